From an optimization exercise on the open Yosys and OpenROAD flow, aimed at a short achievable clock period and few clock cycles; shortcuts taken in it are not production practice. The RTL was checked by simulation tests, not by an equivalence proof against the original design. Order is by start time. A run may have started before the one above it ended, and the first run may already hold edits. Some runs may be left out. An edit can pass the tests and still lose a function that they never use. Power figures rest on the tool's default switching activity, not on a simulated workload.

==> flow/design.v <==
module rhp_codec (
    input  wire        clk,
    input  wire        rst,
    input  wire        reg_we,
    input  wire [7:0]  reg_addr,
    input  wire [31:0] reg_wdata,
    output reg  [31:0] reg_rdata,
    output wire        busy,
    output reg         tbuf_en,
    output reg         tbuf_we,
    output reg  [7:0]  tbuf_addr,
    output reg  [7:0]  tbuf_wdata,
    input  wire [7:0]  tbuf_rdata,
    output reg         mbuf_en,
    output reg         mbuf_we,
    output reg  [8:0]  mbuf_addr,
    output reg  [7:0]  mbuf_wdata,
    input  wire [7:0]  mbuf_rdata,
    output reg         fbuf_en,
    output reg         fbuf_we,
    output reg  [8:0]  fbuf_addr,
    output reg  [7:0]  fbuf_wdata,
    input  wire [7:0]  fbuf_rdata
);
    localparam [7:0] OP_NOP     = 8'h00;
    localparam [7:0] OP_CLRERR  = 8'h01;
    localparam [7:0] OP_CKSUM   = 8'h10;
    localparam [7:0] OP_CKCOMP  = 8'h11;
    localparam [7:0] OP_CKVER   = 8'h12;
    localparam [7:0] OP_MPACK   = 8'h20;
    localparam [7:0] OP_MPARSE  = 8'h21;
    localparam [7:0] OP_FPACKT  = 8'h30;
    localparam [7:0] OP_FPACKM  = 8'h31;
    localparam [7:0] OP_FPARSE  = 8'h32;
    localparam [7:0] OP_SRESET  = 8'hFF;
    localparam [7:0] E_ILLCMD    = 8'd1;
    localparam [7:0] E_LEN       = 8'd3;
    localparam [7:0] E_ODD       = 8'd4;
    localparam [7:0] E_FTYPE     = 8'd5;
    localparam [7:0] E_MTYPE     = 8'd6;
    localparam [7:0] E_UNTERM    = 8'd7;
    localparam [7:0] E_TOOLONG   = 8'd8;
    localparam [7:0] E_MALFORMED = 8'd9;
    localparam [1:0] BUF_T = 2'd0, BUF_M = 2'd1, BUF_F = 2'd2;
    localparam [4:0]
        S_IDLE     = 5'd0,
        S_DECODE   = 5'd1,
        S_CK_RD    = 5'd2,
        S_CK_USE   = 5'd3,
        S_SCAN_RD  = 5'd4,
        S_SCAN_USE = 5'd5,
        S_SCAN_END = 5'd6,
        S_MP_WR    = 5'd7,
        S_MP_TWR   = 5'd8,
        S_FP_WR    = 5'd9,
        S_FP_SWR   = 5'd10,
        S_FH_RD    = 5'd11,
        S_FH_USE   = 5'd12,
        S_FH_CHK   = 5'd13,
        S_IP_RD    = 5'd14,
        S_IP_USE   = 5'd15,
        S_IP_CHK   = 5'd16,
        S_FC_RD    = 5'd17,
        S_FC_USE   = 5'd18,
        S_COMMIT   = 5'd19,
        S_CP_RD    = 5'd20,
        S_CP_WR    = 5'd21;
    reg [7:0]  r_cmd;
    reg        st_err, st_esticky, st_ckok, st_pad;
    reg [7:0]  r_errcode, r_errinfo;
    reg [15:0] r_flen, r_mlen, r_tlen;
    reg [7:0]  r_ftype;
    reg [15:0] r_portid;
    reg [3:0]  r_mtype;
    reg [15:0] r_srcport, r_dstport;
    reg [31:0] r_ident;
    reg [15:0] r_ckres, r_flenc;
    reg [7:0]  r_pf_ver, r_pf_type, r_pf_len;
    reg [15:0] r_pf_port, r_pf_ck;
    reg [3:0]  r_pm_type;
    reg [13:0] r_pm_src, r_pm_dst;
    reg [31:0] r_pm_ident;
    reg [4:0]  state;
    reg [7:0]  op;
    reg [8:0]  idx;         
    reg [8:0]  lim;         
    reg [15:0] sum;         
    reg [7:0]  lo;          
    reg [8:0]  plen;        
    reg [8:0]  mlen_out;    
    reg [7:0]  fh [0:4];
    reg [7:0]  ib [0:7];
    reg [8:0]  in_n;        
    reg        in_frame;    
    reg [15:0] ck_rd;       
    reg [1:0]  cp_src;
    reg [8:0]  cp_saddr;
    reg [8:0]  cp_daddr;
    reg        cp_to_m, cp_to_t;
    reg [8:0]  cp_cnt;
    reg        cp_more;     
    assign busy = (state != S_IDLE);
    function [15:0] fold;
        input [15:0] s;
        input [15:0] w;
        reg   [16:0] t;
        begin
            t    = {1'b0, s} + {1'b0, w};
            fold = t[15:0] + {15'd0, t[16]};
        end
    endfunction
    always @(*) begin
        case (reg_addr)
            8'h00: reg_rdata = {24'd0, r_cmd};
            8'h01: reg_rdata = {28'd0, st_pad, st_ckok, st_esticky, st_err};
            8'h02: reg_rdata = {24'd0, r_errcode};
            8'h03: reg_rdata = {24'd0, r_errinfo};
            8'h04: reg_rdata = {16'd0, r_flen};
            8'h05: reg_rdata = {16'd0, r_mlen};
            8'h06: reg_rdata = {16'd0, r_tlen};
            8'h08: reg_rdata = {24'd0, r_ftype};
            8'h09: reg_rdata = {16'd0, r_portid};
            8'h0A: reg_rdata = {28'd0, r_mtype};
            8'h0B: reg_rdata = {16'd0, r_srcport};
            8'h0C: reg_rdata = {16'd0, r_dstport};
            8'h0D: reg_rdata = r_ident;
            8'h10: reg_rdata = {16'd0, r_ckres};
            8'h11: reg_rdata = {16'd0, r_flenc};
            8'h18: reg_rdata = {24'd0, r_pf_ver};
            8'h19: reg_rdata = {24'd0, r_pf_type};
            8'h1A: reg_rdata = {16'd0, r_pf_port};
            8'h1B: reg_rdata = {24'd0, r_pf_len};
            8'h1C: reg_rdata = {16'd0, r_pf_ck};
            8'h20: reg_rdata = {28'd0, r_pm_type};
            8'h21: reg_rdata = {18'd0, r_pm_src};
            8'h22: reg_rdata = {18'd0, r_pm_dst};
            8'h23: reg_rdata = r_pm_ident;
            default: reg_rdata = 32'd0;
        endcase
    end
    wire        fp_src_m   = (op == OP_FPACKM);
    wire        scan_src_m = (op == OP_FPACKM);
    wire [8:0]  scan_last  = scan_src_m ? 9'd260 : 9'd255;
    wire [7:0]  scan_byte  = scan_src_m ? mbuf_rdata : tbuf_rdata;
    wire [13:0] mp_s = r_srcport[13:0];
    wire [13:0] mp_d = r_dstport[13:0];
    wire [7:0]  mp_h0 = {mp_s[3:0], r_mtype};
    wire [7:0]  mp_h1 = mp_s[11:4];
    wire [7:0]  mp_h2 = {mp_d[5:0], mp_s[13:12]};
    wire [7:0]  mp_h3 = mp_d[13:6];
    reg [7:0] mp_byte;
    always @(*) begin
        case (idx)
            9'd0: mp_byte = mp_h0;
            9'd1: mp_byte = mp_h1;
            9'd2: mp_byte = mp_h2;
            9'd3: mp_byte = mp_h3;
            9'd4: mp_byte = (r_mtype == 4'd6) ? r_ident[31:24] : plen[7:0];
            9'd5: mp_byte = (r_mtype == 4'd6) ? r_ident[23:16] : 8'd0;
            9'd6: mp_byte = (r_mtype == 4'd6) ? r_ident[15:8]  : 8'd0;
            9'd7: mp_byte = (r_mtype == 4'd6) ? r_ident[7:0]   : 8'd0;
            default: mp_byte = 8'd0;
        endcase
        if (idx == mlen_out)
            mp_byte = 8'd0;
    end
    wire mp_from_t = (r_mtype == 4'd8) && (idx >= 9'd5) && (idx < mlen_out);
    wire        fp_pad    = ~plen[0];                  
    wire [8:0]  fp_n      = 9'd7 + plen + {8'd0, fp_pad};
    wire        fp_is_pay = (idx >= 9'd5) && (idx < 9'd5 + plen);
    wire [8:0]  fp_saddr  = (r_ftype == 8'd2) ? (plen + 9'd4 - idx) : (idx - 9'd5);
    wire [15:0] fp_ck     = ~sum;
    reg  [7:0]  fp_byte;
    always @(*) begin
        if (idx == fp_n - 9'd2)      fp_byte = fp_ck[7:0];
        else if (idx == fp_n - 9'd1) fp_byte = fp_ck[15:8];
        else begin
            case (idx)
                9'd0: fp_byte = 8'h05;
                9'd1: fp_byte = r_ftype;
                9'd2: fp_byte = r_portid[7:0];
                9'd3: fp_byte = r_portid[15:8];
                9'd4: fp_byte = plen[7:0];
                default: fp_byte = 8'h00;   
            endcase
        end
    end
    wire [7:0] fp_sbyte = fp_src_m ? mbuf_rdata : tbuf_rdata;
    wire [15:0] ck_final = fold(sum, {fbuf_rdata, lo});
    wire [3:0]  in_t   = ib[0][3:0];
    wire [13:0] in_src = {ib[2][1:0], ib[1], ib[0][7:4]};
    wire [13:0] in_dst = {ib[3], ib[2][7:2]};
    wire [7:0]  in_lm  = ib[4];
    wire [31:0] in_id  = {ib[7], ib[6], ib[5], ib[4]};
    wire [8:0]  in_cnt = (in_n > 9'd8) ? 9'd8 : in_n;    
    always @(*) begin
        tbuf_en = 1'b0; tbuf_we = 1'b0; tbuf_addr = 8'd0; tbuf_wdata = 8'd0;
        mbuf_en = 1'b0; mbuf_we = 1'b0; mbuf_addr = 9'd0; mbuf_wdata = 8'd0;
        fbuf_en = 1'b0; fbuf_we = 1'b0; fbuf_addr = 9'd0; fbuf_wdata = 8'd0;
        case (state)
            S_CK_RD, S_FH_RD: begin
                fbuf_en = 1'b1; fbuf_addr = idx;
            end
            S_FC_RD: begin
                fbuf_en = 1'b1; fbuf_addr = r_flen[8:0] - 9'd2 + idx;
            end
            S_SCAN_RD: begin
                if (scan_src_m) begin
                    mbuf_en = 1'b1; mbuf_addr = idx;
                end else begin
                    tbuf_en = 1'b1; tbuf_addr = idx[7:0];
                end
            end
            S_MP_WR: begin
                if (mp_from_t) begin
                    tbuf_en = 1'b1; tbuf_addr = plen[7:0] + 8'd4 - idx[7:0];
                end else begin
                    mbuf_en = 1'b1; mbuf_we = 1'b1; mbuf_addr = idx; mbuf_wdata = mp_byte;
                end
            end
            S_MP_TWR: begin
                mbuf_en = 1'b1; mbuf_we = 1'b1; mbuf_addr = idx; mbuf_wdata = tbuf_rdata;
            end
            S_FP_WR: begin
                if (fp_is_pay) begin
                    if (fp_src_m) begin
                        mbuf_en = 1'b1; mbuf_addr = fp_saddr;
                    end else begin
                        tbuf_en = 1'b1; tbuf_addr = fp_saddr[7:0];
                    end
                end else begin
                    fbuf_en = 1'b1; fbuf_we = 1'b1; fbuf_addr = idx; fbuf_wdata = fp_byte;
                end
            end
            S_FP_SWR: begin
                fbuf_en = 1'b1; fbuf_we = 1'b1; fbuf_addr = idx; fbuf_wdata = fp_sbyte;
            end
            S_IP_RD: begin
                if (in_frame) begin
                    fbuf_en = 1'b1; fbuf_addr = idx + 9'd5;
                end else begin
                    mbuf_en = 1'b1; mbuf_addr = idx;
                end
            end
            S_CP_RD: begin
                if (cp_src == BUF_F) begin
                    fbuf_en = 1'b1; fbuf_addr = cp_saddr;
                end else begin
                    mbuf_en = 1'b1; mbuf_addr = cp_saddr;
                end
            end
            S_CP_WR: begin
                if (cp_to_m) begin
                    mbuf_en = 1'b1; mbuf_we = 1'b1; mbuf_addr = cp_daddr;
                    mbuf_wdata = (cp_src == BUF_F) ? fbuf_rdata : mbuf_rdata;
                end
                if (cp_to_t) begin
                    tbuf_en = 1'b1; tbuf_we = 1'b1; tbuf_addr = cp_daddr[7:0];
                    tbuf_wdata = (cp_src == BUF_F) ? fbuf_rdata : mbuf_rdata;
                end
            end
            default: ;
        endcase
    end
    integer i;
    always @(posedge clk) begin
        if (rst) begin
            state      <= S_IDLE;
            r_cmd      <= 8'd0;
            st_err     <= 1'b0;
            st_esticky <= 1'b0;
            st_ckok    <= 1'b0;
            st_pad     <= 1'b0;
            r_errcode  <= 8'd0;
            r_errinfo  <= 8'd0;
            r_flen     <= 16'd0;
            r_mlen     <= 16'd0;
            r_tlen     <= 16'd0;
            r_ftype    <= 8'd0;
            r_portid   <= 16'd0;
            r_mtype    <= 4'd0;
            r_srcport  <= 16'd0;
            r_dstport  <= 16'd0;
            r_ident    <= 32'd0;
            r_ckres    <= 16'd0;
            r_flenc    <= 16'd0;
            r_pf_ver   <= 8'd0;
            r_pf_type  <= 8'd0;
            r_pf_port  <= 16'd0;
            r_pf_len   <= 8'd0;
            r_pf_ck    <= 16'd0;
            r_pm_type  <= 4'd0;
            r_pm_src   <= 14'd0;
            r_pm_dst   <= 14'd0;
            r_pm_ident <= 32'd0;
            op         <= 8'd0;
            idx        <= 9'd0;
            lim        <= 9'd0;
            sum        <= 16'd0;
            lo         <= 8'd0;
            plen       <= 9'd0;
            mlen_out   <= 9'd0;
            in_n       <= 9'd0;
            in_frame   <= 1'b0;
            ck_rd      <= 16'd0;
            cp_src     <= BUF_T;
            cp_saddr   <= 9'd0;
            cp_daddr   <= 9'd0;
            cp_to_m    <= 1'b0;
            cp_to_t    <= 1'b0;
            cp_cnt     <= 9'd0;
            cp_more    <= 1'b0;
            for (i = 0; i < 5; i = i + 1) fh[i] <= 8'd0;
            for (i = 0; i < 8; i = i + 1) ib[i] <= 8'd0;
        end else begin
            case (state)
                S_IDLE: begin
                    if (reg_we) begin
                        case (reg_addr)
                            8'h00: begin
                                r_cmd     <= reg_wdata[7:0];
                                op        <= reg_wdata[7:0];
                                st_err    <= 1'b0;
                                r_errcode <= 8'd0;
                                r_errinfo <= 8'd0;
                                state     <= S_DECODE;
                            end
                            8'h04: r_flen    <= reg_wdata[15:0];
                            8'h05: r_mlen    <= reg_wdata[15:0];
                            8'h08: r_ftype   <= reg_wdata[7:0];
                            8'h09: r_portid  <= reg_wdata[15:0];
                            8'h0A: r_mtype   <= reg_wdata[3:0];
                            8'h0B: r_srcport <= reg_wdata[15:0];
                            8'h0C: r_dstport <= reg_wdata[15:0];
                            8'h0D: r_ident   <= reg_wdata;
                            default: ;
                        endcase
                    end
                end
                S_DECODE: begin
                    idx   <= 9'd0;
                    sum   <= 16'd0;
                    lo    <= 8'd0;
                    state <= S_IDLE;
                    case (op)
                        OP_NOP: ;
                        OP_CLRERR: st_esticky <= 1'b0;
                        OP_SRESET: begin
                            r_cmd      <= 8'd0;
                            st_err     <= 1'b0;
                            st_esticky <= 1'b0;
                            st_ckok    <= 1'b0;
                            st_pad     <= 1'b0;
                            r_errcode  <= 8'd0;
                            r_errinfo  <= 8'd0;
                            r_flen     <= 16'd0;
                            r_mlen     <= 16'd0;
                            r_tlen     <= 16'd0;
                            r_ftype    <= 8'd0;
                            r_portid   <= 16'd0;
                            r_mtype    <= 4'd0;
                            r_srcport  <= 16'd0;
                            r_dstport  <= 16'd0;
                            r_ident    <= 32'd0;
                            r_ckres    <= 16'd0;
                            r_flenc    <= 16'd0;
                            r_pf_ver   <= 8'd0;
                            r_pf_type  <= 8'd0;
                            r_pf_port  <= 16'd0;
                            r_pf_len   <= 8'd0;
                            r_pf_ck    <= 16'd0;
                            r_pm_type  <= 4'd0;
                            r_pm_src   <= 14'd0;
                            r_pm_dst   <= 14'd0;
                            r_pm_ident <= 32'd0;
                        end
                        OP_CKSUM, OP_CKCOMP, OP_CKVER: begin
                            if (r_flen > 16'd262)
                                begin st_err <= 1'b1; st_esticky <= 1'b1; r_errcode <= E_LEN; r_errinfo <= 8'd0; state <= S_IDLE; end
                            else if (r_flen[0])
                                begin st_err <= 1'b1; st_esticky <= 1'b1; r_errcode <= E_ODD; r_errinfo <= 8'd0; state <= S_IDLE; end
                            else if (r_flen == 16'd0) begin
                                r_ckres <= (op == OP_CKCOMP) ? 16'hFFFF : 16'd0;
                                if (op == OP_CKVER)
                                    st_ckok <= 1'b0;
                            end
                            else begin
                                lim   <= r_flen[8:0];
                                state <= S_CK_RD;
                            end
                        end
                        OP_MPACK: begin
                            if (r_mtype != 4'd2 && r_mtype != 4'd4 &&
                                r_mtype != 4'd6 && r_mtype != 4'd8)
                                begin st_err <= 1'b1; st_esticky <= 1'b1; r_errcode <= E_MTYPE; r_errinfo <= 8'd0; state <= S_IDLE; end
                            else if (r_mtype == 4'd8)
                                state <= S_SCAN_RD;
                            else begin
                                mlen_out <= (r_mtype == 4'd6) ? 9'd8 : 9'd4;
                                state    <= S_MP_WR;
                            end
                        end
                        OP_MPARSE: begin
                            if (r_mlen > 16'd261)
                                begin st_err <= 1'b1; st_esticky <= 1'b1; r_errcode <= E_LEN; r_errinfo <= 8'd0; state <= S_IDLE; end
                            else if (r_mlen < 16'd4)
                                begin st_err <= 1'b1; st_esticky <= 1'b1; r_errcode <= E_MALFORMED; r_errinfo <= 8'd5; state <= S_IDLE; end
                            else begin
                                in_n     <= r_mlen[8:0];
                                in_frame <= 1'b0;
                                state    <= S_IP_RD;
                            end
                        end
                        OP_FPACKT, OP_FPACKM: begin
                            if (r_ftype != 8'd2 && r_ftype != 8'd8)
                                begin st_err <= 1'b1; st_esticky <= 1'b1; r_errcode <= E_FTYPE; r_errinfo <= 8'd0; state <= S_IDLE; end
                            else
                                state <= S_SCAN_RD;
                        end
                        OP_FPARSE: begin
                            if (r_flen > 16'd262)
                                begin st_err <= 1'b1; st_esticky <= 1'b1; r_errcode <= E_LEN; r_errinfo <= 8'd0; state <= S_IDLE; end
                            else if (r_flen < 16'd5)
                                begin st_err <= 1'b1; st_esticky <= 1'b1; r_errcode <= E_MALFORMED; r_errinfo <= 8'd1; state <= S_IDLE; end
                            else
                                state <= S_FH_RD;
                        end
                        default: begin st_err <= 1'b1; st_esticky <= 1'b1; r_errcode <= E_ILLCMD; r_errinfo <= 8'd0; state <= S_IDLE; end
                    endcase
                end
                S_CK_RD: state <= S_CK_USE;
                S_CK_USE: begin
                    if (!idx[0])
                        lo <= fbuf_rdata;
                    else
                        sum <= fold(sum, {fbuf_rdata, lo});
                    if (idx == lim - 9'd1) begin
                        r_ckres <= (op == OP_CKCOMP) ? ~ck_final : ck_final;
                        if (op == OP_CKVER)
                            st_ckok <= (ck_final == 16'hFFFF);
                        state <= S_IDLE;
                    end else begin
                        idx   <= idx + 9'd1;
                        state <= S_CK_RD;
                    end
                end
                S_SCAN_RD: state <= S_SCAN_USE;
                S_SCAN_USE: begin
                    if (scan_byte == 8'd0) begin
                        state <= S_SCAN_END;
                    end else if (idx == scan_last) begin
                        begin st_err <= 1'b1; st_esticky <= 1'b1; r_errcode <= E_UNTERM; r_errinfo <= 8'd0; state <= S_IDLE; end
                    end else begin
                        idx   <= idx + 9'd1;
                        state <= S_SCAN_RD;
                    end
                end
                S_SCAN_END: begin
                    if (op == OP_MPACK) begin
                        if (idx + 9'd1 > 9'd255)
                            begin st_err <= 1'b1; st_esticky <= 1'b1; r_errcode <= E_TOOLONG; r_errinfo <= 8'd0; state <= S_IDLE; end
                        else begin
                            plen     <= idx + 9'd1;
                            mlen_out <= idx + 9'd6;
                            idx      <= 9'd0;
                            state    <= S_MP_WR;
                        end
                    end else begin
                        if (idx + ((r_ftype == 8'd2) ? 9'd1 : 9'd0) > 9'd255)
                            begin st_err <= 1'b1; st_esticky <= 1'b1; r_errcode <= E_TOOLONG; r_errinfo <= 8'd0; state <= S_IDLE; end
                        else begin
                            plen  <= idx + ((r_ftype == 8'd2) ? 9'd1 : 9'd0);
                            idx   <= 9'd0;
                            sum   <= 16'd0;
                            state <= S_FP_WR;
                        end
                    end
                end
                S_MP_WR: begin
                    if (mp_from_t) begin
                        state <= S_MP_TWR;
                    end else if (idx == mlen_out) begin
                        r_mlen <= {7'd0, mlen_out};
                        state  <= S_IDLE;
                    end else begin
                        idx <= idx + 9'd1;
                    end
                end
                S_MP_TWR: begin
                    idx   <= idx + 9'd1;
                    state <= S_MP_WR;
                end
                S_FP_WR: begin
                    if (fp_is_pay) begin
                        state <= S_FP_SWR;
                    end else begin
                        if (idx < fp_n - 9'd2) begin
                            if (!idx[0]) lo  <= fp_byte;
                            else         sum <= fold(sum, {fp_byte, lo});
                        end
                        if (idx == fp_n - 9'd1) begin
                            r_flen  <= {7'd0, fp_n};
                            r_flenc <= {7'd0, plen} + 16'd7;
                            st_pad  <= fp_pad;
                            state   <= S_IDLE;
                        end else begin
                            idx <= idx + 9'd1;
                        end
                    end
                end
                S_FP_SWR: begin
                    if (!idx[0]) lo  <= fp_sbyte;
                    else         sum <= fold(sum, {fp_sbyte, lo});
                    idx   <= idx + 9'd1;
                    state <= S_FP_WR;
                end
                S_FH_RD: state <= S_FH_USE;
                S_FH_USE: begin
                    fh[idx[2:0]] <= fbuf_rdata;
                    if (idx == 9'd4)
                        state <= S_FH_CHK;
                    else begin
                        idx   <= idx + 9'd1;
                        state <= S_FH_RD;
                    end
                end
                S_FH_CHK: begin
                    idx <= 9'd0;
                    if (r_flen < 16'd5 + {8'd0, fh[4]})
                        begin st_err <= 1'b1; st_esticky <= 1'b1; r_errcode <= E_MALFORMED; r_errinfo <= 8'd2; state <= S_IDLE; end
                    else if (r_flen < 16'd7 + {8'd0, fh[4]})
                        begin st_err <= 1'b1; st_esticky <= 1'b1; r_errcode <= E_MALFORMED; r_errinfo <= 8'd3; state <= S_IDLE; end
                    else if (fh[1] != 8'd2 && fh[1] != 8'd8)
                        begin st_err <= 1'b1; st_esticky <= 1'b1; r_errcode <= E_MALFORMED; r_errinfo <= 8'd4; state <= S_IDLE; end
                    else if (fh[1] == 8'd8) begin
                        if (fh[4] < 8'd4)
                            begin st_err <= 1'b1; st_esticky <= 1'b1; r_errcode <= E_MALFORMED; r_errinfo <= 8'd5; state <= S_IDLE; end
                        else begin
                            in_n     <= {1'b0, fh[4]};
                            in_frame <= 1'b1;
                            state    <= S_IP_RD;
                        end
                    end else begin
                        state <= S_FC_RD;
                    end
                end
                S_IP_RD: state <= S_IP_USE;
                S_IP_USE: begin
                    ib[idx[2:0]] <= in_frame ? fbuf_rdata : mbuf_rdata;
                    if (idx == in_cnt - 9'd1)
                        state <= S_IP_CHK;
                    else begin
                        idx   <= idx + 9'd1;
                        state <= S_IP_RD;
                    end
                end
                S_IP_CHK: begin
                    idx <= 9'd0;
                    if (in_t != 4'd2 && in_t != 4'd4 && in_t != 4'd6 && in_t != 4'd8)
                        begin st_err <= 1'b1; st_esticky <= 1'b1; r_errcode <= E_MALFORMED; r_errinfo <= 8'd7; state <= S_IDLE; end
                    else if (in_t == 4'd8 && (in_n < 9'd5 || in_n < 9'd5 + {1'b0, in_lm}))
                        begin st_err <= 1'b1; st_esticky <= 1'b1; r_errcode <= E_MALFORMED; r_errinfo <= 8'd6; state <= S_IDLE; end
                    else if (in_t == 4'd6 && in_n < 9'd8)
                        begin st_err <= 1'b1; st_esticky <= 1'b1; r_errcode <= E_MALFORMED; r_errinfo <= 8'd6; state <= S_IDLE; end
                    else if (in_frame)
                        state <= S_FC_RD;
                    else
                        state <= S_COMMIT;
                end
                S_FC_RD: state <= S_FC_USE;
                S_FC_USE: begin
                    if (idx == 9'd0) begin
                        ck_rd[7:0] <= fbuf_rdata;
                        idx        <= 9'd1;
                        state      <= S_FC_RD;
                    end else begin
                        ck_rd[15:8] <= fbuf_rdata;
                        state       <= S_COMMIT;
                    end
                end
                S_COMMIT: begin
                    cp_more <= 1'b0;
                    state   <= S_IDLE;
                    if (op == OP_MPARSE) begin
                        r_pm_type  <= in_t;
                        r_pm_src   <= in_src;
                        r_pm_dst   <= in_dst;
                        r_pm_ident <= (in_t == 4'd6) ? in_id : 32'd0;
                        r_tlen     <= (in_t == 4'd8) ? {8'd0, in_lm} : 16'd0;
                        if (in_t == 4'd8 && in_lm != 8'd0) begin
                            cp_src   <= BUF_M;
                            cp_saddr <= 9'd5;
                            cp_daddr <= 9'd0;
                            cp_to_m  <= 1'b0;
                            cp_to_t  <= 1'b1;
                            cp_cnt   <= {1'b0, in_lm};
                            state    <= S_CP_RD;
                        end
                    end else begin
                        r_pf_ver  <= fh[0];
                        r_pf_type <= fh[1];
                        r_pf_port <= {fh[3], fh[2]};
                        r_pf_len  <= fh[4];
                        r_pf_ck   <= ck_rd;
                        r_mlen    <= {8'd0, fh[4]};
                        if (fh[1] == 8'd2) begin
                            r_pm_type  <= 4'd0;
                            r_pm_src   <= 14'd0;
                            r_pm_dst   <= 14'd0;
                            r_pm_ident <= 32'd0;
                            r_tlen     <= {8'd0, fh[4]};
                        end else begin
                            r_pm_type  <= in_t;
                            r_pm_src   <= in_src;
                            r_pm_dst   <= in_dst;
                            r_pm_ident <= (in_t == 4'd6) ? in_id : 32'd0;
                            r_tlen     <= (in_t == 4'd8) ? {8'd0, in_lm} : 16'd0;
                            cp_more    <= (in_t == 4'd8) && (in_lm != 8'd0);
                        end
                        if (fh[4] != 8'd0) begin
                            cp_src   <= BUF_F;
                            cp_saddr <= 9'd5;
                            cp_daddr <= 9'd0;
                            cp_to_m  <= 1'b1;
                            cp_to_t  <= (fh[1] == 8'd2);
                            cp_cnt   <= {1'b0, fh[4]};
                            state    <= S_CP_RD;
                        end
                    end
                end
                S_CP_RD: state <= S_CP_WR;
                S_CP_WR: begin
                    cp_saddr <= cp_saddr + 9'd1;
                    cp_daddr <= cp_daddr + 9'd1;
                    cp_cnt   <= cp_cnt - 9'd1;
                    if (cp_cnt == 9'd1) begin
                        if (cp_more) begin
                            cp_more  <= 1'b0;
                            cp_src   <= BUF_F;
                            cp_saddr <= 9'd10;
                            cp_daddr <= 9'd0;
                            cp_to_m  <= 1'b0;
                            cp_to_t  <= 1'b1;
                            cp_cnt   <= {1'b0, in_lm};
                            state    <= S_CP_RD;
                        end else begin
                            state <= S_IDLE;
                        end
                    end else begin
                        state <= S_CP_RD;
                    end
                end
                default: state <= S_IDLE;
            endcase
        end
    end
endmodule
==> flow/run.sh <==
#!/bin/bash
# synth_recipe.tcl (not shown) runs the flow's synth.tcl, then flattens the netlist and writes it again
# the make line also repeats each setting of config.mk as NAME=value (left out here)
make -C /OpenROAD-flow-scripts/flow DESIGN_CONFIG=/design/flow/config.mk WORK_HOME=/design/flow/orfs CLKGATE_MAP_FILE= SYNTH_SCRIPT=/design/flow/synth_recipe.tcl finish
==> flow/config.mk <==
export PLATFORM = sky130hd
export DESIGN_NAME = rhp_codec
export DESIGN_NICKNAME = rhp_codec
export VERILOG_FILES = /design/flow/design.v
export SDC_FILE = /design/flow/constraint.sdc
export NUM_CORES = 4
export LEC_CHECK = 0
export CAP_MARGIN = 20
export CORE_MARGIN = 2
export CORE_UTILIZATION = 40
export SLEW_MARGIN = 20
==> flow/constraint.sdc <==
create_clock -name core_clock -period 10.0 [get_ports {clk}]
set_input_delay 2.0000 -clock core_clock [delete_from_list [all_inputs] [get_ports {clk}]]
set_output_delay 2.0000 -clock core_clock [all_outputs]
set_load 0.01 [all_outputs]
==> results of run 1 <==
-- kinds of logic after synthesis --
logic type | after synthesis
AO/OA/AOI/OAI | 1077
XOR/XNOR | 185
adder cells (fa/ha/maj) | 168
buffers and inverters | 380
flip-flops | 530
multiplexers | 95
AND/OR/NAND/NOR | 1608
-- routing by layer --
| metal | vias up | GRT usage (%) | wire, um |
|---|---|---|---|
| met5 | - | 0 | 152 |
| met4 | 10 | 17.5 | 8970 |
| met3 | 437 | 7.89 | 17300 |
| met2 | 2029 | 50.5 | 62300 |
| met1 | 16000 | 46.6 | 59200 |
| li1 | 14800 | - | - |
-- worst max-delay path: cells and delay by family, from the launching register on --
kind                       cells  cell delay, ns
and+or+nand+nor                8            2.55
xor gates and xnor gates       1            0.12
buffers and inverters          2            0.37
DFF                            1            0.60
adders and majority gates      4            1.16
AOI/OAI and AO/OA             16            3.04
-- through the flow --
step | hold WS (ns) | total power [mW] | utilization [%] | instances | worst slack (ns)
floorplan | 0.431 | 2.83 | - | 4043 | 3.67
global placement | 0.438 | 3.18 | 43.6 | 5072 | 2.32
detailed placement | 0.441 | 3.19 | 43.6 | 5072 | 2.27
CTS | 0.455 | 5.62 | 46.4 | 5186 | 2.20
global route | 0.472 | 5.79 | 46.4 | 5187 | 1.56
finish | 0.453 | 5.65 | 46.4 | 5189 | 1.97
-- synthesized netlist by cell type, types with 73 or more instances --
cell / count
ha_1: 165
a21oi_1: 352
nand2_1: 402
a22oi_1: 162
o21ai_0: 137
dfxtp_1: 426
nor2_1: 625
xor2_1: 87
mux2i_1: 86
nor3_1: 83
inv_1: 97
clkbuf_1: 219
a222oi_1: 73
edfxtp_1: 104
xnor2_1: 98
nand3_1: 179
-- power groups by stage --
| stage | combinational [mW] | clock, mW | sequential (mW) |
|---|---|---|---|
| 6_report | 0.839 | 2.46 | 2.34 |
| 4_1_cts | 0.812 | 2.47 | 2.33 |
| 5_1_grt | 0.887 | 2.56 | 2.34 |
| 2_1_floorplan | 0.517 | 0 | 2.32 |
| 3_3_place_gp | 0.804 | 0 | 2.38 |
| 3_5_place_dp | 0.808 | 0 | 2.38 |
-- worst paths after layout --
kind	from	end	slack [ns]	cells after the start
setup / recovery	plen[2]$_SDFFE_PP0P_	sum[14]$_SDFFE_PP0P_	1.97	31
setup reg to reg	plen[2]$_SDFFE_PP0P_	sum[14]$_SDFFE_PP0P_	1.97	31
hold / removal	ck_rd[7]$_SDFFE_PP0P_	r_pf_ck[7]$_SDFFE_PP0P_	0.45	2
hold reg to reg	ck_rd[7]$_SDFFE_PP0P_	r_pf_ck[7]$_SDFFE_PP0P_	0.45	2
-- flip-flops by register name, summed over array words and instances, names as in the netlist, 32 cells and up --
register	cells
r_pm_ident	32
r_ident	32
fh	40
ib	64
-- layout by cell type (no fill, tap or decap), types with 33 or more instances in the layout --
cell,Yosys,layout
clkbuf_16,0,61
nand2_1,402,400
nand3_1,179,179
nor3_1,83,76
nor4_1,37,33
xor2_1,87,87
o21ai_0,137,133
buf_4,5,87
clkdlybuf4s50_1,0,154
edfxtp_1,104,104
mux2i_1,86,78
a211oi_1,50,50
xnor2_1,98,98
ha_1,165,165
and3_1,53,53
nor2_1,625,620
a222oi_1,73,73
nand4_1,39,39
a22oi_1,162,162
dfxtp_1,426,425
inv_1,97,97
a21oi_1,352,351
-- layout make-up --
cell class | count | area (um2) | share of cell area [%]
diodes | 2 | 5.00 | 0.0134
inverters | 106 | 399 | 1.07
clock inverters | 39 | 538 | 1.44
multi-input cells | 3133 | 19500 | 52.2
well taps | 1060 | 1330 | 3.56
repair buffers | 244 | 2240 | 6.01
clock buffers | 75 | 1660 | 4.45
flip-flops and latches | 530 | 11700 | 31.2
==> metrics.yaml, run 1 <==
netlist.area_leader.share_pct: 26.3
setup-tns-final_ns: 0
fp.dieArea_mm2: 0.0834
switching_share_pct: 30.2
ys.flop_type: "dfxtp_1"
synth-simple-area-share_pct: 22.8
antenna_found_initial: 8
synth_cells: 4043
cpPeakStageDelay_ns: 0.77
comb_power_share_pct: 14.9
grt_pass1_wl_um: 210000
netlist_area_mm2: 0.0324
timing_worst_setup_path_type: "register to register"
core-area_mm2: 0.0804
cp-end-kind: "register"
arrival_ns: 8.53
p_int_mw: 3.94
synth_xor_area_share_pct: 5.00
post_dp_cell_area_mm2: 0.0351
rsz0062_at_grt: "no"
cp_slowest_cell: "or4_1"
status: "finished clean"
fin_crit_ns: 8.03
gr-usage-all-layers_pct: 34.2
nets: 4310
postCtsHoldBufs: 0
drtIter0Drc: 4850
pwr-share-clk_pct: 43.6
detail-route-antenna-nets: 0
clock-sinks: 530
pwr-share-seq_pct: 41.5
cts-root-buf: "clkbuf_16"
powerDensity_mw_per_mm2: 151
grt_pass1_vias: 29400
synth-seq-area-share_pct: 35.9
detailedPlacementHpwl_um: 108000
relSlewSlack_pct: 15.6
synthAdderAreaFrac_pct: 6.55
switchingPower_mw: 1.71
cts_setup_buffers: 0
fin_crit_sh_pct: 80.3
hold_path.class: "register to register"
gp_congestion: 1.09
htreeDepth: 2
stdcell_area_mm2: 0.0373
max_freq_mhz: 125
final_layout_size_suffix_gt1_share_pct: 6.95
fillers: 8043
drt_wl_total_um: 148000
setup_viol: 0
cts_buffer_depth: 3
synth_comb_area_leader: "simple AND/OR/NAND/NOR gates"
async_reset_ff_share_pct: 0
drc: 0
synth_area_leaders: "dfxtp_1 (26%), edfxtp_1 (9.6%), nor2_1 (7.2%)"
syn_nets: 4278
synth.area.mux_share_pct: 2.97
vias: 33300
portBuffers: 155
synth_warnings: 1
synth_compound_area_share_pct: 22.2
synth_enable_flop_cells: 104
report.final.slew_viol_count: 0
crit_required_ns: 10.51
drv_cap: 0
worst_setup_path_start_kind: "register"
finalHoldViolCount: 0
p_leak_nw: 13.8
area_growth_pct: 15.0
ir_drop_mv: 0.147
worst-path-max-fanout: 13
cts.repair.resized: 0
die_w_um: 289
skew_ns: 0.0470
start_util_pct: 40.3
postSynthAreaPerCell_um2: 8.02
die_h_um: 289
grt_max_degree: 185
cts_tree: "built"
io_pins: 156
synth_top_area_cell: "dfxtp_1"
worst_pin_slew_ns: 1.26
cts_made_buffers: 60
overflow: 0
via_per_inst: 6.42
synth_cell_types: 97
ys_ff_latch: 530
clk_latency_ns: 0.67
path_clk_slew_ns: 0.06
rows: 104
routedWlPerCell_um: 28.5
first_pass_iters: 12
Testbench counts, summed over its fixed seeds: cycles 726,647.
==> run 2: changes to the inputs <==
==> flow/design.v (replaced) <==
module rhp_codec (
    input  wire        clk,
    input  wire        rst,
    input  wire        reg_we,
    input  wire [7:0]  reg_addr,
    input  wire [31:0] reg_wdata,
    output reg  [31:0] reg_rdata,
    output wire        busy,
    output wire        tbuf_en,
    output wire        tbuf_we,
    output wire [7:0]  tbuf_addr,
    output wire [7:0]  tbuf_wdata,
    input  wire [7:0]  tbuf_rdata,
    output wire        mbuf_en,
    output wire        mbuf_we,
    output wire [8:0]  mbuf_addr,
    output wire [7:0]  mbuf_wdata,
    input  wire [7:0]  mbuf_rdata,
    output wire        fbuf_en,
    output wire        fbuf_we,
    output wire [8:0]  fbuf_addr,
    output wire [7:0]  fbuf_wdata,
    input  wire [7:0]  fbuf_rdata
);
    localparam [7:0] OP_NOP     = 8'h00;
    localparam [7:0] OP_CLRERR  = 8'h01;
    localparam [7:0] OP_CKSUM   = 8'h10;
    localparam [7:0] OP_CKCOMP  = 8'h11;
    localparam [7:0] OP_CKVER   = 8'h12;
    localparam [7:0] OP_MPACK   = 8'h20;
    localparam [7:0] OP_MPARSE  = 8'h21;
    localparam [7:0] OP_FPACKT  = 8'h30;
    localparam [7:0] OP_FPACKM  = 8'h31;
    localparam [7:0] OP_FPARSE  = 8'h32;
    localparam [7:0] OP_SRESET  = 8'hFF;
    localparam [7:0] E_ILLCMD    = 8'd1;
    localparam [7:0] E_LEN       = 8'd3;
    localparam [7:0] E_ODD       = 8'd4;
    localparam [7:0] E_FTYPE     = 8'd5;
    localparam [7:0] E_MTYPE     = 8'd6;
    localparam [7:0] E_UNTERM    = 8'd7;
    localparam [7:0] E_TOOLONG   = 8'd8;
    localparam [7:0] E_MALFORMED = 8'd9;
    localparam [2:0]
        E_IDLE = 3'd0,
        E_CK   = 3'd1,    
        E_FPR  = 3'd2,    
        E_MPR  = 3'd3,    
        E_SCAN = 3'd4,    
        E_WR   = 3'd5,    
        E_MPW  = 3'd6;    
    localparam [1:0] K_NONE = 2'd0, K_DATA = 2'd1, K_CKL = 2'd2, K_CKH = 2'd3;
    reg [7:0]  r_cmd;
    reg        st_err, st_esticky, st_ckok, st_pad;
    reg [7:0]  r_errcode, r_errinfo;
    reg [15:0] r_flen, r_mlen, r_tlen;
    reg [7:0]  r_ftype;
    reg [15:0] r_portid;
    reg [3:0]  r_mtype;
    reg [15:0] r_srcport, r_dstport;
    reg [31:0] r_ident;
    reg [15:0] r_ckres, r_flenc;
    reg [7:0]  r_pf_ver, r_pf_type, r_pf_len;
    reg [15:0] r_pf_port, r_pf_ck;
    reg [3:0]  r_pm_type;
    reg [13:0] r_pm_src, r_pm_dst;
    reg [31:0] r_pm_ident;
    reg        busy_r;
    reg [2:0]  est;
    reg [7:0]  op;
    reg        t_en_r, t_we_r, t_ptf_r;
    reg [7:0]  t_addr_r;
    reg        m_en_r, m_we_r, m_ptt_r, m_ptf_r;
    reg [8:0]  m_addr_r;
    reg [7:0]  m_wd_r;
    reg        f_en_r, f_we_r, f_ptt_r, f_ptm_r, f_isck_r;
    reg [8:0]  f_addr_r;
    reg [7:0]  f_wd_r;
    reg [8:0]  ck_i;
    reg [7:0]  ck_lo;
    reg [15:0] ck_sum;
    reg [7:0]  fh0, fh1, fh2, fh3, fh4;
    reg [7:0]  ib0, ib1, ib2, ib3, ib4, ib5, ib6, ib7;
    reg [7:0]  cklo;
    reg [8:0]  fa;           
    reg [1:0]  fk;           
    reg [1:0]  f_kind_r;     
    reg        skip9, early9;
    reg [8:0]  ai;           
    reg [8:0]  si;           
    reg        src_m;        
    reg        is_mp;        
    reg        rev;          
    reg [8:0]  plen;
    reg        pad;
    reg [8:0]  rem, rrem, daddr, saddr;
    reg [2:0]  tl;
    reg        wlast;
    reg [15:0] sum;
    reg [3:0]  wk;           
    reg [3:0]  mp_last;
    assign busy = busy_r;
    wire start = reg_we & (reg_addr == 8'h00) & ~busy_r;
    wire [7:0] wop = reg_wdata[7:0];
    assign tbuf_en    = t_en_r | start;
    assign tbuf_we    = t_we_r;
    assign tbuf_addr  = t_addr_r;
    assign tbuf_wdata = t_ptf_r ? fbuf_rdata : mbuf_rdata;
    assign mbuf_en    = m_en_r | start;
    assign mbuf_we    = m_we_r;
    assign mbuf_addr  = m_addr_r;
    assign mbuf_wdata = m_ptt_r ? tbuf_rdata : (m_ptf_r ? fbuf_rdata : m_wd_r);
    assign fbuf_en    = f_en_r | start;
    assign fbuf_we    = f_we_r;
    assign fbuf_addr  = f_addr_r;
    assign fbuf_wdata = f_ptt_r ? tbuf_rdata : (f_ptm_r ? mbuf_rdata : f_wd_r);
    function [15:0] fold;
        input [15:0] s;
        input [15:0] w;
        reg   [16:0] t;
        begin
            t    = {1'b0, s} + {1'b0, w};
            fold = t[15:0] + {15'd0, t[16]};
        end
    endfunction
    always @(*) begin
        case (reg_addr)
            8'h00: reg_rdata = {24'd0, r_cmd};
            8'h01: reg_rdata = {28'd0, st_pad, st_ckok, st_esticky, st_err};
            8'h02: reg_rdata = {24'd0, r_errcode};
            8'h03: reg_rdata = {24'd0, r_errinfo};
            8'h04: reg_rdata = {16'd0, r_flen};
            8'h05: reg_rdata = {16'd0, r_mlen};
            8'h06: reg_rdata = {16'd0, r_tlen};
            8'h08: reg_rdata = {24'd0, r_ftype};
            8'h09: reg_rdata = {16'd0, r_portid};
            8'h0A: reg_rdata = {28'd0, r_mtype};
            8'h0B: reg_rdata = {16'd0, r_srcport};
            8'h0C: reg_rdata = {16'd0, r_dstport};
            8'h0D: reg_rdata = r_ident;
            8'h10: reg_rdata = {16'd0, r_ckres};
            8'h11: reg_rdata = {16'd0, r_flenc};
            8'h18: reg_rdata = {24'd0, r_pf_ver};
            8'h19: reg_rdata = {24'd0, r_pf_type};
            8'h1A: reg_rdata = {16'd0, r_pf_port};
            8'h1B: reg_rdata = {24'd0, r_pf_len};
            8'h1C: reg_rdata = {16'd0, r_pf_ck};
            8'h20: reg_rdata = {28'd0, r_pm_type};
            8'h21: reg_rdata = {18'd0, r_pm_src};
            8'h22: reg_rdata = {18'd0, r_pm_dst};
            8'h23: reg_rdata = r_pm_ident;
            default: reg_rdata = 32'd0;
        endcase
    end
    wire [13:0] mp_s  = r_srcport[13:0];
    wire [13:0] mp_d  = r_dstport[13:0];
    wire [7:0]  mp_h0 = {mp_s[3:0], r_mtype};
    wire [7:0]  mp_h1 = mp_s[11:4];
    wire [7:0]  mp_h2 = {mp_d[5:0], mp_s[13:12]};
    wire [7:0]  mp_h3 = mp_d[13:6];
    reg [7:0] mp_byte;
    always @(*) begin
        case (wk + 4'd1)
            4'd1: mp_byte = mp_h1;
            4'd2: mp_byte = mp_h2;
            4'd3: mp_byte = mp_h3;
            4'd4: mp_byte = (r_mtype == 4'd6) ? r_ident[31:24] : 8'd0;
            4'd5: mp_byte = r_ident[23:16];
            4'd6: mp_byte = r_ident[15:8];
            4'd7: mp_byte = r_ident[7:0];
            default: mp_byte = 8'd0;
        endcase
    end
    wire [15:0] ck_final = fold(ck_sum, {fbuf_rdata, ck_lo});
    wire        fp_hdr4  = (fk == K_DATA) && (fa == 9'd4);
    wire [7:0]  fp_L     = fp_hdr4 ? fbuf_rdata : fh4;
    wire        fp_emb   = (fh1 == 8'd8);
    wire [3:0]  fp_t     = ib0[3:0];
    wire [7:0]  fp_lm    = ib4;
    reg         fp_err;
    reg [7:0]   fp_info;
    always @(*) begin
        fp_err  = 1'b0;
        fp_info = 8'd0;
        if (fp_hdr4) begin
            if (r_flen < 16'd5 + {8'd0, fbuf_rdata})
                begin fp_err = 1'b1; fp_info = 8'd2; end
            else if (r_flen < 16'd7 + {8'd0, fbuf_rdata})
                begin fp_err = 1'b1; fp_info = 8'd3; end
            else if (fh1 != 8'd2 && fh1 != 8'd8)
                begin fp_err = 1'b1; fp_info = 8'd4; end
            else if (fh1 == 8'd8 && fbuf_rdata < 8'd4)
                begin fp_err = 1'b1; fp_info = 8'd5; end
        end else if (fk == K_DATA && fa == 9'd5 && fp_emb) begin
            if (fbuf_rdata[3:0] != 4'd2 && fbuf_rdata[3:0] != 4'd4 &&
                fbuf_rdata[3:0] != 4'd6 && fbuf_rdata[3:0] != 4'd8)
                begin fp_err = 1'b1; fp_info = 8'd7; end
            else if (fbuf_rdata[3:0] == 4'd8 && fh4 < 8'd5)
                begin fp_err = 1'b1; fp_info = 8'd6; end
            else if (fbuf_rdata[3:0] == 4'd6 && fh4 < 8'd8)
                begin fp_err = 1'b1; fp_info = 8'd6; end
        end else if (fk == K_DATA && fa == 9'd9 && fp_emb && fp_t == 4'd8) begin
            if ({1'b0, fh4} < 9'd5 + {1'b0, fbuf_rdata})
                begin fp_err = 1'b1; fp_info = 8'd6; end
        end
    end
    wire [8:0] fp_na0 = early9 ? 9'd6 : (f_addr_r + 9'd1);
    wire [8:0] fp_na  = (skip9 && !early9 && fp_na0 == 9'd9) ? 9'd10 : fp_na0;
    wire [3:0]  mr_t   = (ai == 9'd0) ? mbuf_rdata[3:0] : ib0[3:0];
    wire [7:0]  mr_lm  = (ai == 9'd4) ? mbuf_rdata : ib4;
    wire [8:0]  mr_last = (mr_t == 4'd6) ? 9'd7 :
                          (mr_t != 4'd8) ? 9'd3 :
                          (ai < 9'd4)    ? 9'd260 : (9'd4 + {1'b0, mr_lm});
    reg         mr_err;
    always @(*) begin
        mr_err = 1'b0;
        if (ai == 9'd0) begin
            if (mr_t != 4'd2 && mr_t != 4'd4 && mr_t != 4'd6 && mr_t != 4'd8)
                mr_err = 1'b1;
            else if (mr_t == 4'd8 && r_mlen < 16'd5)
                mr_err = 1'b1;
            else if (mr_t == 4'd6 && r_mlen < 16'd8)
                mr_err = 1'b1;
        end else if (ai == 9'd4 && mr_t == 4'd8) begin
            if (r_mlen < 16'd5 + {8'd0, mbuf_rdata})
                mr_err = 1'b1;
        end
    end
    wire [7:0] mr_info = (ai == 9'd0 && mr_t != 4'd2 && mr_t != 4'd4 &&
                          mr_t != 4'd6 && mr_t != 4'd8) ? 8'd7 : 8'd6;
    wire [7:0] mb1 = (ai == 9'd1) ? mbuf_rdata : ib1;
    wire [7:0] mb2 = (ai == 9'd2) ? mbuf_rdata : ib2;
    wire [7:0] mb3 = (ai == 9'd3) ? mbuf_rdata : ib3;
    wire [7:0] mb4 = (ai == 9'd4) ? mbuf_rdata : ib4;
    wire [7:0] mb7 = (ai == 9'd7) ? mbuf_rdata : ib7;
    wire [7:0]  sc_byte  = src_m ? mbuf_rdata : tbuf_rdata;
    wire [8:0]  sc_last  = src_m ? 9'd260 : 9'd255;
    wire        sc_rev   = is_mp | (r_ftype == 8'd2);
    wire [8:0]  sc_plen  = sc_rev ? (si + 9'd1) : si;
    wire        sc_long  = sc_rev ? (si >= 9'd255) : (si > 9'd255);
    wire [15:0] f_word   = f_addr_r[0] ? {fbuf_wdata, 8'h00} : {8'h00, fbuf_wdata};
    wire [15:0] sum_next = (f_en_r && f_we_r && !f_isck_r) ? fold(sum, f_word) : sum;
    reg [8:0] tl_addr;
    reg [7:0] tl_byte;
    always @(*) begin
        case (tl)
            3'd0: begin tl_addr = 9'd0; tl_byte = is_mp ? mp_h0 : 8'h05; end
            3'd1: begin tl_addr = 9'd1; tl_byte = is_mp ? mp_h1 : r_ftype; end
            3'd2: begin tl_addr = 9'd2; tl_byte = is_mp ? mp_h2 : r_portid[7:0]; end
            3'd3: begin tl_addr = 9'd3; tl_byte = is_mp ? mp_h3 : r_portid[15:8]; end
            3'd4: begin tl_addr = 9'd4; tl_byte = plen[7:0]; end
            3'd5: begin tl_addr = 9'd5 + plen; tl_byte = 8'd0; end
            3'd6: begin tl_addr = 9'd5 + plen + {8'd0, pad}; tl_byte = ~sum_next[7:0]; end
            default: begin tl_addr = 9'd6 + plen + {8'd0, pad}; tl_byte = ~sum_next[15:8]; end
        endcase
    end
    wire tl_is_last = is_mp ? (tl == 3'd5) : (tl == 3'd7);
    wire [2:0] tl_nxt = (!is_mp && tl == 3'd4 && !pad) ? 3'd6 : (tl + 3'd1);
    always @(posedge clk) begin
        if (rst) begin
            busy_r     <= 1'b0;
            est        <= E_IDLE;
            op         <= 8'd0;
            r_cmd      <= 8'd0;
            st_err     <= 1'b0;
            st_esticky <= 1'b0;
            st_ckok    <= 1'b0;
            st_pad     <= 1'b0;
            r_errcode  <= 8'd0;
            r_errinfo  <= 8'd0;
            r_flen     <= 16'd0;
            r_mlen     <= 16'd0;
            r_tlen     <= 16'd0;
            r_ftype    <= 8'd0;
            r_portid   <= 16'd0;
            r_mtype    <= 4'd0;
            r_srcport  <= 16'd0;
            r_dstport  <= 16'd0;
            r_ident    <= 32'd0;
            r_ckres    <= 16'd0;
            r_flenc    <= 16'd0;
            r_pf_ver   <= 8'd0;
            r_pf_type  <= 8'd0;
            r_pf_port  <= 16'd0;
            r_pf_len   <= 8'd0;
            r_pf_ck    <= 16'd0;
            r_pm_type  <= 4'd0;
            r_pm_src   <= 14'd0;
            r_pm_dst   <= 14'd0;
            r_pm_ident <= 32'd0;
            t_en_r <= 1'b0; t_we_r <= 1'b0; t_ptf_r <= 1'b0; t_addr_r <= 8'd0;
            m_en_r <= 1'b0; m_we_r <= 1'b0; m_ptt_r <= 1'b0; m_ptf_r <= 1'b0;
            m_addr_r <= 9'd0; m_wd_r <= 8'd0;
            f_en_r <= 1'b0; f_we_r <= 1'b0; f_ptt_r <= 1'b0; f_ptm_r <= 1'b0;
            f_isck_r <= 1'b0; f_addr_r <= 9'd0; f_wd_r <= 8'd0;
            ck_i <= 9'd0; ck_lo <= 8'd0; ck_sum <= 16'd0;
            fh0 <= 8'd0; fh1 <= 8'd0; fh2 <= 8'd0; fh3 <= 8'd0; fh4 <= 8'd0;
            ib0 <= 8'd0; ib1 <= 8'd0; ib2 <= 8'd0; ib3 <= 8'd0;
            ib4 <= 8'd0; ib5 <= 8'd0; ib6 <= 8'd0; ib7 <= 8'd0;
            cklo <= 8'd0; fa <= 9'd0; fk <= K_NONE; f_kind_r <= K_NONE;
            skip9 <= 1'b0; early9 <= 1'b0; ai <= 9'd0;
            si <= 9'd0; src_m <= 1'b0; is_mp <= 1'b0; rev <= 1'b0;
            plen <= 9'd0; pad <= 1'b0; rem <= 9'd0; rrem <= 9'd0;
            daddr <= 9'd0; saddr <= 9'd0; tl <= 3'd0; wlast <= 1'b0;
            sum <= 16'd0; wk <= 4'd0; mp_last <= 4'd0;
        end else begin
            t_en_r <= 1'b0; t_we_r <= 1'b0; t_ptf_r <= 1'b0; t_addr_r <= 8'd0;
            m_en_r <= 1'b0; m_we_r <= 1'b0; m_ptt_r <= 1'b0; m_ptf_r <= 1'b0;
            m_addr_r <= 9'd0; m_wd_r <= 8'd0;
            f_en_r <= 1'b0; f_we_r <= 1'b0; f_ptt_r <= 1'b0; f_ptm_r <= 1'b0;
            f_isck_r <= 1'b0; f_addr_r <= 9'd0; f_wd_r <= 8'd0;
            f_kind_r <= K_NONE;
            fk <= K_NONE;
            if (!busy_r) begin
                if (reg_we) begin
                    case (reg_addr)
                        8'h00: begin
                            r_cmd     <= wop;
                            op        <= wop;
                            st_err    <= 1'b0;
                            r_errcode <= 8'd0;
                            r_errinfo <= 8'd0;
                            case (wop)
                                OP_NOP: ;
                                OP_CLRERR: st_esticky <= 1'b0;
                                OP_SRESET: begin
                                    r_cmd      <= 8'd0;
                                    st_esticky <= 1'b0;
                                    st_ckok    <= 1'b0;
                                    st_pad     <= 1'b0;
                                    r_flen     <= 16'd0;
                                    r_mlen     <= 16'd0;
                                    r_tlen     <= 16'd0;
                                    r_ftype    <= 8'd0;
                                    r_portid   <= 16'd0;
                                    r_mtype    <= 4'd0;
                                    r_srcport  <= 16'd0;
                                    r_dstport  <= 16'd0;
                                    r_ident    <= 32'd0;
                                    r_ckres    <= 16'd0;
                                    r_flenc    <= 16'd0;
                                    r_pf_ver   <= 8'd0;
                                    r_pf_type  <= 8'd0;
                                    r_pf_port  <= 16'd0;
                                    r_pf_len   <= 8'd0;
                                    r_pf_ck    <= 16'd0;
                                    r_pm_type  <= 4'd0;
                                    r_pm_src   <= 14'd0;
                                    r_pm_dst   <= 14'd0;
                                    r_pm_ident <= 32'd0;
                                end
                                OP_CKSUM, OP_CKCOMP, OP_CKVER: begin
                                    if (r_flen > 16'd262) begin
                                        st_err <= 1'b1; st_esticky <= 1'b1; r_errcode <= E_LEN;
                                    end else if (r_flen[0]) begin
                                        st_err <= 1'b1; st_esticky <= 1'b1; r_errcode <= E_ODD;
                                    end else if (r_flen == 16'd0) begin
                                        r_ckres <= (wop == OP_CKCOMP) ? 16'hFFFF : 16'd0;
                                        if (wop == OP_CKVER)
                                            st_ckok <= 1'b0;
                                    end else begin
                                        busy_r   <= 1'b1;
                                        est      <= E_CK;
                                        ck_i     <= 9'd0;
                                        ck_lo    <= 8'd0;
                                        ck_sum   <= 16'd0;
                                        f_en_r   <= 1'b1;
                                        f_addr_r <= 9'd1;
                                    end
                                end
                                OP_MPACK: begin
                                    if (r_mtype != 4'd2 && r_mtype != 4'd4 &&
                                        r_mtype != 4'd6 && r_mtype != 4'd8) begin
                                        st_err <= 1'b1; st_esticky <= 1'b1; r_errcode <= E_MTYPE;
                                    end else if (r_mtype == 4'd8) begin
                                        busy_r   <= 1'b1;
                                        est      <= E_SCAN;
                                        src_m    <= 1'b0;
                                        is_mp    <= 1'b1;
                                        si       <= 9'd0;
                                        t_en_r   <= 1'b1;
                                        t_addr_r <= 8'd1;
                                    end else begin
                                        busy_r   <= 1'b1;
                                        est      <= E_MPW;
                                        wk       <= 4'd0;
                                        mp_last  <= (r_mtype == 4'd6) ? 4'd8 : 4'd4;
                                        m_en_r   <= 1'b1;
                                        m_we_r   <= 1'b1;
                                        m_addr_r <= 9'd0;
                                        m_wd_r   <= mp_h0;
                                    end
                                end
                                OP_MPARSE: begin
                                    if (r_mlen > 16'd261) begin
                                        st_err <= 1'b1; st_esticky <= 1'b1; r_errcode <= E_LEN;
                                    end else if (r_mlen < 16'd4) begin
                                        st_err <= 1'b1; st_esticky <= 1'b1; r_errcode <= E_MALFORMED;
                                        r_errinfo <= 8'd5;
                                    end else begin
                                        busy_r   <= 1'b1;
                                        est      <= E_MPR;
                                        ai       <= 9'd0;
                                        m_en_r   <= 1'b1;
                                        m_addr_r <= 9'd1;
                                    end
                                end
                                OP_FPACKT, OP_FPACKM: begin
                                    if (r_ftype != 8'd2 && r_ftype != 8'd8) begin
                                        st_err <= 1'b1; st_esticky <= 1'b1; r_errcode <= E_FTYPE;
                                    end else begin
                                        busy_r <= 1'b1;
                                        est    <= E_SCAN;
                                        src_m  <= (wop == OP_FPACKM);
                                        is_mp  <= 1'b0;
                                        si     <= 9'd0;
                                        if (wop == OP_FPACKM) begin
                                            m_en_r <= 1'b1; m_addr_r <= 9'd1;
                                        end else begin
                                            t_en_r <= 1'b1; t_addr_r <= 8'd1;
                                        end
                                    end
                                end
                                OP_FPARSE: begin
                                    if (r_flen > 16'd262) begin
                                        st_err <= 1'b1; st_esticky <= 1'b1; r_errcode <= E_LEN;
                                    end else if (r_flen < 16'd5) begin
                                        st_err <= 1'b1; st_esticky <= 1'b1; r_errcode <= E_MALFORMED;
                                        r_errinfo <= 8'd1;
                                    end else begin
                                        busy_r   <= 1'b1;
                                        est      <= E_FPR;
                                        fa       <= 9'd0;
                                        fk       <= K_DATA;
                                        f_en_r   <= 1'b1;
                                        f_addr_r <= 9'd1;
                                        f_kind_r <= K_DATA;
                                        skip9    <= 1'b0;
                                        early9   <= 1'b0;
                                    end
                                end
                                default: begin
                                    st_err <= 1'b1; st_esticky <= 1'b1; r_errcode <= E_ILLCMD;
                                end
                            endcase
                        end
                        8'h04: r_flen    <= reg_wdata[15:0];
                        8'h05: r_mlen    <= reg_wdata[15:0];
                        8'h08: r_ftype   <= reg_wdata[7:0];
                        8'h09: r_portid  <= reg_wdata[15:0];
                        8'h0A: r_mtype   <= reg_wdata[3:0];
                        8'h0B: r_srcport <= reg_wdata[15:0];
                        8'h0C: r_dstport <= reg_wdata[15:0];
                        8'h0D: r_ident   <= reg_wdata;
                        default: ;
                    endcase
                end
            end else begin
                case (est)
                    E_CK: begin
                        if (!ck_i[0])
                            ck_lo <= fbuf_rdata;
                        else
                            ck_sum <= ck_final;
                        ck_i <= ck_i + 9'd1;
                        if (ck_i + 9'd2 < r_flen[8:0]) begin
                            f_en_r   <= 1'b1;
                            f_addr_r <= ck_i + 9'd2;
                        end
                        if (ck_i == r_flen[8:0] - 9'd1) begin
                            r_ckres <= (op == OP_CKCOMP) ? ~ck_final : ck_final;
                            if (op == OP_CKVER)
                                st_ckok <= (ck_final == 16'hFFFF);
                            busy_r <= 1'b0;
                            est    <= E_IDLE;
                        end
                    end
                    E_FPR: begin
                        if (fk == K_DATA) begin
                            case (fa)
                                9'd0:  fh0 <= fbuf_rdata;
                                9'd1:  fh1 <= fbuf_rdata;
                                9'd2:  fh2 <= fbuf_rdata;
                                9'd3:  fh3 <= fbuf_rdata;
                                9'd4:  fh4 <= fbuf_rdata;
                                9'd5:  ib0 <= fbuf_rdata;
                                9'd6:  ib1 <= fbuf_rdata;
                                9'd7:  ib2 <= fbuf_rdata;
                                9'd8:  ib3 <= fbuf_rdata;
                                9'd9:  ib4 <= fbuf_rdata;
                                9'd10: ib5 <= fbuf_rdata;
                                9'd11: ib6 <= fbuf_rdata;
                                9'd12: ib7 <= fbuf_rdata;
                                default: ;
                            endcase
                        end
                        if (fk == K_CKL)
                            cklo <= fbuf_rdata;
                        if (fp_err) begin
                            st_err     <= 1'b1;
                            st_esticky <= 1'b1;
                            r_errcode  <= E_MALFORMED;
                            r_errinfo  <= fp_info;
                            busy_r     <= 1'b0;
                            est        <= E_IDLE;
                        end else if (fk == K_CKH) begin
                            r_pf_ver  <= fh0;
                            r_pf_type <= fh1;
                            r_pf_port <= {fh3, fh2};
                            r_pf_len  <= fh4;
                            r_pf_ck   <= {fbuf_rdata, cklo};
                            r_mlen    <= {8'd0, fh4};
                            if (!fp_emb) begin
                                r_pm_type  <= 4'd0;
                                r_pm_src   <= 14'd0;
                                r_pm_dst   <= 14'd0;
                                r_pm_ident <= 32'd0;
                                r_tlen     <= {8'd0, fh4};
                            end else begin
                                r_pm_type  <= fp_t;
                                r_pm_src   <= {ib2[1:0], ib1, ib0[7:4]};
                                r_pm_dst   <= {ib3, ib2[7:2]};
                                r_pm_ident <= (fp_t == 4'd6) ? {ib7, ib6, ib5, ib4} : 32'd0;
                                r_tlen     <= (fp_t == 4'd8) ? {8'd0, fp_lm} : 16'd0;
                            end
                            busy_r <= 1'b0;
                            est    <= E_IDLE;
                        end else begin
                            fa     <= f_addr_r;
                            fk     <= f_kind_r;
                            early9 <= 1'b0;
                            if (f_kind_r == K_DATA) begin
                                if (fp_hdr4) begin
                                    skip9 <= fp_emb && (fbuf_rdata >= 8'd5);
                                    if (fp_emb && fbuf_rdata >= 8'd5) begin
                                        f_en_r <= 1'b1; f_addr_r <= 9'd9; f_kind_r <= K_DATA;
                                        early9 <= 1'b1;
                                    end else if (fbuf_rdata >= 8'd2) begin
                                        f_en_r <= 1'b1; f_addr_r <= 9'd6; f_kind_r <= K_DATA;
                                    end else begin
                                        f_en_r <= 1'b1; f_addr_r <= r_flen[8:0] - 9'd2; f_kind_r <= K_CKL;
                                    end
                                end else if (f_addr_r < 9'd5) begin
                                    f_en_r <= 1'b1; f_addr_r <= f_addr_r + 9'd1; f_kind_r <= K_DATA;
                                end else if (fp_na > 9'd4 + {1'b0, fh4}) begin
                                    f_en_r <= 1'b1; f_addr_r <= r_flen[8:0] - 9'd2; f_kind_r <= K_CKL;
                                end else begin
                                    f_en_r <= 1'b1; f_addr_r <= fp_na; f_kind_r <= K_DATA;
                                end
                            end else if (f_kind_r == K_CKL) begin
                                f_en_r <= 1'b1; f_addr_r <= r_flen[8:0] - 9'd1; f_kind_r <= K_CKH;
                            end
                            if (f_kind_r == K_DATA && f_addr_r >= 9'd5 &&
                                f_addr_r <= 9'd4 + {1'b0, fp_L} &&
                                !(fp_emb && (f_addr_r == 9'd5 || f_addr_r == 9'd9))) begin
                                m_en_r <= 1'b1; m_we_r <= 1'b1; m_ptf_r <= 1'b1;
                                m_addr_r <= f_addr_r - 9'd5;
                                if (!fp_emb) begin
                                    t_en_r <= 1'b1; t_we_r <= 1'b1; t_ptf_r <= 1'b1;
                                    t_addr_r <= f_addr_r[7:0] - 8'd5;
                                end else if (fp_t == 4'd8 && f_addr_r >= 9'd10 &&
                                             f_addr_r < 9'd10 + {1'b0, fp_lm}) begin
                                    t_en_r <= 1'b1; t_we_r <= 1'b1; t_ptf_r <= 1'b1;
                                    t_addr_r <= f_addr_r[7:0] - 8'd10;
                                end
                            end
                            if (f_kind_r == K_CKL && fp_emb) begin
                                m_en_r <= 1'b1; m_we_r <= 1'b1; m_addr_r <= 9'd0; m_wd_r <= ib0;
                            end
                            if (f_kind_r == K_CKH && fp_emb && fh4 >= 8'd5) begin
                                m_en_r <= 1'b1; m_we_r <= 1'b1; m_addr_r <= 9'd4; m_wd_r <= ib4;
                            end
                        end
                    end
                    E_MPR: begin
                        case (ai)
                            9'd0: ib0 <= mbuf_rdata;
                            9'd1: ib1 <= mbuf_rdata;
                            9'd2: ib2 <= mbuf_rdata;
                            9'd3: ib3 <= mbuf_rdata;
                            9'd4: ib4 <= mbuf_rdata;
                            9'd5: ib5 <= mbuf_rdata;
                            9'd6: ib6 <= mbuf_rdata;
                            9'd7: ib7 <= mbuf_rdata;
                            default: ;
                        endcase
                        if (mr_err) begin
                            st_err     <= 1'b1;
                            st_esticky <= 1'b1;
                            r_errcode  <= E_MALFORMED;
                            r_errinfo  <= mr_info;
                            busy_r     <= 1'b0;
                            est        <= E_IDLE;
                        end else if (ai == mr_last) begin
                            r_pm_type  <= ib0[3:0];
                            r_pm_src   <= {mb2[1:0], mb1, ib0[7:4]};
                            r_pm_dst   <= {mb3, mb2[7:2]};
                            r_pm_ident <= (ib0[3:0] == 4'd6) ? {mb7, ib6, ib5, ib4} : 32'd0;
                            r_tlen     <= (ib0[3:0] == 4'd8) ? {8'd0, mb4} : 16'd0;
                            busy_r     <= 1'b0;
                            est        <= E_IDLE;
                        end else begin
                            ai <= ai + 9'd1;
                            if (ai + 9'd2 <= mr_last) begin
                                m_en_r   <= 1'b1;
                                m_addr_r <= ai + 9'd2;
                            end
                            if (mr_t == 4'd8 && ai >= 9'd4 && m_en_r &&
                                m_addr_r >= 9'd5 && m_addr_r <= 9'd4 + {1'b0, mr_lm}) begin
                                t_en_r   <= 1'b1;
                                t_we_r   <= 1'b1;
                                t_addr_r <= m_addr_r[7:0] - 8'd5;
                            end
                        end
                    end
                    E_SCAN: begin
                        if (sc_byte == 8'd0) begin
                            if (sc_long) begin
                                st_err <= 1'b1; st_esticky <= 1'b1; r_errcode <= E_TOOLONG;
                                busy_r <= 1'b0;
                                est    <= E_IDLE;
                            end else begin
                                est   <= E_WR;
                                rev   <= sc_rev;
                                plen  <= sc_plen;
                                pad   <= ~sc_plen[0];
                                sum   <= 16'd0;
                                wlast <= 1'b0;
                                rem   <= si;
                                rrem  <= (si == 9'd0) ? 9'd0 : (si - 9'd1);
                                daddr <= sc_rev ? 9'd6 : 9'd5;
                                saddr <= sc_rev ? (si - 9'd2) : 9'd1;
                                tl    <= sc_rev ? 3'd0 : 3'd1;
                                if (is_mp) begin
                                    m_en_r <= 1'b1; m_we_r <= 1'b1; m_addr_r <= 9'd5; m_wd_r <= 8'd0;
                                end else begin
                                    f_en_r <= 1'b1; f_we_r <= 1'b1;
                                    f_addr_r <= sc_rev ? 9'd5 : 9'd0;
                                    f_wd_r   <= sc_rev ? 8'd0 : 8'h05;
                                end
                                if (si != 9'd0) begin
                                    if (src_m) begin
                                        m_en_r <= 1'b1; m_addr_r <= sc_rev ? (si - 9'd1) : 9'd0;
                                    end else begin
                                        t_en_r <= 1'b1; t_addr_r <= sc_rev ? (si[7:0] - 8'd1) : 8'd0;
                                    end
                                end
                            end
                        end else if (si == sc_last) begin
                            st_err <= 1'b1; st_esticky <= 1'b1; r_errcode <= E_UNTERM;
                            busy_r <= 1'b0;
                            est    <= E_IDLE;
                        end else begin
                            si <= si + 9'd1;
                            if (si + 9'd2 <= sc_last) begin
                                if (src_m) begin
                                    m_en_r <= 1'b1; m_addr_r <= si + 9'd2;
                                end else begin
                                    t_en_r <= 1'b1; t_addr_r <= si[7:0] + 8'd2;
                                end
                            end
                        end
                    end
                    E_WR: begin
                        sum <= sum_next;
                        if (wlast) begin
                            if (is_mp) begin
                                r_mlen <= {7'd0, plen} + 16'd5;
                            end else begin
                                r_flen  <= {7'd0, plen} + 16'd7 + {15'd0, pad};
                                r_flenc <= {7'd0, plen} + 16'd7;
                                st_pad  <= pad;
                            end
                            busy_r <= 1'b0;
                            est    <= E_IDLE;
                        end else if (rem != 9'd0) begin
                            rem   <= rem - 9'd1;
                            daddr <= daddr + 9'd1;
                            if (is_mp) begin
                                m_en_r <= 1'b1; m_we_r <= 1'b1; m_addr_r <= daddr; m_ptt_r <= 1'b1;
                            end else begin
                                f_en_r <= 1'b1; f_we_r <= 1'b1; f_addr_r <= daddr;
                                f_ptt_r <= ~src_m; f_ptm_r <= src_m;
                            end
                            if (rrem != 9'd0) begin
                                rrem  <= rrem - 9'd1;
                                saddr <= rev ? (saddr - 9'd1) : (saddr + 9'd1);
                                if (src_m) begin
                                    m_en_r <= 1'b1; m_addr_r <= saddr;
                                end else begin
                                    t_en_r <= 1'b1; t_addr_r <= saddr[7:0];
                                end
                            end
                        end else begin
                            tl    <= tl_nxt;
                            wlast <= tl_is_last;
                            if (is_mp) begin
                                m_en_r <= 1'b1; m_we_r <= 1'b1; m_addr_r <= tl_addr; m_wd_r <= tl_byte;
                            end else begin
                                f_en_r <= 1'b1; f_we_r <= 1'b1; f_addr_r <= tl_addr; f_wd_r <= tl_byte;
                                f_isck_r <= (tl == 3'd6) || (tl == 3'd7);
                            end
                        end
                    end
                    E_MPW: begin
                        if (wk == mp_last) begin
                            r_mlen <= {12'd0, mp_last};
                            busy_r <= 1'b0;
                            est    <= E_IDLE;
                        end else begin
                            wk       <= wk + 4'd1;
                            m_en_r   <= 1'b1;
                            m_we_r   <= 1'b1;
                            m_addr_r <= {5'd0, wk} + 9'd1;
                            m_wd_r   <= mp_byte;
                        end
                    end
                    default: begin
                        busy_r <= 1'b0;
                        est    <= E_IDLE;
                    end
                endcase
            end
        end
    end
endmodule
==> run 2 against run 1 <==
  * Combinational power down 71%
  * Register-to-register slack improved by 1.9 ns
  * Flip-flop and latch count up 86
  * Largest power group unchanged
==> metrics.yaml, run 2 <==
worst-path-max-fanout: 12
p_leak_nw: 16.0
rsz0062_at_grt: "no"
ys_top_cells_by_count: "nand2_1 (694), dfxtp_1 (616), a21oi_1 (521), nor2_1 (500), nand3_1 (397)"
max_freq_mhz: 129
final_common_cell: "nand2_1"
worst_pin_slew_ns: 1.17
fin_crit_ns: 7.72
core-area_mm2: 0.0999
cts.repair.resized: 0
reg2reg_slack_ns: 3.85
setup-tns-final_ns: 0
grt_max_degree: 127
gr-usage-all-layers_pct: 36.2
synth_cells: 5388
postCtsHoldBufs: 0
fp.dieArea_mm2: 0.103
netlist.area_leader.share_pct: 30.6
worst_setup_path_start_kind: "input pin"
async_reset_ff_share_pct: 0
cpPeakStageDelay_ns: 0.90
synth-seq-area-share_pct: 30.6
holdPathEnd: "fa[4]$_SDFFE_PP0P_"
area_growth_pct: 12.8
top_regs: "r_ident x32, r_pm_ident x32"
powerDensity_mw_per_mm2: 125
netlist_area_mm2: 0.0402
path_clk_slew_ns: 0.06
vias: 43700
reg2reg_from: "ai[0]$_SDFFE_PP0P_"
rr_endpoint: "r_pm_type[2]$_SDFFE_PP0P_"
synth_enable_flop_cells: 0
seq_area_mm2: 0.0123
drc: 0
ys.flop_type: "dfxtp_1"
die_h_um: 321
timing_worst_setup_path_type: "input pin to output pin"
rows: 116
drtIter0Drc: 6584
finalHoldViolCount: 0
syn_nets: 5665
ys_ff_latch: 616
reg2regPathDepth: 16
cts_buffer_depth: 3
synth_area_leaders: "dfxtp_1 (31%), a21oi_1 (6.5%), nand2_1 (6.5%)"
cts_setup_buffers: 0
cp-end-kind: "output pin"
nets: 5583
fin_crit_sh_pct: 77.2
ir_drop_mv: 0.123
setup_viol: 0
start_util_pct: 40.3
clk_latency_ns: 0.67
first_pass_iters: 7
overflow: 0
synth_top_area_cell: "dfxtp_1"
hold_path.class: "register to register"
portBuffers: 155
gp_congestion: 1.05
htreeDepth: 3
final_cells: 6670
grt_pass1_wl_um: 278000
drv_cap: 0
fillers: 10100
via_per_inst: 6.55
postSynthAreaPerCell_um2: 7.47
arrival_ns: 5.72
multi_input_area_mm2: 0.0259
grt_pass1_vias: 39700
cp_slowest_cell: "nor4_1"
synth_cell_types: 100
io_pins: 156
die_w_um: 321
cts_made_buffers: 75
cts-root-buf: "clkbuf_16"
skew_ns: 0.0258
routedWlPerCell_um: 29.0
final_cell_mix: "nand2_1 (691), dfxtp_1 (615), a21oi_1 (520), nor2_1 (496), nand3_1 (397)"
final_layout_size_suffix_gt1_share_pct: 6.04
hold_start: "fa[4]$_SDFFE_PP0P_"
crit_required_ns: 8.00
drt_wl_total_um: 194000
detailedPlacementHpwl_um: 144000
synth_warnings: 1
cp_cell_sequence: "clkdlybuf4s50_1 -> nor4_1 -> nand2_1 -> nor2_1 -> buf_4 -> a22o_1 -> a221oi_1 -> nand3_1 -> nor2_1 -> nand2_1 -> clkdlybuf4s50_1"
relSlewSlack_pct: 21.1
antenna_found_initial: 10
hold_path_depth: 2
detail-route-antenna-nets: 0
cts_tree: "built"
placedCellCount: 6525
clock-sinks: 616
report.final.slew_viol_count: 0
synth.most_common_cell: "nand2_1"
status: "finished clean"
run 2: routing by layer:
layer | global-route usage [%] | up-vias | routed length [um]
li1 | - | 19500 | -
met2 | 53.0 | 2746 | 80300
met3 | 10.3 | 554 | 23700
met5 | 0 | - | 27
met1 | 48.4 | 20900 | 78300
met4 | 18.2 | 4 | 11300
run 2: kinds of logic after synthesis:
kind of cell	Yosys count	synth area share, %
XOR/XNOR	218	4.81
adder cells (fa/ha/maj)	210	6.58
buffers and inverters	541	5.24
AND/OR/NAND/NOR	2153	25.1
flip-flops	616	30.6
AO/OA/AOI/OAI	1571	25.6
multiplexers	79	2.00
run 2: critical path: cells and delay by family:
kind / cells / cell delay [ns]
AOI/OAI and AO/OA: 2 / 0.22
buffers and inverters: 3 / 1.36
and+or+nand+nor: 6 / 2.12
run 2: area by class of cell:
| cell class | count | area share (%) |
|---|---|---|
| Multi-Input combinational cell | 4231 | 57.2 |
| Sequential cell | 616 | 27.2 |
| Timing Repair Buffer | 259 | 5.16 |
| Clock buffer | 108 | 4.88 |
| Tap cell | 1298 | 3.58 |
| Inverter | 123 | 1.02 |
| Clock inverter | 30 | 1.00 |
| Antenna cell | 5 | 0.0276 |
run 2: power breakdown:
part           internal, mW  total [mW]  switching (mW)
combinational        0.0695       0.243           0.173
sequential             2.45        2.46         0.00186
clock                  1.76        2.96            1.20
run 2: how the worst max path moves through the flow:
| stage | slack, ns | to | start |
|---|---|---|---|
| 3_3_place_gp | 2.04 | f_wd_r[7]$_SDFF_PP0_ | mbuf_rdata[0] |
| 5_1_grt | 1.83 | f_wd_r[7]$_SDFF_PP0_ | mbuf_rdata[0] |
| 2_1_floorplan | 3.48 | f_wd_r[7]$_SDFF_PP0_ | mbuf_rdata[0] |
| 3_5_place_dp | 1.87 | f_wd_r[7]$_SDFF_PP0_ | mbuf_rdata[0] |
| 6_report | 2.28 | reg_rdata[6] | reg_addr[4] |
| 4_1_cts | 2.42 | reg_rdata[3] | reg_addr[2] |
run 2: metrics by stage:
step / hold WS, ns / cell area (um2) / total power [mW] / setup slack (ns) / utilization [%]
6_report: 0.451 / 45400 / 5.66 / 2.28 / 45.5
2_1_floorplan: 0.424 / 40200 / 2.63 / 3.48 / -
4_1_cts: 0.450 / 45300 / 5.68 / 2.42 / 45.4
3_5_place_dp: 0.443 / 42700 / 2.74 / 1.87 / 42.7
3_3_place_gp: 0.438 / 42600 / 2.74 / 2.04 / 42.7
5_1_grt: 0.468 / 45400 / 5.79 / 1.83 / 45.4
Testbench counts for the RTL of run 2, summed over its fixed seeds: cycles 351,489.

afterwards: timing with drivers on the ports:
No port has a modelled driver above. Below, the same layouts with a new extraction and two added sets of constraints.
Step 1 assumes that a clkbuf_16 drives the clock port and a buf_2 every other input.
Step 2 also shifts input and output timing later by t, the mid clock arrival at the registers, as if the neighbouring blocks saw the same clock.
Slacks: ideal / step 1 / step 2; pairs: ideal / step 1.
| run | t, ns | setup WS [ns] | hold WS [ns] | worst setup path after step 2 | slew at the worst register clock pin (ns) |
|---|---|---|---|---|---|
| run 1 | 0.722 | 1.973 / 1.961 / 1.973 | 0.453 / 0.453 / 0.453 | register to register | 0.07 / 0.07 |
| run 2 | 0.726 | 2.275 / 2.246 / 1.666 | 0.451 / 0.451 / 0.451 | input to register | 0.06 / 0.06 |
After both steps every run listed still meets setup and hold. The setup slack of run 2, which loses most, moves by -0.029 ns with the drivers and by -0.609 ns with both steps.
